Source: an optimization exercise on an open RTL-to-GDS flow (aim: small area). Production flows keep margins and buffers that such runs may drop.
Where RTL was checked, it was by simulation tests only, not by an equivalence proof against the original.
Runs are listed by start time; runs that overlapped did not see each other's results, and the first one shown may already differ from the original design.
Some runs may be left out. An edit can pass the tests and still lose a function that they never use.
Function not checked in runs 3 and 4: the RTL went through the layout flow alone.
The clock port is modelled as an ideal driver; clocking choices that lean on that would not hold on a real chip.

File: design.v
module nexa_patrom (
    input  wire [1:0]  sym,
    output reg  [5:0]  len,
    output reg  [42:0] pat
);
    localparam [1:0] SYM_SYNC  = 2'b00;
    localparam [1:0] SYM_ZERO  = 2'b01;
    localparam [1:0] SYM_ONE   = 2'b10;
    localparam [1:0] SYM_PAUSE = 2'b11;
    always @(*) begin
        case (sym)
            SYM_SYNC:  begin len = 6'd11; pat = 43'h1;  end
            SYM_ZERO:  begin len = 6'd8;  pat = 43'h41; end
            SYM_ONE:   begin len = 6'd8;  pat = 43'h5;  end
            default:   begin len = 6'd43; pat = 43'h1;  end  
        endcase
    end
endmodule
module nexa_framesym (
    input  wire [5:0]  idx,
    input  wire [25:0] id,
    input  wire        act,
    input  wire [7:0]  unit,
    output reg  [1:0]  sym
);
    localparam [1:0] SYM_SYNC  = 2'b00;
    localparam [1:0] SYM_ZERO  = 2'b01;
    localparam [1:0] SYM_ONE   = 2'b10;
    localparam [1:0] SYM_PAUSE = 2'b11;
    reg [1:0] u1, u2;
    always @(*) begin
        case (unit)
            8'd1:    begin u1 = SYM_ONE;  u2 = SYM_ONE;  end
            8'd2:    begin u1 = SYM_ONE;  u2 = SYM_ZERO; end
            8'd3:    begin u1 = SYM_ZERO; u2 = SYM_ONE;  end
            default: begin u1 = SYM_ZERO; u2 = SYM_ZERO; end
        endcase
    end
    wire [5:0] bitpos = 6'd26 - idx;    
    always @(*) begin
        if (idx == 6'd0)
            sym = SYM_SYNC;
        else if (idx <= 6'd26)
            sym = id[bitpos[4:0]] ? SYM_ONE : SYM_ZERO;
        else case (idx)
            6'd27:   sym = SYM_ONE;                        
            6'd28:   sym = act ? SYM_ZERO : SYM_ONE;       
            6'd29:   sym = SYM_ONE;                        
            6'd30:   sym = SYM_ONE;                        
            6'd31:   sym = u1;                             
            6'd32:   sym = u2;                             
            default: sym = SYM_PAUSE;                      
        endcase
    end
endmodule
module nexa_tx (
    input  wire        clk,
    input  wire        rst,
    input  wire        start,
    input  wire [63:0] cmd,
    input  wire [31:0] now_us,
    output wire        pin,
    output wire        busy,
    output wire        fault
);
    localparam [1:0] S_IDLE = 2'd0;
    localparam [1:0] S_SLOT = 2'd1;
    localparam [1:0] S_GAP  = 2'd2;
    localparam [31:0] SLOT_US    = 32'd250;
    localparam [31:0] GAP_US     = 32'd35000;
    localparam [5:0]  FRAME_SYMS = 6'd34;
    reg [1:0]  fsm;
    reg [25:0] id_r;
    reg [7:0]  unit_r;
    reg        act_r;
    reg [15:0] reps_r;
    reg [15:0] rep_cnt;
    reg [5:0]  sym_idx;
    reg [5:0]  slot_idx;
    reg [31:0] t_next;
    reg [31:0] gap_end;
    reg        pin_r;
    reg        fault_r;
    assign pin   = pin_r;
    assign busy  = (fsm != S_IDLE);
    assign fault = fault_r;
    wire [25:0] cmd_id   = cmd[25:0];
    wire [7:0]  cmd_unit = cmd[39:32];
    wire        cmd_act  = cmd[40];
    wire [15:0] cmd_reps = cmd[63:48];
    wire        cmd_valid = (cmd_unit >= 8'd1) && (cmd_unit <= 8'd4) && (cmd_reps != 16'd0);
    wire [31:0] slot_diff = now_us - t_next;
    wire [31:0] gap_diff  = now_us - gap_end;
    wire slot_reached = ~slot_diff[31];
    wire gap_reached  = ~gap_diff[31];
    wire [1:0]  cur_sym;
    wire [5:0]  cur_len;
    wire [42:0] cur_pat;
    nexa_framesym u_cur_sym (.idx(sym_idx), .id(id_r), .act(act_r), .unit(unit_r), .sym(cur_sym));
    nexa_patrom   u_cur_rom (.sym(cur_sym), .len(cur_len), .pat(cur_pat));
    wire        more_slots = (slot_idx + 6'd1) < cur_len;
    wire        more_syms  = (sym_idx + 6'd1) < FRAME_SYMS;
    wire [5:0]  adv_sym    = more_slots ? sym_idx : sym_idx + 6'd1;
    wire [5:0]  adv_slot   = more_slots ? slot_idx + 6'd1 : 6'd0;
    wire [1:0]  adv_sym_code;
    wire [5:0]  adv_len;
    wire [42:0] adv_pat;
    nexa_framesym u_adv_sym (.idx(adv_sym), .id(id_r), .act(act_r), .unit(unit_r), .sym(adv_sym_code));
    nexa_patrom   u_adv_rom (.sym(adv_sym_code), .len(adv_len), .pat(adv_pat));
    wire        adv_level = adv_pat[adv_slot];
    wire [5:0]  sync_len;
    wire [42:0] sync_pat;
    nexa_patrom   u_sync_rom (.sym(2'b00), .len(sync_len), .pat(sync_pat));
    wire        first_level = sync_pat[0];
    wire [15:0] rep_next = rep_cnt + 16'd1;
    always @(posedge clk) begin
        if (rst) begin
            fsm     <= S_IDLE;
            pin_r   <= 1'b0;
            fault_r <= 1'b0;
        end else begin
            if (start && fsm != S_IDLE)
                fault_r <= 1'b1;
            case (fsm)
                S_IDLE: begin
                    if (start) begin
                        id_r   <= cmd_id;
                        unit_r <= cmd_unit;
                        act_r  <= cmd_act;
                        reps_r <= cmd_reps;
                        if (cmd_valid) begin
                            rep_cnt  <= 16'd0;
                            sym_idx  <= 6'd0;
                            slot_idx <= 6'd0;
                            t_next   <= now_us + SLOT_US;
                            pin_r    <= first_level;
                            fsm      <= S_SLOT;
                        end
                    end
                end
                S_SLOT: begin
                    if (slot_reached) begin
                        if (more_slots || more_syms) begin
                            sym_idx  <= adv_sym;
                            slot_idx <= adv_slot;
                            t_next   <= t_next + SLOT_US;
                            pin_r    <= adv_level;
                        end else begin
                            gap_end <= now_us + GAP_US;
                            fsm     <= S_GAP;
                        end
                    end
                end
                S_GAP: begin
                    if (gap_reached) begin
                        rep_cnt <= rep_next;
                        if (rep_next == reps_r) begin
                            fsm <= S_IDLE;
                        end else begin
                            sym_idx  <= 6'd0;
                            slot_idx <= 6'd0;
                            t_next   <= now_us + SLOT_US;
                            pin_r    <= first_level;
                            fsm      <= S_SLOT;
                        end
                    end
                end
                default: ;  
            endcase
        end
    end
endmodule
File: run.sh
#!/bin/bash
# synth_recipe.tcl (not shown) runs the flow's synth.tcl, then flattens the netlist and writes it again
# the make line also repeats each setting of config.mk as NAME=value (left out here)
make -C /OpenROAD-flow-scripts/flow DESIGN_CONFIG=/design/flow/config.mk WORK_HOME=/design/flow/orfs CLKGATE_MAP_FILE= SYNTH_SCRIPT=/design/flow/synth_recipe.tcl finish
File: config.mk
export PLATFORM = sky130hd
export DESIGN_NAME = nexa_tx
export DESIGN_NICKNAME = nexa_tx
export VERILOG_FILES = /design/flow/design.v
export SDC_FILE = /design/flow/constraint.sdc
export NUM_CORES = 4
export LEC_CHECK = 0
export CAP_MARGIN = 20
export CORE_MARGIN = 2
export CORE_UTILIZATION = 40
export PLACE_DENSITY = 0.6
export SLEW_MARGIN = 20
File: constraint.sdc
create_clock -name core_clock -period 10.0 [get_ports {clk}]
set_input_delay 2.0000 -clock core_clock [delete_from_list [all_inputs] [get_ports {clk}]]
set_output_delay 2.0000 -clock core_clock [all_outputs]
set_load 0.01 [all_outputs]
==> metrics.cfg, run 1 <==
[layout]
stdcell_count = 1396
syn2layout_area_growth_pct = 18.0
insertedDiodeCount = 0
multiInputGateArea_sq_mm = 0.00516
fin_nets = 1235
ff_latch_area_sq_mm = 0.00437
drive_gt1_frac = 0.0681
num-fill-cells = 2289

[clocking]
post_cts_buffers = 0
cts_tree = done
path_clk_slew_ns = 0.06
cts_max_level = 4
cts_sinks = 147
clock-root-buffer = clkbuf_16
insertion_delay_ns = 0.42
clock_path_buffers = 2
cts_buffers = 17
postCtsHoldBufs = 0
cts_resized = 0

[run]
cap_violations = 0

[setup_path]
arrival_ns = 7.61
cp_top_family = multiplexers
r2r-end = pin_r
path_cells = inv_1, ha_1, mux4_2, mux4_2, o21ai_0, nor3_1, a211oi_1, ha_1, ha_1, a211o_2, a211oi_4, nor2_1, mux2i_2, inv_1, ha_1, inv_1, mux4_2, mux2i_1, mux2i_1, a22oi_2, nand2_1, a41o_1
cp_slowest_cell = edfxtp_1
path_depth = 22
r2r_cells = 22
crit_fanout = 18
cp-end-kind = register
cp_num_buf_inv = 3
crit_path_frequent_cell = ha_1
r2r-start = sym_idx[0]
slowest_delay_ns = 0.87
crit_type = reg2reg
cp.required_ns = 10.31
worstSetupStartpointType = register
r2r_slack_ns = 2.70

[synth]
async_flop_share = 0
synth-seq-cells = 147
yosys.area.top_type = edfxtp_1
synth_xor_xnor_area_share = 0.0976
synth_compound_area_frac = 0.126
synth_mux_area_frac = 0.0421
synth_fp_nets = 1152
synth_top_cell_area_share = 0.432
synth_comb_area_leader = simple AND/OR/NAND/NOR gates
synthSimpleGateAreaFrac = 0.155
yosys_warnings = 3
synth-edff-count = 143
ys_dominant_reg_cell = edfxtp_1
postSynthCellCount = 977
synth_area_sq_mm = 0.00994
syn_avg_cell_area_sq_um = 10.2
netlist-cell-type-count = 72
ys_seq_area_frac = 0.440
synth_area_leaders = edfxtp_1 (43%), ha_1 (9.6%), xnor2_1 (6.5%)
synthAdderAreaFrac = 0.0956

[sta]
hold_viol = 0
tns_ns = 0
fin_crit_ns = 7.30
skew_ns = 0.0138
rsz0062_at_grt = false
maxSlewHeadroom = 0.340
drv_slew = 0
period_share = 0.730
setup_viol = 0
whs_ns = 0.498
tightest_slew_ns = 0.987
max_freq_mhz = 137

[drt]
first_pass_iters = 5
drtIter0Drc = 361
routed_wl_um = 22300
post-route-drc-count = 0
antenna_left = 0
num_vias = 7516
via_per_inst = 5.38
avgRoutedWirePerCell_um = 16.0

[run_status]
run_status = complete, no violations

[global_route]
antenna_found_initial = 0
grt-ovfl-total = 0
grt_max_degree = 59
grt_pass1_vias = 7344
gr-usage-all-layers = 0.176
grt_first_pass_wirelength_um = 36600

[place]
finalWeightedCongestion = 0.866
dpl.hpwl_um = 16600
place_inst = 1365
io_buffers = 88

[min_path]
hp-class = reg2reg
min_from = fault_r
holdPathEnd = fault_r
hold_depth = 2

[floorplanning]
start_util = 0.408
die_area_sq_mm = 0.0261
die_h_um = 162
rows = 57
die_w_um = 162
io_pins = 102
core_area_sq_mm = 0.0244

## synth_stat cells, types with 6 or more instances
cell	count
edfxtp_1	143
nor2_1	95
inv_1	84
ha_1	76
xnor2_1	74
nand2_1	67
a21oi_1	58
nand3_1	43
xor2_1	35
o21ai_0	33
nor3_1	23
clkbuf_1	22
and3_1	15
mux4_2	13
nand4_1	13
nor2b_1	13
a31oi_1	12
a21o_1	11
nor4_1	11
a211oi_1	10
mux2i_1	9
a41oi_1	7
nand2b_1	7
buf_2	6
## cell type report
| cell class | instances | area share |
|---|---|---|
| timing repair buffer | 95 | 0.0795 |
| tap | 324 | 0.0345 |
| multi-input combinational | 715 | 0.439 |
| sequential | 147 | 0.373 |
| clock buffer | 18 | 0.0366 |
| clock inverter | 13 | 0.0107 |
| inverter | 84 | 0.0269 |
## layer usage
layer  share of wire  wire (um)  GRT usage
met1            0.46      10100      0.231
met2            0.49      10900      0.296
met3           0.041        915     0.0317
met4           0.015        341     0.0543
met5               0          0          0
## worst max path at each step
stage	start	slack [ns]	end
6_report	sym_idx[0]	2.70	pin_r
5_1_grt	sym_idx[0]	2.20	pin_r
4_1_cts	sym_idx[0]	2.67	pin_r
3_5_place_dp	sym_idx[0]	2.70	pin_r
3_3_place_gp	sym_idx[0]	2.80	pin_r
2_1_floorplan	sym_idx[1]	3.63	slot_idx[0]
## worst min-delay path, cell delays in order, from the launching register on
cell     delay, ns
dfxtp_1       0.33
a21oi_1       0.04
nor2_1        0.08
## cell usage in the layout, fill, tap and decap left out, types with 5 or more instances in the layout
cell type | synthesis | routed
edfxtp_1 | 143 | 143
nor2_1 | 95 | 93
clkdlybuf4s50_1 | 0 | 88
inv_1 | 84 | 84
ha_1 | 76 | 76
xnor2_1 | 74 | 74
nand2_1 | 67 | 67
a21oi_1 | 58 | 58
nand3_1 | 43 | 43
xor2_1 | 35 | 35
o21ai_0 | 33 | 33
nor3_1 | 23 | 23
clkbuf_16 | 0 | 17
and3_1 | 15 | 15
mux4_2 | 13 | 13
nand4_1 | 13 | 13
nor2b_1 | 13 | 12
a31oi_1 | 12 | 12
a21o_1 | 11 | 11
nor4_1 | 11 | 11
a211oi_1 | 10 | 10
mux2i_1 | 9 | 9
a41oi_1 | 7 | 7
buf_4 | 0 | 7
nand2b_1 | 7 | 6
inv_6 | 0 | 5
clkinvlp_4 | 0 | 5
## flip-flops by register name (all words and copies together) (netlist names), 2 cells and up
register and cells:
fsm 2, gap_end 32, id_r 26, rep_cnt 16
reps_r 16, slot_idx 6, sym_idx 6, t_next 32
unit_r 8
## kinds of logic after synthesis
kind of cell,count (synthesis)
AO/OA/AOI/OAI,188
multiplexers,25
XOR/XNOR,110
flip-flops,147
AND/OR/NAND/NOR,316
buffers and inverters,115
adder cells (fa/ha/maj),76
## per-stage QoR
| stage | instance area, sq um | utilization | setup WS [ns] |
|---|---|---|---|
| after floorplan | 9940 | - | 3.63 |
| after global placement | 11200 | 0.459 | 2.80 |
| after detailed placement | 11200 | 0.459 | 2.70 |
| after CTS | 11700 | 0.481 | 2.67 |
| after global routing | 11700 | 0.481 | 2.20 |
| final | 11700 | 0.481 | 2.70 |
Power of run 1 is not shown: the default activity estimate is doubtful for this run.
==> run 2, diff against run 1 <==
==> design.v (replaced) <==
module nexa_tx (
    input  wire        clk,
    input  wire        rst,
    input  wire        start,
    input  wire [63:0] cmd,
    input  wire [31:0] now_us,
    output wire        pin,
    output wire        busy,
    output wire        fault
);
    localparam [8:0]  POS_SYNC = 9'd245;
    reg        busy_r;
    reg        fault_r;
    reg [28:0] bits_r;      
    reg [15:0] reps_left;
    reg [8:0]  pos;
    reg [31:0] dl;          
    assign busy  = busy_r;
    assign fault = fault_r;
    wire [7:0] cmd_unit  = cmd[39:32];
    wire       cmd_valid = (cmd_unit >= 8'd1) && (cmd_unit <= 8'd4) && (cmd[63:48] != 16'd0);
    wire [31:0] diff    = now_us - dl;
    wire        reached = ~diff[31];
    wire in_data  = pos[8];
    wire at_last  = ~pos[8] & ~pos[7] & pos[5] & pos[3] & pos[1] & ~pos[0];  
    wire in_gap   = ~pos[8] & ~pos[7] & pos[5] & pos[3] & pos[1] &  pos[0];  
    wire at_sync0 = ~pos[8] &  pos[7] & ~pos[3] & ~pos[1];                   
    wire at_pause0= ~pos[8] & ~pos[7] & (pos[5:0] == 6'd0);                  
    wire [31:0] frame_bits = {bits_r[28:3], 1'b1, bits_r[2], 1'b1, 1'b1, bits_r[1], bits_r[0]};
    wire        dbit = frame_bits[5'd31 - pos[7:3]];
    wire [2:0] j = pos[2:0];
    wire data_level = (j == 3'd0) | ((j == 3'd2) & dbit) | ((j == 3'd6) & ~dbit);
    assign pin = busy_r & (in_data ? data_level : (at_sync0 | at_pause0));
    wire last_rep = (reps_left == 16'd1);
    wire idle       = ~busy_r;
    wire go         = idle & start & cmd_valid;
    wire slot_step  = busy_r & ~in_gap & reached;
    wire gap_step   = busy_r &  in_gap & reached;
    wire restart    = gap_step & ~last_rep;
    wire        use_dl  = slot_step & ~at_last;
    wire [31:0] add_a   = use_dl ? dl : now_us;
    wire [31:0] add_b   = (slot_step & at_last) ? 32'd35000 : 32'd250;
    wire [31:0] dl_next = add_a + add_b;
    always @(posedge clk) begin
        if (rst) begin
            busy_r  <= 1'b0;
            fault_r <= 1'b0;
        end else begin
            if (start & busy_r)
                fault_r <= 1'b1;
            if (go)
                busy_r <= 1'b1;
            else if (gap_step & last_rep)
                busy_r <= 1'b0;
        end
        if (idle) begin
            bits_r    <= {cmd[25:0], ~cmd[40], cmd[33] ^ cmd[32], cmd[32]};
            reps_left <= cmd[63:48];
        end else if (gap_step) begin
            reps_left <= reps_left - 16'd1;
        end
        if (go | restart)
            pos <= POS_SYNC;
        else if (slot_step)
            pos <= pos + 9'd1;
        if (go | slot_step | restart)
            dl <= dl_next;
    end
endmodule
==> run 2 against run 1 <==
Effect of this change: area after synthesis fell by 39%; non-clock buffer count down 2; final cell count decreased by 38%; first-iteration DRC count down 30%; critical path depth is 3 lower; global-route usage shrank 0.055 points; hold slack worse by 0.012 ns; clock-buffer cell count down 8; sequential share of layout area decreased by 3.0 points; still clean on timing, DRC and antenna.
==> metrics.cfg, run 2 <==
[run_status]
run_status = complete, no violations

[sta]
max_freq_mhz = 141  ; +3.0%
tightest_slew_ns = 0.754  ; -0.232 ns
tns_ns = 0  ; unchanged
setup_viol = 0  ; unchanged
hold_viol = 0  ; unchanged
rsz0062_at_grt = false
period_share = 0.709  ; -0.0210
maxSlewHeadroom = 0.497  ; +0.157
skew_ns = 0.00943  ; -0.00438 ns
drv_slew = 0  ; unchanged
fin_crit_ns = 7.09  ; -0.210 ns

[floorplanning]
io_pins = 102  ; unchanged
die_h_um = 127  ; -22%
die_w_um = 127  ; -22%
rows = 44  ; -23%
start_util = 0.411  ; +0.00377
die_area_sq_mm = 0.0161  ; -39%
core_area_sq_mm = 0.0146  ; -40%

[setup_path]
cp_num_buf_inv = 1  ; -2
arrival_ns = 7.19  ; -0.42 ns
cp.required_ns = 10.10  ; -0.21 ns
worstSetupStartpointType = input pin
crit_path_frequent_cell = ha_1
path_cells = clkdlybuf4s50_1, ha_1, a21oi_1, o21ai_1, a22oi_1, o211ai_1, a32o_2, nor2_4, nand2b_4, o21ai_0, ha_1, ha_1, nor4_1, o21ai_0, a31oi_2, a211oi_4, nor2_2, nor3_1, xnor2_1
cp_slowest_cell = nand2b_4
crit_fanout = 61  ; +43
crit_type = in2reg
cp_top_family = compound AO/OA/AOI/OAI gates
slowest_delay_ns = 0.69  ; -0.18 ns
cp-end-kind = register

[synth]
synth-seq-cells = 88  ; -40%
netlist-cell-type-count = 65  ; -9.7%
yosys_warnings = 1  ; -2
yosys.area.top_type = edfxtp_1
synth_compound_area_frac = 0.124  ; -0.00169
synth_xor_xnor_area_share = 0.0712  ; -0.0264
synth_area_leaders = edfxtp_1 (38%), ha_1 (8.9%), xnor2_1 (4.7%)
ys_dominant_reg_cell = edfxtp_1
async_flop_share = 0  ; unchanged
syn_avg_cell_area_sq_um = 10.2  ; +0.34%
yosys.cell_count.top_type = edfxtp_1
synth_fp_nets = 732  ; -36%
synthAdderAreaFrac = 0.0893  ; -0.00634
synth_comb_area_leader = simple AND/OR/NAND/NOR gates
synthTopCellsByCount = edfxtp_1 (77), nand2_1 (47), ha_1 (43), nor2_1 (43)
synth_area_sq_mm = 0.00603  ; -39%
synth-edff-count = 77  ; -46%
postSynthCellCount = 590  ; -40%
synthSimpleGateAreaFrac = 0.170  ; +0.0160
synth_top_cell_area_share = 0.384  ; -0.0481
synth_mux_area_frac = 0.0835  ; +0.0413
ys_seq_area_frac = 0.420  ; -0.0196

[clocking]
cts_resized = 0  ; unchanged
path_clk_slew_ns = 0.07  ; about the same
cts_tree = done
postCtsHoldBufs = 0  ; unchanged
insertion_delay_ns = 0.35  ; -0.07 ns
post_cts_buffers = 0  ; unchanged
clock_path_buffers = 2  ; unchanged
cts_buffers = 9  ; -8
cts_max_level = 3  ; -1
cts_sinks = 88  ; -40%
clock-root-buffer = clkbuf_16

[drt]
post-route-drc-count = 0  ; unchanged
first_pass_iters = 4  ; -1
antenna_left = 0  ; unchanged
avgRoutedWirePerCell_um = 15.9  ; -0.18%
drtIter0Drc = 251  ; -30%
num_vias = 4767  ; -37%
routed_wl_um = 13800  ; -38%
via_per_inst = 5.50  ; +2.2%

[layout]
mostFrequentLayoutCell = clkdlybuf4s50_1
largest_reg_flops = 32
num-fill-cells = 1361  ; -41%
fin_nets = 819  ; -34%
reg_top3 = dl (32), bits_r (29), reps_left (16)
drive_gt1_frac = 0.0777  ; +0.00962
fin_area_sq_mm = 0.00739  ; -37%
utilization = 0.504  ; +0.0231
syn2layout_area_growth_pct = 22.6
top_register = dl
insertedDiodeCount = 0  ; unchanged
layout_common_cells = clkdlybuf4s50_1 (88), edfxtp_1 (77), nand2_1 (47)

[place]
io_buffers = 88  ; unchanged
dpl.hpwl_um = 10200  ; -39%
dpl_cell_area_sq_mm = 0.00708  ; -37%
finalWeightedCongestion = 0.884  ; +2.0%

[global_route]
gr-usage-all-layers = 0.175  ; -0.000555
antenna_found_initial = 0  ; unchanged
grt_pass1_vias = 4821  ; -34%
grt_max_degree = 62  ; +5.1%
grt-ovfl-total = 0  ; unchanged
grt_first_pass_wirelength_um = 22800  ; -38%

[run]
cap_violations = 0  ; unchanged

[min_path]
hp-class = reg2reg

run 2: worst register-to-register path, cell delays in order (launching register included):
cell and delay (ns):
edfxtp_1 0.44, inv_1 0.13, ha_1 0.25, a21oi_1 0.15, o21ai_0 0.11, a21oi_1 0.23
o21ai_1 0.16, a32o_2 0.27, nor2_4 0.33, nand2b_4 0.69, o21ai_0 0.19, ha_1 0.26
ha_1 0.26, nor4_1 0.27, o21ai_0 0.17, a31oi_2 0.46, a211oi_4 0.15, nor2_2 0.34
nor3_1 0.13, xnor2_1 0.14
run 2: path summary, 6_finish.rpt:
path / endpoint / cells past startpoint / slack [ns] / from
max: dl[25] / 19 / 2.91 / now_us[22]
min: fault_r / 2 / 0.49 / fault_r
max reg2reg: dl[25] / 19 / 4.64 / dl[12]
min reg2reg: fault_r / 2 / 0.49 / fault_r
run 2: layout make-up:
type	count	area, sq um	area share
tap	184	230	0.0312
sequential	88	2530	0.343
clock buffer	10	229	0.0310
timing repair buffer	93	918	0.124
inverter	41	154	0.0208
multi-input combinational	444	3250	0.440
clock inverter	6	75.1	0.0102
run 2: stage by stage:
| step | cells | setup slack, ns | hold WS, ns |
|---|---|---|---|
| 2_1_floorplan | 590 | 3.55 | 0.502 |
| 3_3_place_gp | 850 | 2.58 | 0.455 |
| 3_5_place_dp | 850 | 2.55 | 0.468 |
| 4_1_cts | 866 | 2.91 | 0.488 |
| 5_1_grt | 866 | 2.43 | 0.531 |
| 6_report | 866 | 2.91 | 0.486 |
run 2: logic make-up after synthesis:
logic type	count (synthesis)
AO/OA/AOI/OAI	116
XOR/XNOR	49
adder cells (fa/ha/maj)	43
buffers and inverters	58
flip-flops	88
multiplexers	39
AND/OR/NAND/NOR	197
run 2: per-layer routing:
metal	wire length (um)	track usage
met3	652	0.0325
met4	262	0.0621
met2	6480	0.293
met1	6400	0.228
met5	0	0
Power of run 2 is not shown: the default activity estimate is doubtful for this run.
==> run 3, diff against run 2 <==
--- a/design.v
+++ b/design.v
@@ -21,4 +21,9 @@
     wire       cmd_valid = (cmd_unit >= 8'd1) && (cmd_unit <= 8'd4) && (cmd[63:48] != 16'd0);
-    wire [31:0] diff    = now_us - dl;
-    wire        reached = ~diff[31];
+    wire [32:0] cc;
+    assign cc[0] = 1'b1;
+    genvar i;
+    generate for (i = 0; i < 32; i = i + 1) begin : g_cmp
+        assign cc[i+1] = (now_us[i] & ~dl[i]) | (now_us[i] & cc[i]) | (~dl[i] & cc[i]);
+    end endgenerate
+    wire reached = ~(now_us[31] ^ ~dl[31] ^ cc[31]);
     wire in_data  = pos[8];
@@ -28,4 +33,8 @@
     wire at_pause0= ~pos[8] & ~pos[7] & (pos[5:0] == 6'd0);                  
-    wire [31:0] frame_bits = {bits_r[28:3], 1'b1, bits_r[2], 1'b1, 1'b1, bits_r[1], bits_r[0]};
-    wire        dbit = frame_bits[5'd31 - pos[7:3]];
+    wire [31:0] frame_bits = {bits_r[0], bits_r[1], 1'b1, 1'b1, bits_r[2], 1'b1, bits_r[3], bits_r[4], bits_r[5],
+                              bits_r[6], bits_r[7], bits_r[8], bits_r[9], bits_r[10], bits_r[11], bits_r[12],
+                              bits_r[13], bits_r[14], bits_r[15], bits_r[16], bits_r[17], bits_r[18], bits_r[19],
+                              bits_r[20], bits_r[21], bits_r[22], bits_r[23], bits_r[24], bits_r[25], bits_r[26],
+                              bits_r[27], bits_r[28]};
+    wire        dbit = frame_bits[pos[7:3]];
     wire [2:0] j = pos[2:0];
@@ -40,5 +49,12 @@
     wire        use_dl  = slot_step & ~at_last;
+    wire        to_gap  = slot_step & at_last;
     wire [31:0] add_a   = use_dl ? dl : now_us;
-    wire [31:0] add_b   = (slot_step & at_last) ? 32'd35000 : 32'd250;
-    wire [31:0] dl_next = add_a + add_b;
+    wire [31:0] add_b   = {16'd0, to_gap, 3'd0, to_gap, 3'd0, 1'b1, ~to_gap, 1'b1, 1'b1, 1'b1, 1'b0, ~to_gap, 1'b0};
+    wire [31:0] dl_next;
+    wire [32:0] ac;
+    assign ac[0] = 1'b0;
+    generate for (i = 0; i < 32; i = i + 1) begin : g_add
+        assign dl_next[i] = add_a[i] ^ add_b[i] ^ ac[i];
+        assign ac[i+1]    = (add_a[i] & add_b[i]) | (add_a[i] & ac[i]) | (add_b[i] & ac[i]);
+    end endgenerate
     always @(posedge clk) begin
==> flow/run.sh (new file) <==
#!/bin/bash
# Standard ORFS layout, with single-drive port buffers and a lighter clock tree.
set -o pipefail
bash standard.sh BUFFER_PORTS_ARGS="-buffer_cell sky130_fd_sc_hd__buf_1" \
  CTS_ARGS="-sink_clustering_enable -repair_clock_nets -dont_use_dummy_load -buf_list {sky130_fd_sc_hd__clkbuf_8}" \
  finish > standard.log 2>&1
==> standard.sh (new file) <==
#!/bin/bash
# synth_recipe.tcl (not shown) runs the flow's synth.tcl, then flattens the netlist and writes it again
# the make line also repeats each setting of config.mk as NAME=value (left out here)
make -C /OpenROAD-flow-scripts/flow DESIGN_CONFIG=/design/flow/config.mk WORK_HOME=/design/flow/orfs CLKGATE_MAP_FILE= SYNTH_SCRIPT=/design/flow/synth_recipe.tcl "${@:-finish}"
removed: run.sh
==> run 3 against run 2 <==
Effect of this change: final cell count down 12%; synthesized cell count is 21% lower; hold slack improved by 0.0022 ns; sequential share of layout area up 3.4 points; design area shrank 9.0%; area after synthesis decreased by 9.7%; worst setup slack worse by 2.8 ns; critical path depth up 28; routed wire length shrank 21%.
==> metrics.cfg, run 3 <==
[run_status]
run_status = complete, no violations

[global_route]
grt_pass1_vias = 3874  ; -20%
grt-ovfl-total = 0  ; unchanged
gr-usage-all-layers = 0.157  ; -0.0180
antenna_found_initial = 0  ; unchanged
grt_first_pass_wirelength_um = 18000  ; -21%
grt_max_degree = 36  ; -42%

[synth]
synth_area_leaders = edfxtp_1 (42%), ha_1 (8.0%), mux2_4 (6.6%)
synth-seq-cells = 88  ; unchanged
async_flop_share = 0  ; unchanged
synthTopCellsByCount = edfxtp_1 (77), inv_1 (46), ha_1 (35)
yosys_warnings = 1  ; unchanged
synth-edff-count = 77  ; unchanged
ys_dominant_reg_cell = edfxtp_1
postSynthCellCount = 465  ; -21%
syn_avg_cell_area_sq_um = 11.7  ; +15%
ys_seq_area_frac = 0.465  ; +0.0450
yosys.area.top_type = edfxtp_1
synth_fp_nets = 602  ; -18%
synth_area_sq_mm = 0.00544  ; -9.7%
synth_top_cell_area_share = 0.425  ; +0.0411
netlist-cell-type-count = 60  ; -7.7%
yosys.cell_count.top_type = edfxtp_1

[layout]
insertedDiodeCount = 0  ; unchanged
fin_nets = 724  ; -12%
syn2layout_area_growth_pct = 23.5
largest_reg_flops = 32  ; unchanged
top_register = dl
drive_gt1_frac = 0.226  ; +0.148
mostFrequentLayoutCell = buf_1
reg_top3 = dl (32), bits_r (29), reps_left (16)
fin_area_sq_mm = 0.00672  ; -9.0%
layout_common_cells = buf_1 (87), edfxtp_1 (77), inv_1 (42)

[drt]
drtIter0Drc = 254  ; +1.2%
routed_wl_um = 10900  ; -21%
num_vias = 3847  ; -19%
via_per_inst = 5.06  ; -8.2%
avgRoutedWirePerCell_um = 14.3  ; -10%
first_pass_iters = 4  ; unchanged
antenna_left = 0  ; unchanged
post-route-drc-count = 0  ; unchanged

[sta]
setup_ws_ns = 0.109  ; -2.80 ns
hold_viol = 0  ; unchanged
maxSlewHeadroom = 0.462  ; -0.0346
drv_slew = 0  ; unchanged
skew_ns = 0.0207  ; +0.0113 ns
setup_viol = 0  ; unchanged
tightest_slew_ns = 0.795  ; +0.0406 ns
period_share = 0.989  ; +0.280
max_freq_mhz = 101  ; -28%
fin_crit_ns = 9.89  ; +2.80 ns
rsz0062_at_grt = true

[clocking]
clock_path_buffers = 2  ; unchanged
cts_tree = done
clock-root-buffer = clkbuf_8
path_clk_slew_ns = 0.08  ; about the same
cts_max_level = 3  ; unchanged
postCtsHoldBufs = 0  ; unchanged
insertion_delay_ns = 0.36  ; about the same
cts_buffers = 9  ; unchanged
cts_sinks = 88  ; unchanged

[place]
finalWeightedCongestion = 0.796  ; -9.9%
dpl_cell_area_sq_mm = 0.00653  ; -7.7%
pre_cts_ws_ns = -0.513  ; -3.06 ns
dpl.hpwl_um = 8080  ; -20%
io_buffers = 88  ; unchanged

[floorplanning]
core_area_sq_mm = 0.0132  ; -9.6%
die_area_sq_mm = 0.0146  ; -9.4%
die_h_um = 121  ; -4.8%
die_w_um = 121  ; -4.8%
io_pins = 102  ; unchanged
rows = 42  ; -4.5%
start_util = 0.411  ; -0.000486

[setup_path]
crit_type = in2reg
cp_num_buf_inv = 5  ; +4
slowest_delay_ns = 0.43  ; -0.26 ns
cp_top_family = adder cells
cp-end-kind = register
worstSetupStartpointType = input pin
arrival_ns = 10.12  ; +2.93 ns
crit_path_frequent_cell = ha_4
cp.required_ns = 10.23  ; +0.13 ns
crit_fanout = 4  ; -93%
cp_slowest_cell = a311oi_4

[min_path]
hp-class = reg2reg

[run]
cap_violations = 0  ; unchanged

-- run 3: cell types whose count changed after synthesis, sizes merged, moves of 14 or more --
cell | before | now
nand2 | 48 | 17
mux2 | 4 | 28
o21ai | 35 | 13
xnor2 | 32 | 12
a21oi | 41 | 22
mux2i | 27 | 12
nor2 | 45 | 31
-- run 3: kinds of logic (layout without fill, tap and decap cells) --
| group | after synthesis | count (layout) | share of synthesized area |
|---|---|---|---|
| adder cells (fa/ha/maj) | 51 | 51 | 0.116 |
| multiplexers | 47 | 47 | 0.126 |
| flip-flops | 88 | 88 | 0.465 |
| buffers and inverters | 62 | 182 | 0.0487 |
| XOR/XNOR | 16 | 16 | 0.0257 |
| AO/OA/AOI/OAI | 68 | 68 | 0.0874 |
| AND/OR/NAND/NOR | 133 | 133 | 0.132 |
-- run 3: layer usage --
layer	wire [um]	vias up	track usage
li1	-	1952	-
met1	5290	1800	0.211
met2	5010	86	0.253
met3	427	9	0.0274
met4	167	0	0.0610
met5	0	-	0
-- run 3: final timing paths --
kind	startpoint	to	slack, ns	depth (start not counted)
worst max-delay path	now_us[5]	dl[31]	0.11	47
worst min-delay path	fault_r	fault_r	0.49	2
worst max register to register	dl[12]	dl[31]	1.51	46
worst min register to register	fault_r	fault_r	0.49	2
-- run 3: repair_timing --
| action | in CTS | in global routing |
|---|---|---|
| resized for setup | 3 | 7 |
| endpoints found under the setup margin | 1 | 1 |
| setup buffers | 1 | 0 |
| pin swaps | 22 | 5 |
-- run 3: tightest hold or removal path, stage by stage, from the launching register on --
cell	delay, ns
dfxtp_1	0.33
a21oi_1	0.04
nor2_1	0.08
-- run 3: layout make-up --
class | count | area [sq um]
Clock buffer | 9 | 124
Sequential cell | 88 | 2530
Tap cell | 176 | 220
Multi-Input combinational cell | 315 | 3040
Timing Repair Buffer | 127 | 631
Fill cell | 1193 | 6520
Inverter | 46 | 173
-- run 3: stage by stage --
stage,cells,hold WS (ns),TNS (ns),utilization
CTS,761,0.491,0,0.504
detailed placement,751,0.473,-0.787,0.493
finish,761,0.488,0,0.508
floorplan,465,0.470,-0.265,-
global route,761,0.537,-0.135,0.508
global placement,751,0.447,-0.736,0.493
Power of run 3 is not shown: the default activity estimate is doubtful for this run.
==> run 4, diff against run 3 <==
==> flow/run.sh (replaced) <==
#!/bin/bash
# Standard ORFS layout, with single-drive port buffers and a lighter clock tree.
set -o pipefail
bash standard.sh BUFFER_PORTS_ARGS="-buffer_cell sky130_fd_sc_hd__buf_1" \
  CTS_ARGS="-sink_clustering_enable -repair_clock_nets -dont_use_dummy_load -buf_list {sky130_fd_sc_hd__clkbuf_4 sky130_fd_sc_hd__clkbuf_8}" \
  finish > standard.log 2>&1
==> run 4 against run 3 <==
Effect of this change: design area unchanged; critical path type unchanged; area after synthesis stayed put; clock skew unchanged; final cell count did not move; die area unchanged; utilization did not move; hold slack is the same; fmax unchanged; non-clock buffer count did not move; via count did not move.
==> metrics.cfg, run 4 <==
[clocking]
insertion_delay_ns = 0.36  ; about the same
cts_buffers = 9  ; unchanged
cts_max_level = 3  ; unchanged
clock-root-buffer = clkbuf_8
path_clk_slew_ns = 0.08  ; about the same
postCtsHoldBufs = 0  ; unchanged
cts_tree = done
cts_sinks = 88  ; unchanged
clock_path_buffers = 2  ; unchanged

[sta]
fin_crit_ns = 9.89  ; unchanged
max_freq_mhz = 101  ; unchanged
drv_slew = 0  ; unchanged
setup_viol = 0  ; unchanged
rsz0062_at_grt = true
maxSlewHeadroom = 0.462  ; unchanged
hold_viol = 0  ; unchanged
skew_ns = 0.0207  ; unchanged
period_share = 0.989  ; unchanged
tightest_slew_ns = 0.795  ; unchanged

[synth]
synth_top_cell_area_share = 0.425  ; unchanged
postSynthCellCount = 465  ; unchanged
synth_area_leaders = edfxtp_1 (42%), ha_1 (8.0%), mux2_4 (6.6%)
synth_fp_nets = 602  ; unchanged
synthTopCellsByCount = edfxtp_1 (77), inv_1 (46), ha_1 (35)
synth-edff-count = 77  ; unchanged
synth_compound_area_frac = 0.0874  ; unchanged
async_flop_share = 0  ; unchanged
synth_comb_area_leader = simple AND/OR/NAND/NOR gates
ys_seq_area_frac = 0.465  ; unchanged
yosys_warnings = 1  ; unchanged
yosys.area.top_type = edfxtp_1
synthSimpleGateAreaFrac = 0.132  ; unchanged
synth_xor_xnor_area_share = 0.0257  ; unchanged
synth_area_sq_mm = 0.00544  ; unchanged
syn_avg_cell_area_sq_um = 11.7  ; unchanged
netlist-cell-type-count = 60  ; unchanged
synth_mux_area_frac = 0.126  ; unchanged
synthAdderAreaFrac = 0.116  ; unchanged
ys_dominant_reg_cell = edfxtp_1
yosys.cell_count.top_type = edfxtp_1
synth-seq-cells = 88  ; unchanged

[setup_path]
cp_slowest_cell = a311oi_4
arrival_ns = 10.12  ; about the same
cp.required_ns = 10.23  ; about the same
r2r_slack_ns = 1.51  ; about the same
r2r-start = dl[12]
slowest_delay_ns = 0.43  ; about the same
r2r-end = dl[31]
worstSetupStartpointType = input pin
r2r_cells = 46  ; unchanged
cp_top_family = adder cells
crit_fanout = 4  ; unchanged
crit_type = in2reg
cp-end-kind = register
crit_path_frequent_cell = ha_4
cp_num_buf_inv = 5  ; unchanged

[layout]
largest_reg_flops = 32  ; unchanged
stdcell_count = 761  ; unchanged
syn2layout_area_growth_pct = 23.5  ; unchanged
mostFrequentLayoutCell = buf_1
fin_nets = 724  ; unchanged
top_register = dl
insertedDiodeCount = 0  ; unchanged
num-fill-cells = 1193  ; unchanged
reg_top3 = dl (32), bits_r (29), reps_left (16)
layout_common_cells = buf_1 (87), edfxtp_1 (77), inv_1 (42)
drive_gt1_frac = 0.226  ; unchanged

[drt]
num_vias = 3847  ; unchanged
routed_wl_um = 10900  ; unchanged
post-route-drc-count = 0  ; unchanged
first_pass_iters = 4  ; unchanged
via_per_inst = 5.06  ; unchanged
drtIter0Drc = 254  ; unchanged
antenna_left = 0  ; unchanged
avgRoutedWirePerCell_um = 14.3  ; unchanged

[place]
place_inst = 751  ; unchanged
finalWeightedCongestion = 0.796  ; unchanged
io_buffers = 88  ; unchanged
dpl.hpwl_um = 8080  ; unchanged

[floorplanning]
rows = 42  ; unchanged
die_h_um = 121  ; unchanged
io_pins = 102  ; unchanged
die_w_um = 121  ; unchanged
die_area_sq_mm = 0.0146  ; unchanged
core_area_sq_mm = 0.0132  ; unchanged
start_util = 0.411  ; unchanged

[global_route]
grt.met1_usage = 0.211  ; unchanged
met2_usage = 0.253  ; unchanged
grt_max_degree = 36  ; unchanged
grt_first_pass_wirelength_um = 18000  ; unchanged
gr-usage-all-layers = 0.157  ; unchanged
grt_use_met3 = 0.0274  ; unchanged
grt_pass1_vias = 3874  ; unchanged
grt-ovfl-total = 0  ; unchanged
antenna_found_initial = 0  ; unchanged
busiest_layer = met2

[min_path]
min_from = fault_r
hold_depth = 2  ; unchanged
holdPathEnd = fault_r
hp-class = reg2reg

[run]
cap_violations = 0  ; unchanged

[run_status]
run_status = complete, no violations

==> run 4: how the worst max path moves through the flow <==
| stage | start | endpoint | slack, ns | cells past startpoint |
|---|---|---|---|---|
| floorplan | now_us[5] | dl[31] | -0.27 | 47 |
| global placement | now_us[0] | dl[31] | -0.49 | 47 |
| detailed placement | now_us[0] | dl[31] | -0.51 | 47 |
| CTS | now_us[5] | dl[31] | 0.0005 | 47 |
| global route | now_us[5] | dl[31] | -0.14 | 47 |
| finish | now_us[5] | dl[31] | 0.11 | 47 |
==> run 4: cell type report <==
| class | count | area [sq um] | area share |
|---|---|---|---|
| timing repair buffer | 127 | 631 | 0.0938 |
| tap | 176 | 220 | 0.0328 |
| sequential | 88 | 2530 | 0.377 |
| clock buffer | 9 | 124 | 0.0184 |
| inverter | 46 | 173 | 0.0257 |
| multi-input combinational | 315 | 3040 | 0.453 |
==> run 4: routing by layer <==
| metal | wire [um] | share of wire |
|---|---|---|
| met1 | 5290 | 0.49 |
| met3 | 427 | 0.039 |
| met4 | 167 | 0.015 |
| met2 | 5010 | 0.46 |
| met5 | 0 | 0 |
==> run 4: through the flow <==
| stage | util | setup TNS [ns] | setup WS, ns | hold WS [ns] | cell area (sq um) |
|---|---|---|---|---|---|
| after floorplan | - | -0.265 | -0.265 | 0.470 | 5790 |
| final | 0.508 | 0 | 0.109 | 0.488 | 6720 |
| after detailed placement | 0.493 | -0.787 | -0.513 | 0.473 | 6530 |
| after CTS | 0.504 | 0 | 0.000457 | 0.491 | 6680 |
| after global placement | 0.493 | -0.736 | -0.485 | 0.447 | 6530 |
| after global routing | 0.508 | -0.135 | -0.135 | 0.537 | 6720 |
==> run 4: logic make-up (layout without fill, tap and decap cells) <==
logic type | Yosys count | after routing
muxes | 47 | 47
and+or+nand+nor | 133 | 133
DFF | 88 | 88
AOI/OAI and AO/OA | 68 | 68
buffers and inverters | 62 | 182
adders and majority gates | 51 | 51
xor gates and xnor gates | 16 | 16
==> run 4: worst reg2reg max path: cells and delay by family (launching register included) <==
kind	cells	cell delay [ns]
adders and majority gates	30	5.17
AOI/OAI and AO/OA	5	1.44
DFF	1	0.37
and+or+nand+nor	5	0.53
buffers and inverters	4	0.20
muxes	2	0.69
==> run 4: timing repair <==
item	4_1_cts	5_1_grt
setup buffers	1	0
endpoints found under the setup margin	1	1
pin swaps	22	5
gates resized for setup	3	7
Power of run 4 is not shown: the default activity estimate is doubtful for this run.
==> run 5, diff against run 4 <==
--- a/design.v
+++ b/design.v
@@ -48,4 +48,4 @@
     wire restart    = gap_step & ~last_rep;
-    wire        use_dl  = slot_step & ~at_last;
-    wire        to_gap  = slot_step & at_last;
+    wire        use_dl  = busy_r & ~in_gap & ~at_last;
+    wire        to_gap  = busy_r & at_last;
     wire [31:0] add_a   = use_dl ? dl : now_us;
@@ -77,6 +77,4 @@
         end
-        if (go | restart)
-            pos <= POS_SYNC;
-        else if (slot_step)
-            pos <= pos + 9'd1;
+        if (go | restart | slot_step)
+            pos <= (idle | in_gap) ? POS_SYNC : pos + 9'd1;
         if (go | slot_step | restart)
--- a/flow/run.sh
+++ b/flow/run.sh
@@ -1,3 +1,4 @@
 #!/bin/bash
-# Standard ORFS layout, with single-drive port buffers and a lighter clock tree.
+# Standard ORFS layout, with single-drive port buffers and a lighter clock tree
+# (no dummy loads). Full tool output goes to standard.log and ORFS's own logs.
 set -o pipefail
==> run 5 against run 4 <==
Effect of this change: hold slack lost 0.020 ns; worst setup slack improved by 2.0 ns; register-to-register slack improved by 0.57 ns; design area down 13%; via count shrank 7.5%; die area fell by 4.7%; routed wire length is 8.3% lower; utilization decreased by 4.5 points; synthesized cell count down 3.4%; highest routed layer unchanged; critical path depth shrank 8; clock-buffer cell count unchanged.
==> metrics.cfg, run 5 <==
[run_status]
run_status = complete, no violations

[run]
cap_violations = 0  ; unchanged

[global_route]
grt_first_pass_wirelength_um = 16900  ; -6.5%
gr-usage-all-layers = 0.153  ; -0.00400
grt_max_degree = 38  ; +5.6%
grt-ovfl-total = 0  ; unchanged
antenna_found_initial = 0  ; unchanged
grt_pass1_vias = 3655  ; -5.7%

[synth]
ys_dominant_reg_cell = edfxtp_1
syn_avg_cell_area_sq_um = 11.5  ; -1.4%
synth-edff-count = 86  ; +12%
synth_area_sq_mm = 0.00518  ; -4.8%
yosys_warnings = 1  ; unchanged
synth_top_cell_area_share = 0.498  ; +0.0736
async_flop_share = 0  ; unchanged
netlist-cell-type-count = 58  ; -3.3%
synth_area_leaders = edfxtp_1 (50%), ha_1 (8.5%), inv_1 (3.8%)
synthTopCellsByCount = edfxtp_1 (86), inv_1 (53), ha_1 (35)
yosys.cell_count.top_type = edfxtp_1
synth_fp_nets = 586  ; -2.7%
synth-seq-cells = 88  ; unchanged
ys_seq_area_frac = 0.506  ; +0.0409
yosys.area.top_type = edfxtp_1
postSynthCellCount = 449  ; -3.4%

[floorplanning]
core_area_sq_mm = 0.0126  ; -4.7%
io_pins = 102  ; unchanged
rows = 41  ; -2.4%
die_w_um = 118  ; -2.4%
die_area_sq_mm = 0.0139  ; -4.7%
start_util = 0.411  ; -0.000429
die_h_um = 118  ; -2.4%

[setup_path]
r2r_slack_ns = 2.08  ; +0.57 ns
r2r-start = pos[3]
crit_path_frequent_cell = ha_1
cp.required_ns = 10.12  ; -0.11 ns
cp-end-kind = register
r2r_cells = 39  ; -15%
worstSetupStartpointType = register
arrival_ns = 8.03  ; -2.09 ns
r2r-end = dl[31]
crit_type = reg2reg
cp_slowest_cell = edfxtp_1
crit_fanout = 14  ; +10
slowest_delay_ns = 0.80  ; +0.37 ns

[place]
dpl_cell_area_sq_mm = 0.00572  ; -12%
dpl.hpwl_um = 7500  ; -7.2%
io_buffers = 88  ; unchanged
finalWeightedCongestion = 0.808  ; +1.5%

[layout]
drive_gt1_frac = 0.0948  ; -0.131
fin_nets = 677  ; -6.5%
utilization = 0.463  ; -0.0446
syn2layout_area_growth_pct = 12.8
largest_reg_flops = 32  ; unchanged
top_register = dl
mostFrequentLayoutCell = buf_1
layout_common_cells = buf_1 (88), edfxtp_1 (86), inv_1 (53)
num-fill-cells = 1233  ; +3.4%
fin_area_sq_mm = 0.00584  ; -13%
reg_top3 = dl (32), bits_r (29), reps_left (16)
insertedDiodeCount = 0  ; unchanged

[sta]
fin_crit_ns = 7.92  ; -1.98 ns
tightest_slew_ns = 0.689  ; -0.106 ns
tns_ns = 0  ; unchanged
period_share = 0.792  ; -0.198
skew_ns = 0.0274  ; +0.00665 ns
hold_viol = 0  ; unchanged
setup_viol = 0  ; unchanged
max_freq_mhz = 126  ; +25%
drv_slew = 0  ; unchanged
maxSlewHeadroom = 0.541  ; +0.0784
rsz0062_at_grt = false

[clocking]
cts_max_level = 3  ; unchanged
insertion_delay_ns = 0.38  ; +0.02 ns
clock-root-buffer = clkbuf_8
cts_tree = done
cts_buffers = 9  ; unchanged
cts_sinks = 88  ; unchanged
clock_path_buffers = 2  ; unchanged
path_clk_slew_ns = 0.08  ; about the same
cts_resized = 0  ; -3
post_cts_buffers = 0  ; -1
postCtsHoldBufs = 0  ; unchanged

[min_path]
hp-class = reg2reg
holdPathEnd = fault_r
hold_depth = 2  ; unchanged
min_from = fault_r

[drt]
via_per_inst = 5.01  ; -0.84%
antenna_left = 0  ; unchanged
drtIter0Drc = 261  ; +2.8%
post-route-drc-count = 0  ; unchanged
first_pass_iters = 4  ; unchanged
num_vias = 3559  ; -7.5%
avgRoutedWirePerCell_um = 14.1  ; -1.7%
routed_wl_um = 10000  ; -8.3%

[run 5: stage by stage]
step,worst slack (ns),hold WS (ns),instances
after floorplan,2.21,0.502,449
after global placement,1.68,0.451,701
after detailed placement,1.65,0.456,701
after CTS,1.89,0.472,710
after global routing,1.55,0.542,710
final,2.08,0.468,710
[run 5: critical path: cells and delay by family, from the launching register on]
family,cells,cell delay [ns]
flip-flops,1,0.80
adder cells (fa/ha/maj),30,5.39
XOR/XNOR,1,0.12
AND/OR/NAND/NOR,2,1.04
buffers and inverters,6,0.32
[run 5: final cells by class]
cell class | count | area, sq um | share of cell area
timing repair buffer | 94 | 375 | 0.0643
tap | 172 | 215 | 0.0368
multi-input combinational | 293 | 2300 | 0.394
sequential | 88 | 2620 | 0.449
clock buffer | 9 | 124 | 0.0212
inverter | 54 | 203 | 0.0347
[run 5: cell families after synthesis]
kind of cell / share of synthesized area
AND/OR/NAND/NOR: 0.113
flip-flops: 0.506
AO/OA/AOI/OAI: 0.0903
buffers and inverters: 0.0524
adder cells (fa/ha/maj): 0.121
multiplexers: 0.0787
XOR/XNOR: 0.0386
[run 5: metal layers]
metal / GRT usage / routed length [um] / vias to the layer above
met5: 0 / 0 / -
met4: 0.0542 / 150 / 0
met3: 0.0446 / 535 / 10
met2: 0.254 / 4750 / 74
met1: 0.190 / 4560 / 1669
li1: - / - / 1806
[run 5: worst max-delay path by stage]
stage	start	end	slack (ns)	cells past startpoint
finish	pos[3]	dl[31]	2.08	39
global route	pos[3]	dl[31]	1.55	39
CTS	pos[3]	dl[31]	1.89	39
detailed placement	now_us[1]	dl[31]	1.65	39
global placement	now_us[1]	dl[31]	1.68	39
floorplan	now_us[1]	dl[31]	2.21	38
Power of run 5 is not shown: the default activity estimate is doubtful for this run.
==> run 6, diff against run 5 <==
--- a/config.mk
+++ b/config.mk
@@ -10,2 +10,3 @@
 export CORE_UTILIZATION = 40
+export GPL_TIMING_DRIVEN = 0
 export PLACE_DENSITY = 0.6
==> run 6 against run 5 <==
Effect of this change: global-route usage grew 0.78 points; critical path depth grew 3; via count grew 3.0%; sequential share of layout area shrank 0.48 points; area after synthesis is the same; design area grew 1.1%; clock-buffer cell count is the same; critical endpoint unchanged; routed wire length grew 5.8%; clock skew grew 0.0024 ns; worst setup slack lost 0.57 ns; register-to-register slack lost 0.57 ns; still clean on timing, DRC and antenna; fmax shrank 6.7%.
==> metrics.cfg, run 6 <==
[run_status]
run_status = complete, no violations

[floorplanning]
die_h_um = 118  ; unchanged
rows = 41  ; unchanged
die_area_sq_mm = 0.0139  ; unchanged
core_area_sq_mm = 0.0126  ; unchanged
start_util = 0.411  ; unchanged
die_w_um = 118  ; unchanged
io_pins = 102  ; unchanged

[setup_path]
slowest_delay_ns = 0.46  ; -0.34 ns
arrival_ns = 8.60  ; +0.57 ns
r2r-start = busy_r
crit_path_frequent_cell = ha_1
startpoint = busy_r
r2r-end = dl[31]
crit_fanout = 34  ; +20
worstSetupStartpointType = register
cp.required_ns = 10.12  ; about the same
cp-end-kind = register
crit_type = reg2reg
r2r_cells = 42  ; +7.7%
r2r_slack_ns = 1.52  ; -0.57 ns
cp_slowest_cell = a21oi_1
crit_end = dl[31]

[synth]
synth_mux_area_frac = 0.0787  ; unchanged
yosys.area.top_type = edfxtp_1
async_flop_share = 0  ; unchanged
synth_comb_area_leader = adder cells
synthSimpleGateAreaFrac = 0.113  ; unchanged
postSynthCellCount = 449  ; unchanged
ys_seq_area_frac = 0.506  ; unchanged
synth_compound_area_frac = 0.0903  ; unchanged
synth-seq-cells = 88  ; unchanged
yosys.cell_count.top_type = edfxtp_1
syn_avg_cell_area_sq_um = 11.5  ; unchanged
synthTopCellsByCount = edfxtp_1 (86), inv_1 (53), ha_1 (35)
synth_area_leaders = edfxtp_1 (50%), ha_1 (8.5%), inv_1 (3.8%)
synthAdderAreaFrac = 0.121  ; unchanged
netlist-cell-type-count = 58  ; unchanged
synth_area_sq_mm = 0.00518  ; unchanged
synth_fp_nets = 586  ; unchanged
synth_xor_xnor_area_share = 0.0386  ; unchanged
ys_dominant_reg_cell = edfxtp_1
yosys_warnings = 1  ; unchanged
synth_top_cell_area_share = 0.498  ; unchanged
synth-edff-count = 86  ; unchanged

[layout]
top_register = dl
reg_top3 = dl (32), bits_r (29), reps_left (16)
largest_reg_flops = 32  ; unchanged
mostFrequentLayoutCell = buf_1
num-fill-cells = 1202  ; -2.5%
fin_nets = 687  ; +1.5%
multiInputGateArea_sq_mm = 0.00230  ; unchanged
syn2layout_area_growth_pct = 14.0
insertedDiodeCount = 0  ; unchanged
ff_latch_area_sq_mm = 0.00262  ; unchanged
drive_gt1_frac = 0.0985  ; +0.00374
layout_common_cells = buf_1 (90), edfxtp_1 (86), inv_1 (52)

[sta]
skew_ns = 0.0298  ; +0.00239 ns
period_share = 0.848  ; +0.0568
hold_viol = 0  ; unchanged
max_freq_mhz = 118  ; -6.7%
fin_crit_ns = 8.48  ; +0.568 ns
setup_viol = 0  ; unchanged
rsz0062_at_grt = false
maxSlewHeadroom = 0.430  ; -0.111
tns_ns = 0  ; unchanged
drv_slew = 0  ; unchanged
tightest_slew_ns = 0.850  ; +0.161 ns

[global_route]
grt_pass1_vias = 3707  ; +1.4%
grt_first_pass_wirelength_um = 17700  ; +4.9%
gr-usage-all-layers = 0.161  ; +0.00777
antenna_found_initial = 0  ; unchanged
grt-ovfl-total = 0  ; unchanged
grt_max_degree = 35  ; -7.9%

[clocking]
cts_max_level = 3  ; unchanged
path_clk_slew_ns = 0.08  ; about the same
clock-root-buffer = clkbuf_8
cts_tree = done
clock_path_buffers = 2  ; unchanged
cts_buffers = 9  ; unchanged
insertion_delay_ns = 0.39  ; about the same
post_cts_buffers = 0  ; unchanged
cts_sinks = 88  ; unchanged
cts_resized = 0  ; unchanged
postCtsHoldBufs = 0  ; unchanged

[min_path]
hp-class = reg2reg

[place]
dpl.hpwl_um = 8020  ; +6.9%
finalWeightedCongestion = 0.791  ; -2.1%
io_buffers = 88  ; unchanged

[drt]
routed_wl_um = 10600  ; +5.8%
drtIter0Drc = 255  ; -2.3%
post-route-drc-count = 0  ; unchanged
first_pass_iters = 5  ; +1
via_per_inst = 5.09  ; +1.6%
avgRoutedWirePerCell_um = 14.7  ; +4.4%
antenna_left = 0  ; unchanged
num_vias = 3666  ; +3.0%

[run]
cap_violations = 0  ; unchanged

## run 6: cell types whose count changed in the layout (fill, tap and decap cells not counted), sizes merged
cell,change
clkbuf,+6
buf,+4
## run 6: area by class of cell
class | instances | share of cell area
inverter | 54 | 0.0343
buffer | 14 | 0.0117
sequential | 88 | 0.444
timing repair buffer | 90 | 0.0625
clock buffer | 9 | 0.0210
multi-input combinational | 293 | 0.390
tap | 172 | 0.0364
## run 6: worst min path at each step
stage                       start       to  slack (ns)  cells past startpoint
after floorplan           fault_r  fault_r        0.50                      2
after global placement    fault_r  fault_r        0.45                      2
after detailed placement  fault_r  fault_r        0.46                      2
after CTS                 fault_r  fault_r        0.47                      2
after global routing      fault_r  fault_r        0.54                      2
final                     fault_r  fault_r        0.47                      2
## run 6: cell families (layout without fill, tap and decap cells)
group,count (synthesis),after routing
DFF,88,88
xor gates and xnor gates,22,22
adders and majority gates,50,50
AOI/OAI and AO/OA,75,75
buffers and inverters,68,167
and+or+nand+nor,116,116
muxes,30,30
## run 6: metrics by stage
step,worst slack [ns],cells,utilization,hold WS [ns],cell area (sq um)
6_report,1.52,720,0.468,0.475,5900
5_1_grt,0.966,720,0.468,0.538,5900
4_1_cts,1.43,720,0.468,0.474,5900
3_5_place_dp,1.48,711,0.458,0.456,5780
3_3_place_gp,1.19,709,0.454,0.452,5730
2_1_floorplan,2.21,449,-,0.502,5180
## run 6: per-layer routing
layer,wire [um],global-route usage
met2,5040,0.269
met5,0,0
met1,4780,0.199
met4,187,0.0655
met3,572,0.0402
## run 6: critical path: cells and delay by family (launching register included)
kind	cells	cell delay [ns]
adder cells (fa/ha/maj)	29	5.17
XOR/XNOR	1	0.12
flip-flops	1	0.35
buffers and inverters	10	1.94
AO/OA/AOI/OAI	2	0.63
Power of run 6 is not shown: the default activity estimate is doubtful for this run.
==> run 7, diff against run 6 <==
==> flow/run.sh (replaced) <==
#!/bin/bash
# Standard ORFS layout with three changes:
#  - abc maps the combinational logic with an area-oriented script
#    (flow/abc_area.script, used through ABC_AREA=1 from a copy of the
#    ORFS scripts folder that differs only in that file);
#  - single-drive port buffers;
#  - a lighter clock tree (clkbuf_4/8, no dummy loads).
# Full tool output goes to standard.log and ORFS's own logs.
set -o pipefail
cp -r "$FLOW_HOME/scripts" scripts_mod
cp flow/abc_area.script scripts_mod/abc_area.script
bash standard.sh SCRIPTS_DIR="$PWD/scripts_mod" ABC_AREA=1 \
  BUFFER_PORTS_ARGS="-buffer_cell sky130_fd_sc_hd__buf_1" \
  CTS_ARGS="-sink_clustering_enable -repair_clock_nets -dont_use_dummy_load -buf_list {sky130_fd_sc_hd__clkbuf_4 sky130_fd_sc_hd__clkbuf_8}" \
  finish > standard.log 2>&1
==> flow/abc_area.script (new file) <==
&get -n
&st
&dch
&nf -R 1000 -p -a
&put
topo
dnsize -c
==> run 7 against run 6 <==
Effect of this change: the layout now fails its checks (setup timing); clock-buffer cell count unchanged; final cell count is 5.6% lower; clock skew decreased by 0.0092 ns; via count decreased by 8.2%; synthesized cell count decreased by 7.3%; register-to-register slack lost 2.3 ns; worst setup slack worse by 3.8 ns; area after synthesis is 5.8% lower; design area is 0.93% lower; sequential cell count is the same; critical path depth shrank 3; sequential share of layout area rose by 0.44 points; critical path type is now in2reg; critical endpoint is now dl[0]; largest cell class unchanged.
==> metrics.cfg, run 7 <==
[sta]
fin_crit_ns = 12.27  ; +3.79 ns
setup_viol = 58  ; +58
drv_slew = 0  ; unchanged
skew_ns = 0.0206  ; -0.00917 ns
tightest_slew_ns = 0.842  ; -0.00757 ns
max_freq_mhz = 81.5  ; -31%
setup_ws_ns = -2.27  ; -3.79 ns
whs_ns = 0.475  ; +0.000559 ns
rsz0062_at_grt = true
maxSlewHeadroom = 0.439  ; +0.00885
hold_viol = 0  ; unchanged
period_share = 1.23  ; +0.379

[synth]
synth_area_leaders = edfxtp_1 (53%), ha_1 (9.0%), maj3_1 (6.2%)
synthTopCellsByCount = edfxtp_1 (86), clkinv_1 (53), nand2_1 (45)
ys_seq_area_frac = 0.537  ; +0.0311
synth_area_sq_mm = 0.00488  ; -5.8%
postSynthCellCount = 416  ; -7.3%
netlist-cell-type-count = 33  ; -43%
yosys.cell_count.top_type = edfxtp_1
syn_avg_cell_area_sq_um = 11.7  ; +1.7%
yosys.area.top_type = edfxtp_1
yosys_warnings = 1  ; unchanged
synth-seq-cells = 88  ; unchanged
synth_top_cell_area_share = 0.529  ; +0.0307
ys_dominant_reg_cell = edfxtp_1
synth-edff-count = 86  ; unchanged
synth_fp_nets = 553  ; -5.6%
async_flop_share = 0  ; unchanged

[drt]
via_per_inst = 4.95  ; -2.8%
avgRoutedWirePerCell_um = 13.4  ; -8.5%
drtIter0Drc = 128  ; -50%
antenna_left = 0  ; unchanged
num_vias = 3367  ; -8.2%
post-route-drc-count = 0  ; unchanged
first_pass_iters = 4  ; -1
routed_wl_um = 9140  ; -14%

[layout]
mostFrequentLayoutCell = buf_1
layout_common_cells = buf_1 (88), edfxtp_1 (86), clkinv_1 (53)
fin_nets = 672  ; -2.2%
drive_gt1_frac = 0.139  ; +0.0403
top_register = dl
ff_latch_area_sq_mm = 0.00262  ; about the same
fin_area_sq_mm = 0.00585  ; -0.93%
insertedDiodeCount = 0  ; unchanged
multiInputGateArea_sq_mm = 0.00216  ; -6.3%
syn2layout_area_growth_pct = 19.8
num-fill-cells = 1114  ; -7.3%
largest_reg_flops = 32  ; unchanged
reg_top3 = dl (32), bits_r (29), reps_left (16)

[clocking]
clock-root-buffer = clkbuf_8
path_clk_slew_ns = 0.07  ; about the same
cts_buffers = 9  ; unchanged
cts_sinks = 88  ; unchanged
clock_path_buffers = 2  ; unchanged
cts_max_level = 3  ; unchanged
insertion_delay_ns = 0.37  ; -0.02 ns
cts_tree = done
postCtsHoldBufs = 0  ; unchanged

[setup_path]
crit_type = in2reg
crit_fanout = 4  ; -88%
arrival_ns = 12.34  ; +3.74 ns
crit_path_frequent_cell = maj3_2
r2r-end = dl[0]
r2r_cells = 38  ; -9.5%
cp_slowest_cell = or3_4
slowest_delay_ns = 0.34  ; -0.12 ns
r2r-start = dl[0]
startpoint = now_us[0]
worstSetupStartpointType = input pin
cp-end-kind = register
crit_end = dl[0]
r2r_slack_ns = -0.83  ; -2.35 ns
cp.required_ns = 10.07  ; -0.05 ns

[place]
dpl_cell_area_sq_mm = 0.00552  ; -4.6%
finalWeightedCongestion = 0.785  ; -0.73%
dpl.hpwl_um = 6570  ; -18%
io_buffers = 88  ; unchanged

[floorplanning]
core_area_sq_mm = 0.0120  ; -5.2%
io_pins = 102  ; unchanged
start_util = 0.408  ; -0.00251
die_area_sq_mm = 0.0131  ; -5.6%
die_h_um = 114  ; -2.8%
rows = 40  ; -2.4%
die_w_um = 114  ; -2.8%

[global_route]
gr-usage-all-layers = 0.149  ; -0.0119
grt_max_degree = 44  ; +26%
grt_first_pass_wirelength_um = 15100  ; -15%
grt-ovfl-total = 0  ; unchanged
grt_pass1_vias = 3345  ; -9.8%
antenna_found_initial = 0  ; unchanged

[run_status]
run_status = failed layout checks
so.violations = setup timing

[min_path]
hp-class = reg2reg
min_from = fault_r

[run]
cap_violations = 0  ; unchanged

-- run 7: cell count changes in the layout (fill, tap and decap cells not counted), sizes merged, moves of 11 or more --
cell,before,now
o21ai,19,30
mux2,13,1
nand2,27,46
clkinv,0,53
inv,54,0
maj3,12,30
-- run 7: cell type report --
cell class / count / share of cell area
inverter: 53 / 0.0340
multi-input combinational: 276 / 0.369
clock buffer: 9 / 0.0212
sequential: 88 / 0.449
timing repair buffer: 107 / 0.0960
tap: 147 / 0.0314
-- run 7: kinds of logic after synthesis --
kind of cell	after synthesis	share of synthesized area
buf+inv	53	0.0408
mux	19	0.0572
simple gates	111	0.102
xor+xnor	22	0.0395
compound gates	55	0.0597
fa+ha+maj	68	0.164
flops	88	0.537
-- run 7: worst min-delay path by stage --
stage / end / slack (ns) / cells after the start
after global placement: fault_r / 0.45 / 2
after global routing: fault_r / 0.50 / 2
final: fault_r / 0.48 / 2
after detailed placement: fault_r / 0.46 / 2
after CTS: fault_r / 0.48 / 2
after floorplan: fault_r / 0.50 / 2
-- run 7: critical path: cells and delay by family --
| family | cells | cell delay (ns) |
|---|---|---|
| AO/OA/AOI/OAI | 1 | 0.13 |
| XOR/XNOR | 1 | 0.16 |
| adder cells (fa/ha/maj) | 30 | 8.90 |
| buffers and inverters | 3 | 0.39 |
| AND/OR/NAND/NOR | 4 | 0.75 |
-- run 7: timing repair --
item / CTS / global route
pin swaps: 3 / 3
cloned: 1 / 0
endpoints found under the setup margin: 58 / 58
setup buffers: 13 / 3
gates resized for setup: 9 / 4
hold endpoints to repair: 0 / 0
-- run 7: metal layers --
layer  wire length, um  GRT usage  vias to the layer above
met5                 0          0                        -
met4               228     0.0740                        0
met3               292     0.0281                       16
met2              4360      0.243                       53
met1              4260      0.190                     1568
li1                  -          -                     1730
-- run 7: per-stage QoR --
stage           util  setup TNS (ns)  setup slack, ns  cells
3_5_place_dp   0.461         -156.72            -3.19    656
5_1_grt        0.489         -137.31            -2.58    680
6_report       0.489         -120.69            -2.27    680
3_3_place_gp   0.457         -196.67            -4.36    651
2_1_floorplan      -         -140.05            -3.03    416
4_1_cts        0.486         -128.40            -2.41    679
Power of run 7 is not shown: the default activity estimate is doubtful for this run.
==> run 8, diff against run 7 <==
==> flow/abc_area.script (replaced) <==
&get -n
&st
&dch
&nf
&put
buffer -c
topo
stime -c
upsize -c
dnsize -c
--- a/config.mk
+++ b/config.mk
@@ -10,3 +10,2 @@
 export CORE_UTILIZATION = 40
-export GPL_TIMING_DRIVEN = 0
 export PLACE_DENSITY = 0.6
==> run 8 against run 7 <==
Effect of this change: the run now finishes clean; first-iteration DRC count up 26%; sequential share of layout area up 1.7 points; hold slack better by 0.00090 ns; non-clock buffer count down 13; utilization down 2.2 points; sequential cell count unchanged; largest cell class unchanged; area after synthesis up 1.5%; critical path depth unchanged; worst setup slack better by 4.4 ns; routed wire length up 6.7%; critical endpoint is now dl[31]; via count up 5.4%.
==> metrics.cfg, run 8 <==
[floorplanning]
core_area_sq_mm = 0.0121  ; +0.84%
die_area_sq_mm = 0.0133  ; +1.5%
start_util = 0.411  ; +0.00284
die_w_um = 115  ; +0.74%
rows = 40  ; unchanged
die_h_um = 115  ; +0.74%
io_pins = 102  ; unchanged

[setup_path]
crit_fanout = 3  ; -1
cp-end-kind = register
crit_type = in2reg
r2r-start = pos[3]
arrival_ns = 8.04  ; -4.30 ns
cp_slowest_cell = mux2_2
path_depth = 39  ; unchanged
worstSetupStartpointType = input pin
cp.required_ns = 10.12  ; +0.05 ns
cp_num_buf_inv = 7  ; +4
r2r_slack_ns = 2.22  ; +3.05 ns
r2r_cells = 41  ; +7.9%
startpoint = now_us[1]
slowest_delay_ns = 0.26  ; -0.08 ns
crit_end = dl[31]
cp_top_family = adder cells
crit_path_frequent_cell = ha_1
r2r-end = dl[31]

[clocking]
cts_sinks = 88  ; unchanged
path_clk_slew_ns = 0.08  ; about the same
cts_buffers = 9  ; unchanged
postCtsHoldBufs = 0  ; unchanged
post_cts_buffers = 0  ; -13
insertion_delay_ns = 0.38  ; about the same
cts_resized = 0  ; -9
clock_path_buffers = 2  ; unchanged
cts_tree = done
cts_max_level = 3  ; unchanged
clock-root-buffer = clkbuf_8

[place]
finalWeightedCongestion = 0.811  ; +3.3%
dpl.hpwl_um = 7320  ; +11%
io_buffers = 88  ; unchanged
dpl_cell_area_sq_mm = 0.00548  ; -0.61%

[synth]
yosys_warnings = 1  ; unchanged
synth_fp_nets = 586  ; +6.0%
yosys.area.top_type = edfxtp_1
synth-seq-cells = 88  ; unchanged
synth-edff-count = 86  ; unchanged
async_flop_share = 0  ; unchanged
postSynthCellCount = 449  ; +7.9%
synth_area_sq_mm = 0.00496  ; +1.5%
netlist-cell-type-count = 43  ; +30%
yosys.cell_count.top_type = edfxtp_1
synthTopCellsByCount = edfxtp_1 (86), inv_1 (53), nor2_1 (46)
syn_avg_cell_area_sq_um = 11.0  ; -5.9%
ys_dominant_reg_cell = edfxtp_1
synth_top_cell_area_share = 0.521  ; -0.00801
synth_area_leaders = edfxtp_1 (52%), ha_1 (8.8%), inv_1 (4.0%)
ys_seq_area_frac = 0.529  ; -0.00814

[global_route]
antenna_found_initial = 0  ; unchanged
grt_pass1_vias = 3520  ; +5.2%
busiest_layer = met2
grt-ovfl-total = 0  ; unchanged
gr-usage-all-layers = 0.156  ; +0.00682
grt_use_met3 = 0.0395  ; +0.0115
grt.met1_usage = 0.196  ; +0.00546
met2_usage = 0.257  ; +0.0143
grt_first_pass_wirelength_um = 16000  ; +6.4%
grt_max_degree = 61  ; +39%

[layout]
mostFrequentLayoutCell = buf_1
insertedDiodeCount = 0  ; unchanged
largest_reg_flops = 32  ; unchanged
syn2layout_area_growth_pct = 13.7
top_register = dl
fin_nets = 677  ; +0.74%
fin_area_sq_mm = 0.00563  ; -3.7%
reg_top3 = dl (32), bits_r (29), reps_left (16)
layout_common_cells = buf_1 (88), edfxtp_1 (86), inv_1 (53)
drive_gt1_frac = 0.0520  ; -0.0868

[drt]
post-route-drc-count = 0  ; unchanged
via_per_inst = 5.03  ; +1.5%
drtIter0Drc = 161  ; +26%
avgRoutedWirePerCell_um = 13.8  ; +2.8%
num_vias = 3549  ; +5.4%
first_pass_iters = 4  ; unchanged
antenna_left = 0  ; unchanged
routed_wl_um = 9760  ; +6.7%

[sta]
max_freq_mhz = 126  ; +55%
hold_viol = 0  ; unchanged
tightest_slew_ns = 0.677  ; -0.165 ns
drv_slew = 0  ; unchanged
setup_viol = 0  ; -100%
rsz0062_at_grt = false
period_share = 0.792  ; -0.435
tns_ns = 0  ; +120.69 ns
fin_crit_ns = 7.92  ; -4.35 ns
maxSlewHeadroom = 0.549  ; +0.110
skew_ns = 0.0350  ; +0.0144 ns

[run]
cap_violations = 0  ; unchanged

[min_path]
hp-class = reg2reg

[run_status]
run_status = complete, no violations

-- run 8: routing by layer --
layer | part of all wire | wire, um
met3 | 0.056 | 551
met4 | 0.016 | 158
met5 | 0 | 0
met2 | 0.48 | 4710
met1 | 0.44 | 4340
-- run 8: worst min-delay path, delay by kind of cell (launching register included) --
family,cells,cell delay (ns)
flip-flops,1,0.33
AND/OR/NAND/NOR,1,0.07
AO/OA/AOI/OAI,1,0.04
-- run 8: worst min path at each step --
stage	startpoint	endpoint	cells past startpoint
2_1_floorplan	fault_r	fault_r	2
3_3_place_gp	fault_r	fault_r	2
3_5_place_dp	fault_r	fault_r	2
4_1_cts	fault_r	fault_r	2
5_1_grt	fault_r	fault_r	2
6_report	fault_r	fault_r	2
-- run 8: kinds of logic (layout without fill, tap and decap cells) --
kind of cell    after synthesis  in the layout  synth area share
xor+xnor                     22             22            0.0404
compound gates               94             94             0.121
mux                          13             13            0.0444
flops                        88             88             0.529
fa+ha+maj                    38             38             0.100
simple gates                127            127             0.113
buf+inv                      67            156            0.0510
-- run 8: through the flow --
step                       util  hold slack [ns]  setup slack (ns)  instances
after CTS                 0.465            0.485              2.03        705
after global routing      0.467            0.543              1.56        706
final                     0.467            0.476              2.08        706
after global placement    0.455            0.456              1.73        696
after floorplan               -            0.502              2.21        449
after detailed placement  0.455            0.464              1.64        696
-- run 8: area by class of cell --
| type | count | area [sq um] |
|---|---|---|
| fillers | 1154 | 6430 |
| repair buffers | 94 | 395 |
| inverters | 53 | 199 |
| clock buffers | 9 | 124 |
| well taps | 168 | 210 |
| multi-input cells | 294 | 2080 |
| flip-flops and latches | 88 | 2620 |
Power of run 8 is not shown: the default activity estimate is doubtful for this run.
==> run 9, diff against run 8 <==
==> flow/abc_area.script (replaced) <==
&get -n
&st
&dch
&nf -p
&st
&dch
&nf -p
&put
buffer -c
topo
stime -c
upsize -c
dnsize -c
==> run 9 against run 8 <==
Effect of this change: sequential cell count did not move; area after synthesis rose by 0.23%; clock skew fell by 0.0045 ns; clock-buffer cell count did not move; worst setup slack improved by 0.23 ns; synthesized cell count rose by 3.3%; global-route usage rose by 0.29 points; first-iteration DRC count rose by 35%; routed wire length rose by 2.8%.
==> metrics.cfg, run 9 <==
[global_route]
grt_first_pass_wirelength_um = 16300  ; +1.8%
antenna_found_initial = 0  ; unchanged
grt_max_degree = 42  ; -31%
grt_pass1_vias = 3473  ; -1.3%
grt-ovfl-total = 0  ; unchanged
gr-usage-all-layers = 0.159  ; +0.00290

[clocking]
clock_path_buffers = 2  ; unchanged
postCtsHoldBufs = 0  ; unchanged
cts_buffers = 9  ; unchanged
cts_sinks = 88  ; unchanged
post_cts_buffers = 0  ; unchanged
clock-root-buffer = clkbuf_8
insertion_delay_ns = 0.38  ; about the same
cts_tree = done
path_clk_slew_ns = 0.08  ; about the same
cts_resized = 0  ; unchanged
cts_max_level = 3  ; unchanged

[synth]
synth_top_cell_area_share = 0.520  ; -0.00118
synthTopCellsByCount = edfxtp_1 (86), inv_1 (57), nand2_1 (51)
async_flop_share = 0  ; unchanged
ys_seq_area_frac = 0.528  ; -0.00120
netlist-cell-type-count = 48  ; +12%
yosys.cell_count.top_type = edfxtp_1
postSynthCellCount = 464  ; +3.3%
ys_dominant_reg_cell = edfxtp_1
yosys.area.top_type = edfxtp_1
yosys_warnings = 1  ; unchanged
synth_fp_nets = 601  ; +2.6%
syn_avg_cell_area_sq_um = 10.7  ; -3.0%
synth-edff-count = 86  ; unchanged
synth_area_leaders = edfxtp_1 (52%), ha_1 (8.8%), inv_1 (4.3%)
synth_area_sq_mm = 0.00497  ; +0.23%
synth-seq-cells = 88  ; unchanged

[place]
dpl_cell_area_sq_mm = 0.00549  ; +0.11%
dpl.hpwl_um = 7260  ; -0.92%
finalWeightedCongestion = 0.753  ; -7.2%
io_buffers = 88  ; unchanged

[sta]
max_freq_mhz = 130  ; +3.0%
rsz0062_at_grt = false
tns_ns = 0  ; unchanged
setup_viol = 0  ; unchanged
hold_viol = 0  ; unchanged
drv_slew = 0  ; unchanged
fin_crit_ns = 7.69  ; -0.232 ns
maxSlewHeadroom = 0.471  ; -0.0777
tightest_slew_ns = 0.794  ; +0.117 ns
skew_ns = 0.0305  ; -0.00452 ns
period_share = 0.769  ; -0.0232

[layout]
mostFrequentLayoutCell = buf_1
fin_nets = 690  ; +1.9%
syn2layout_area_growth_pct = 13.0
insertedDiodeCount = 0  ; unchanged
reg_top3 = dl (32), bits_r (29), reps_left (16)
layout_common_cells = buf_1 (88), edfxtp_1 (86), inv_1 (57)
fin_area_sq_mm = 0.00561  ; -0.38%
drive_gt1_frac = 0.0381  ; -0.0139
largest_reg_flops = 32  ; unchanged
top_register = dl

[min_path]
hp-class = reg2reg
hold_depth = 2  ; unchanged
holdPathEnd = fault_r
min_from = fault_r

[drt]
drtIter0Drc = 218  ; +35%
avgRoutedWirePerCell_um = 13.9  ; +0.90%
post-route-drc-count = 0  ; unchanged
num_vias = 3639  ; +2.5%
first_pass_iters = 5  ; +1
routed_wl_um = 10000  ; +2.8%
antenna_left = 0  ; unchanged
via_per_inst = 5.06  ; +0.68%

[setup_path]
cp_num_buf_inv = 7  ; unchanged
crit_type = in2reg
worstSetupStartpointType = input pin
slowest_delay_ns = 0.19  ; -0.07 ns
cp.required_ns = 10.12  ; about the same
crit_fanout = 3  ; unchanged
startpoint = now_us[1]
cp_top_family = adder cells
r2r-start = pos[3]
r2r-end = dl[30]
arrival_ns = 7.81  ; -0.23 ns
r2r_cells = 41  ; unchanged
crit_path_frequent_cell = ha_1
cp-end-kind = register
cp_slowest_cell = ha_1
r2r_slack_ns = 2.31  ; +0.09 ns

[floorplanning]
io_pins = 102  ; unchanged
rows = 40  ; unchanged
start_util = 0.412  ; +0.000934
die_w_um = 115  ; +0.11%
core_area_sq_mm = 0.0121  ; unchanged
die_area_sq_mm = 0.0133  ; +0.22%
die_h_um = 115  ; +0.11%

[run_status]
run_status = complete, no violations

[run]
cap_violations = 0  ; unchanged

## run 9: changes by cell type after synthesis, moves of 3 or more
| cell | change |
|---|---|
| nand2b_1 | +3 |
| o21ai_0 | +17 |
| mux4_2 | -6 |
| mux2i_1 | +7 |
| nand4_1 | +3 |
| nor2_1 | -13 |
| xnor2_1 | -8 |
| a31oi_1 | +10 |
| and4_1 | +3 |
| a21oi_1 | -14 |
| inv_1 | +4 |
| nand2_1 | +7 |
## run 9: cells by family after synthesis
logic type,after synthesis,synth area share
mux,12,0.0267
flops,88,0.528
fa+ha+maj,38,0.100
buf+inv,72,0.0544
simple gates,130,0.123
compound gates,111,0.143
xor+xnor,13,0.0244
## run 9: final cells by class
cell class              count  area (sq um)
flip-flops and latches     88          2620
inverters                  57           214
fillers                  1176          6450
multi-input cells         304          2070
well taps                 168           210
repair buffers             93           368
clock buffers               9           124
## run 9: worst max-delay path by stage
stage,endpoint,cells past startpoint
after global placement,dl[31],40
after detailed placement,dl[31],40
after CTS,dl[30],41
after global routing,dl[31],42
final,dl[31],40
after floorplan,dl[31],39
## run 9: worst reg2reg max path: cells and delay by family, from the launching register on
family,cells,cell delay (ns)
adders and majority gates,30,5.13
buffers and inverters,7,0.68
DFF,1,0.88
and+or+nand+nor,4,0.74
## run 9: per-layer routing
metal / routed length [um] / track usage / up-vias
met2: 4880 / 0.263 / 66
met4: 91 / 0.0434 / 0
met5: 0 / 0 / -
met3: 471 / 0.0507 / 8
li1: - / - / 1869
met1: 4590 / 0.201 / 1696
## run 9: per-stage QoR
| stage | worst slack [ns] | instances | util | hold WS (ns) |
|---|---|---|---|---|
| 6_report | 2.31 | 719 | 0.465 | 0.497 |
| 5_1_grt | 1.65 | 719 | 0.465 | 0.548 |
| 4_1_cts | 2.24 | 719 | 0.465 | 0.503 |
| 3_5_place_dp | 1.89 | 710 | 0.455 | 0.483 |
| 3_3_place_gp | 1.90 | 710 | 0.455 | 0.450 |
| 2_1_floorplan | 2.38 | 464 | - | 0.502 |
Power of run 9 is not shown: the default activity estimate is doubtful for this run.
==> run 10, diff against run 9 <==
--- a/flow/run.sh
+++ b/flow/run.sh
@@ -13,3 +13,3 @@
   BUFFER_PORTS_ARGS="-buffer_cell sky130_fd_sc_hd__buf_1" \
-  CTS_ARGS="-sink_clustering_enable -repair_clock_nets -dont_use_dummy_load -buf_list {sky130_fd_sc_hd__clkbuf_4 sky130_fd_sc_hd__clkbuf_8}" \
+  CTS_ARGS="-sink_clustering_enable -repair_clock_nets -dont_use_dummy_load -sink_clustering_size 30 -sink_clustering_max_diameter 150 -buf_list {sky130_fd_sc_hd__clkbuf_8 sky130_fd_sc_hd__clkbuf_16}" \
   finish > standard.log 2>&1
==> run 10 against run 9 <==
Effect of this change: sequential cell count is the same; via count is 0.33% higher; clock-buffer cell count unchanged; final cell count stayed put; die area unchanged; hold slack got worse by 0.0052 ns; utilization increased by 0.84 points; design area is 1.8% higher; routed wire length is 0.15% higher; highest routed layer unchanged.
==> metrics.cfg, run 10 <==
[run_status]
run_status = complete, no violations

[global_route]
grt_use_met3 = 0.0492  ; -0.00157
antenna_found_initial = 0  ; unchanged
grt-ovfl-total = 0  ; unchanged
busiest_layer = met2
grt_max_degree = 42  ; unchanged
grt.met1_usage = 0.203  ; +0.00278
gr-usage-all-layers = 0.160  ; +0.000912
met2_usage = 0.264  ; +0.00117
grt_first_pass_wirelength_um = 16500  ; +0.80%
grt_pass1_vias = 3489  ; +0.46%

[clocking]
postCtsHoldBufs = 0  ; unchanged
cts_max_level = 3  ; unchanged
insertion_delay_ns = 0.35  ; -0.03 ns
cts_sinks = 88  ; unchanged
cts_resized = 0  ; unchanged
cts_tree = done
cts_buffers = 9  ; unchanged
path_clk_slew_ns = 0.06  ; -0.02 ns
clock_path_buffers = 2  ; unchanged
post_cts_buffers = 0  ; unchanged
clock-root-buffer = clkbuf_16

[setup_path]
slowest_delay_ns = 0.19  ; about the same
cp_num_buf_inv = 7  ; unchanged
arrival_ns = 7.82  ; about the same
r2r_cells = 41  ; unchanged
crit_type = in2reg
cp_slowest_cell = ha_1
r2r-end = dl[30]
r2r_slack_ns = 2.32  ; about the same
cp.required_ns = 10.09  ; -0.03 ns
cp_top_family = adder cells
r2r-start = pos[3]
crit_path_frequent_cell = ha_1
worstSetupStartpointType = input pin
crit_fanout = 3  ; unchanged
path_depth = 40  ; unchanged
cp-end-kind = register
startpoint = now_us[1]

[drt]
routed_wl_um = 10000  ; +0.15%
via_per_inst = 5.08  ; +0.33%
post-route-drc-count = 0  ; unchanged
num_vias = 3651  ; +0.33%
drtIter0Drc = 192  ; -12%
first_pass_iters = 5  ; unchanged
avgRoutedWirePerCell_um = 14.0  ; +0.15%
antenna_left = 0  ; unchanged

[min_path]
min_from = fault_r
hp-class = reg2reg
holdPathEnd = fault_r
hold_depth = 2  ; unchanged

[sta]
tightest_slew_ns = 0.799  ; +0.00585 ns
tns_ns = 0  ; unchanged
hold_viol = 0  ; unchanged
max_freq_mhz = 129  ; -0.48%
period_share = 0.773  ; +0.00370
maxSlewHeadroom = 0.467  ; -0.00390
skew_ns = 0.0208  ; -0.00968 ns
drv_slew = 0  ; unchanged
rsz0062_at_grt = false
fin_crit_ns = 7.73  ; +0.0370 ns
setup_viol = 0  ; unchanged

[synth]
yosys.area.top_type = edfxtp_1
yosys_warnings = 1  ; unchanged
synth_area_sq_mm = 0.00497  ; unchanged
synth-edff-count = 86  ; unchanged
synth_area_leaders = edfxtp_1 (52%), ha_1 (8.8%), inv_1 (4.3%)
ys_dominant_reg_cell = edfxtp_1
postSynthCellCount = 464  ; unchanged
synth_fp_nets = 601  ; unchanged
ys_seq_area_frac = 0.528  ; unchanged
netlist-cell-type-count = 48  ; unchanged
synth-seq-cells = 88  ; unchanged
yosys.cell_count.top_type = edfxtp_1
synth_top_cell_area_share = 0.520  ; unchanged
async_flop_share = 0  ; unchanged
syn_avg_cell_area_sq_um = 10.7  ; unchanged
synthTopCellsByCount = edfxtp_1 (86), inv_1 (57), nand2_1 (51)

[floorplanning]
rows = 40  ; unchanged
start_util = 0.412  ; unchanged
core_area_sq_mm = 0.0121  ; unchanged
die_h_um = 115  ; unchanged
die_area_sq_mm = 0.0133  ; unchanged
io_pins = 102  ; unchanged
die_w_um = 115  ; unchanged

[place]
io_buffers = 88  ; unchanged
dpl.hpwl_um = 7260  ; unchanged
finalWeightedCongestion = 0.753  ; unchanged

[layout]
top_register = dl
mostFrequentLayoutCell = buf_1
fin_nets = 690  ; unchanged
layout_common_cells = buf_1 (88), edfxtp_1 (86), inv_1 (57)
num-fill-cells = 1169  ; -0.60%
syn2layout_area_growth_pct = 15.0
reg_top3 = dl (32), bits_r (29), reps_left (16)
largest_reg_flops = 32  ; unchanged
drive_gt1_frac = 0.0381  ; unchanged
insertedDiodeCount = 0  ; unchanged

[run]
cap_violations = 0  ; unchanged

==> run 10: cell counts after synthesis <==
No cell type changed its count.
==> run 10: worst max path at each step <==
stage / end / slack [ns]
3_3_place_gp: dl[31] / 1.90
2_1_floorplan: dl[31] / 2.38
3_5_place_dp: dl[31] / 1.89
6_report: dl[31] / 2.27
4_1_cts: dl[31] / 2.24
5_1_grt: dl[31] / 1.65
==> run 10: per-stage QoR <==
step / hold slack (ns) / setup WS (ns) / util / instance area (sq um) / instances
global route: 0.543 / 1.65 / 0.474 / 5710 / 719
finish: 0.492 / 2.27 / 0.474 / 5710 / 719
detailed placement: 0.483 / 1.89 / 0.455 / 5490 / 710
global placement: 0.450 / 1.90 / 0.455 / 5490 / 710
CTS: 0.498 / 2.24 / 0.474 / 5710 / 719
floorplan: 0.502 / 2.38 / - / 4970 / 464
==> run 10: logic make-up after synthesis <==
logic type	after synthesis	synth area share
mux	12	0.0267
xor+xnor	13	0.0244
buf+inv	72	0.0544
compound gates	111	0.143
simple gates	130	0.123
flops	88	0.528
fa+ha+maj	38	0.100
==> run 10: layer usage <==
layer / vias to the layer above / wire length (um)
li1: 1873 / -
met1: 1699 / 4660
met2: 68 / 4810
met3: 11 / 465
met4: 0 / 107
met5: - / 0
==> run 10: layout make-up <==
cell class / count / area [sq um] / area share
sequential: 88 / 2620 / 0.459
inverter: 57 / 214 / 0.0374
multi-input combinational: 304 / 2070 / 0.363
tap: 168 / 210 / 0.0368
clock buffer: 9 / 225 / 0.0394
timing repair buffer: 93 / 368 / 0.0644
==> run 10: worst reg2reg max path: cells and delay by family (launching register included) <==
family                   cells  cell delay [ns]
flip-flops                   1             0.87
adder cells (fa/ha/maj)     30             5.12
buffers and inverters        7             0.68
AND/OR/NAND/NOR              4             0.74
Power of run 10 is not shown: the default activity estimate is doubtful for this run.
==> run 11, diff against run 10 <==
--- a/flow/run.sh
+++ b/flow/run.sh
@@ -13,3 +13,3 @@
   BUFFER_PORTS_ARGS="-buffer_cell sky130_fd_sc_hd__buf_1" \
-  CTS_ARGS="-sink_clustering_enable -repair_clock_nets -dont_use_dummy_load -sink_clustering_size 30 -sink_clustering_max_diameter 150 -buf_list {sky130_fd_sc_hd__clkbuf_8 sky130_fd_sc_hd__clkbuf_16}" \
+  CTS_ARGS="-sink_clustering_enable -repair_clock_nets -dont_use_dummy_load -buf_list {sky130_fd_sc_hd__clkbuf_4 sky130_fd_sc_hd__clkbuf_8}" \
   finish > standard.log 2>&1
--- a/config.mk
+++ b/config.mk
@@ -9,4 +9,4 @@
 export CORE_MARGIN = 2
-export CORE_UTILIZATION = 40
-export PLACE_DENSITY = 0.6
+export CORE_UTILIZATION = 65
+export PLACE_DENSITY = 0.75
 export SLEW_MARGIN = 20
==> run 11 against run 10 <==
Effect of this change: via count increased by 2.6%; worst setup slack got worse by 0.098 ns; fmax decreased by 1.2%; die area decreased by 37%; clock-buffer cell count unchanged; critical endpoint unchanged; hold slack got worse by 0.019 ns.
==> metrics.cfg, run 11 <==
[floorplanning]
rows = 31  ; -23%
die_h_um = 91.4  ; -21%
core_area_sq_mm = 0.00733  ; -39%
io_pins = 102  ; unchanged
die_w_um = 91.4  ; -21%
die_area_sq_mm = 0.00836  ; -37%
start_util = 0.678  ; +0.266

[min_path]
hold_depth = 2  ; unchanged
holdPathEnd = fault_r
min_from = fault_r
hp-class = reg2reg

[clocking]
cts_buffers = 9  ; unchanged
post_cts_buffers = 0  ; unchanged
postCtsHoldBufs = 0  ; unchanged
cts_tree = done
clock_path_buffers = 2  ; unchanged
insertion_delay_ns = 0.36  ; about the same
path_clk_slew_ns = 0.07  ; about the same
cts_sinks = 88  ; unchanged
cts_max_level = 3  ; unchanged
cts_resized = 0  ; unchanged
clock-root-buffer = clkbuf_8

[setup_path]
crit_path_frequent_cell = ha_1
r2r_slack_ns = 2.24  ; -0.08 ns
cp.required_ns = 10.09  ; about the same
r2r-start = pos[3]
crit_type = in2reg
cp_slowest_cell = ha_1
crit_fanout = 3  ; unchanged
cp-end-kind = register
r2r_cells = 42  ; +2.4%
slowest_delay_ns = 0.21  ; +0.02 ns
r2r-end = dl[31]
arrival_ns = 7.92  ; +0.10 ns
worstSetupStartpointType = input pin

[global_route]
grt_pass1_vias = 3694  ; +5.9%
grt_first_pass_wirelength_um = 16200  ; -1.5%
grt_max_degree = 41  ; -2.4%
gr-usage-all-layers = 0.244  ; +0.0848
antenna_found_initial = 0  ; unchanged
grt-ovfl-total = 0  ; unchanged

[drt]
antenna_left = 0  ; unchanged
via_per_inst = 5.77  ; +14%
post-route-drc-count = 0  ; unchanged
first_pass_iters = 5  ; unchanged
drtIter0Drc = 197  ; +2.6%
routed_wl_um = 9640  ; -4.1%
num_vias = 3745  ; +2.6%
avgRoutedWirePerCell_um = 14.8  ; +6.3%

[synth]
synth_area_leaders = edfxtp_1 (52%), ha_1 (8.8%), inv_1 (4.3%)
syn_avg_cell_area_sq_um = 10.7  ; unchanged
netlist-cell-type-count = 48  ; unchanged
yosys.area.top_type = edfxtp_1
synth_area_sq_mm = 0.00497  ; unchanged
synth-seq-cells = 88  ; unchanged
synth_top_cell_area_share = 0.520  ; unchanged
synth_fp_nets = 601  ; unchanged
async_flop_share = 0  ; unchanged
yosys.cell_count.top_type = edfxtp_1
postSynthCellCount = 464  ; unchanged
ys_seq_area_frac = 0.528  ; unchanged
synth-edff-count = 86  ; unchanged
ys_dominant_reg_cell = edfxtp_1
synthTopCellsByCount = edfxtp_1 (86), inv_1 (57), nand2_1 (51)
yosys_warnings = 1  ; unchanged

[sta]
tightest_slew_ns = 0.778  ; -0.0218 ns
drv_slew = 0  ; unchanged
maxSlewHeadroom = 0.482  ; +0.0146
max_freq_mhz = 128  ; -1.2%
skew_ns = 0.0220  ; +0.00124 ns
fin_crit_ns = 7.83  ; +0.0977 ns
rsz0062_at_grt = false
period_share = 0.783  ; +0.00977
setup_viol = 0  ; unchanged
tns_ns = 0  ; unchanged
hold_viol = 0  ; unchanged

[layout]
syn2layout_area_growth_pct = 11.1
largest_reg_flops = 32  ; unchanged
layout_common_cells = buf_1 (88), edfxtp_1 (86), inv_1 (56)
fin_nets = 689  ; -0.14%
top_register = dl
insertedDiodeCount = 0  ; unchanged
drive_gt1_frac = 0.0382  ; +0.0000693
reg_top3 = dl (32), bits_r (29), reps_left (16)
mostFrequentLayoutCell = buf_1

[place]
finalWeightedCongestion = 0.818  ; +8.7%
dpl.hpwl_um = 7170  ; -1.1%
io_buffers = 88  ; unchanged

[run]
cap_violations = 0  ; unchanged

[run_status]
run_status = complete, no violations

[run 11: cell counts after synthesis]
No cell type changed its count.
[run 11: worst max-delay path by stage]
| stage | start | endpoint | slack (ns) | depth (start not counted) |
|---|---|---|---|---|
| 4_1_cts | now_us[1] | dl[31] | 2.16 | 40 |
| 5_1_grt | pos[3] | dl[31] | 1.56 | 42 |
| 3_3_place_gp | now_us[1] | dl[31] | 1.92 | 40 |
| 3_5_place_dp | now_us[1] | dl[31] | 1.79 | 40 |
| 6_report | now_us[1] | dl[31] | 2.17 | 40 |
| 2_1_floorplan | now_us[1] | dl[31] | 2.38 | 39 |
[run 11: per-stage QoR]
stage | util | cell area, sq um | setup slack, ns | std cells | hold WS (ns)
2_1_floorplan | - | 4970 | 2.38 | 464 | 0.502
3_3_place_gp | 0.736 | 5400 | 1.92 | 640 | 0.448
3_5_place_dp | 0.736 | 5400 | 1.79 | 640 | 0.461
4_1_cts | 0.753 | 5520 | 2.16 | 649 | 0.477
5_1_grt | 0.753 | 5520 | 1.56 | 649 | 0.511
6_report | 0.753 | 5520 | 2.17 | 649 | 0.473
[run 11: cells by family (layout without fill, tap and decap cells)]
group                    after synthesis  after routing  share of synthesized area
AO/OA/AOI/OAI                        111            111                      0.143
XOR/XNOR                              13             13                     0.0244
adder cells (fa/ha/maj)               38             38                      0.100
buffers and inverters                 72            158                     0.0544
flip-flops                            88             88                      0.528
multiplexers                          12             12                     0.0267
AND/OR/NAND/NOR                      130            130                      0.123
[run 11: cell type report]
type	count	area (sq um)
well taps	99	124
multi-input cells	304	2070
clock buffers	9	124
flip-flops and latches	88	2620
inverters	57	214
repair buffers	92	360
fillers	547	1810
[run 11: critical path: cells and delay by family]
kind | cells | cell delay [ns]
xor gates and xnor gates | 1 | 0.12
buffers and inverters | 7 | 0.41
and+or+nand+nor | 2 | 0.14
adders and majority gates | 30 | 5.28
[run 11: routing by layer]
layer | part of all wire | global-route usage | vias to the layer above
li1 | - | - | 1866
met2 | 0.53 | 0.449 | 98
met3 | 0.053 | 0.0614 | 15
met1 | 0.41 | 0.282 | 1766
met4 | 0.013 | 0.0631 | 0
met5 | 0 | 0 | -
Power of run 11 is not shown: the default activity estimate is doubtful for this run.
==> run 12, diff against run 11 <==
--- a/design.v
+++ b/design.v
@@ -16,3 +16,4 @@
     reg [8:0]  pos;
-    reg [31:0] dl;          
+    reg [31:1] ndl;         
+    reg        dl0;         
     assign busy  = busy_r;
@@ -23,7 +24,8 @@
     assign cc[0] = 1'b1;
+    assign cc[1] = now_us[0] | ~dl0;
     genvar i;
-    generate for (i = 0; i < 32; i = i + 1) begin : g_cmp
-        assign cc[i+1] = (now_us[i] & ~dl[i]) | (now_us[i] & cc[i]) | (~dl[i] & cc[i]);
+    generate for (i = 1; i < 32; i = i + 1) begin : g_cmp
+        assign cc[i+1] = (now_us[i] & ndl[i]) | (now_us[i] & cc[i]) | (ndl[i] & cc[i]);
     end endgenerate
-    wire reached = ~(now_us[31] ^ ~dl[31] ^ cc[31]);
+    wire reached = ~(now_us[31] ^ ndl[31] ^ cc[31]);
     wire in_data  = pos[8];
@@ -50,11 +52,13 @@
     wire        to_gap  = busy_r & at_last;
-    wire [31:0] add_a   = use_dl ? dl : now_us;
-    wire [31:0] add_b   = {16'd0, to_gap, 3'd0, to_gap, 3'd0, 1'b1, ~to_gap, 1'b1, 1'b1, 1'b1, 1'b0, ~to_gap, 1'b0};
-    wire [31:0] dl_next;
-    wire [32:0] ac;
-    assign ac[0] = 1'b0;
-    generate for (i = 0; i < 32; i = i + 1) begin : g_add
-        assign dl_next[i] = add_a[i] ^ add_b[i] ^ ac[i];
-        assign ac[i+1]    = (add_a[i] & add_b[i]) | (add_a[i] & ac[i]) | (add_b[i] & ac[i]);
+    wire [31:1] add_a   = use_dl ? ndl : ~now_us[31:1];
+    wire [31:0] k       = {16'd0, to_gap, 3'd0, to_gap, 3'd0, 1'b1, ~to_gap, 1'b1, 1'b1, 1'b1, 1'b0, ~to_gap, 1'b0};
+    wire [31:0] add_b   = ~k + 32'd1;    
+    wire [31:1] ndl_next;
+    wire [32:1] ac;
+    assign ac[1] = 1'b0;
+    generate for (i = 1; i < 32; i = i + 1) begin : g_add
+        assign ndl_next[i] = add_a[i] ^ add_b[i] ^ ac[i];
+        assign ac[i+1]     = (add_a[i] & add_b[i]) | (add_a[i] & ac[i]) | (add_b[i] & ac[i]);
     end endgenerate
+    wire        dl0_next = use_dl ? dl0 : now_us[0];
     always @(posedge clk) begin
@@ -80,3 +84,6 @@
         if (go | slot_step | restart)
-            dl <= dl_next;
+        begin
+            ndl <= ndl_next;
+            dl0 <= dl0_next;
+        end
     end
==> flow/run.sh (replaced) <==
#!/bin/bash
# Standard ORFS layout with these changes:
#  - abc maps the combinational logic with flow/abc_area.script (through
#    ABC_AREA=1 from a copy of the ORFS scripts folder that differs only in
#    that file);
#  - single-drive (buf_1) port buffers;
#  - clock tree from clkbuf_4 without dummy loads; flow/post_cts.tcl then
#    upsizes any leaf buffer whose flip-flop clock pins would be slow.
# Full tool output goes to standard.log and ORFS's own logs.
set -o pipefail
cp -r "$FLOW_HOME/scripts" scripts_mod
cp flow/abc_area.script scripts_mod/abc_area.script
bash standard.sh SCRIPTS_DIR="$PWD/scripts_mod" ABC_AREA=1 \
  BUFFER_PORTS_ARGS="-buffer_cell sky130_fd_sc_hd__buf_1" \
  CTS_ARGS="-sink_clustering_enable -repair_clock_nets -dont_use_dummy_load -buf_list {sky130_fd_sc_hd__clkbuf_4}" \
  POST_CTS_TCL="$PWD/flow/post_cts.tcl" \
  finish > standard.log 2>&1
==> flow/post_cts.tcl (new file) <==
# After clock tree synthesis (built from clkbuf_4 only): upsize each clock
# buffer that drives a flip-flop clock pin whose estimated slew exceeds 100 ps
# to clkbuf_8, then legalize the placement again.
estimate_parasitics -placement
set upsized {}
foreach pin [all_registers -clock_pins -edge_triggered] {
  set worst 0
  foreach edge {rise fall} {
    foreach a {min max} {
      set s [sta::time_ui_sta [get_property $pin slew_${a}_$edge]]
      set worst [expr {max($worst, $s * 1e12)}]
    }
  }
  if {$worst > 100} {
    set net [get_nets -of_objects $pin]
    foreach drv [get_pins -of_objects $net -filter "direction==output"] {
      set inst [get_cells -of_objects $drv]
      set name [get_full_name $inst]
      if {[get_property $inst ref_name] eq "sky130_fd_sc_hd__clkbuf_4" && [lsearch $upsized $name] < 0} {
        puts "post_cts: upsizing $name (clock pin slew [format %.1f $worst] ps)"
        replace_cell $name sky130_fd_sc_hd__clkbuf_8
        lappend upsized $name
      }
    }
  }
}
if {[llength $upsized]} {
  estimate_parasitics -placement
  detailed_placement
  check_placement -verbose
}
==> run 12 against run 11 <==
Effect of this change: first-iteration DRC count rose by 7.1%; clock skew is essentially flat; clock-buffer cell count did not move; global-route usage up 0.50 points; area after synthesis down 1.9%; non-clock buffer count grew 1; sequential share of layout area rose by 0.92 points.
==> metrics.cfg, run 12 <==
[global_route]
grt_max_degree = 45  ; +9.8%
grt_first_pass_wirelength_um = 16400  ; +1.1%
grt_pass1_vias = 3588  ; -2.9%
grt-ovfl-total = 0  ; unchanged
antenna_found_initial = 0  ; unchanged
gr-usage-all-layers = 0.249  ; +0.00498

[drt]
drtIter0Drc = 211  ; +7.1%
routed_wl_um = 9660  ; +0.19%
first_pass_iters = 6  ; +1
avgRoutedWirePerCell_um = 15.3  ; +2.7%
num_vias = 3720  ; -0.67%
post-route-drc-count = 0  ; unchanged
antenna_left = 0  ; unchanged
via_per_inst = 5.88  ; +1.8%

[floorplanning]
die_h_um = 90.6  ; -0.94%
die_area_sq_mm = 0.00820  ; -1.9%
core_area_sq_mm = 0.00725  ; -1.1%
io_pins = 102  ; unchanged
rows = 31  ; unchanged
die_w_um = 90.6  ; -0.94%
start_util = 0.672  ; -0.00604

[clocking]
cts_sinks = 88  ; unchanged
insertion_delay_ns = 0.43  ; +0.07 ns
path_clk_slew_ns = 0.07  ; about the same
cts_tree = done

[synth]
synthSimpleGateAreaFrac = 0.119  ; -0.00450
ys_seq_area_frac = 0.538  ; +0.0104
synth-edff-count = 86  ; unchanged
synth_compound_area_frac = 0.169  ; +0.0257
syn_avg_cell_area_sq_um = 10.8  ; +1.3%
postSynthCellCount = 449  ; -3.2%
synth_mux_area_frac = 0.00462  ; -0.0221
synthAdderAreaFrac = 0.104  ; +0.00352
yosys.area.top_type = edfxtp_1
synth_top_cell_area_share = 0.530  ; +0.0103
synth_fp_nets = 586  ; -2.5%
yosys_warnings = 1  ; unchanged
synth_xor_xnor_area_share = 0.0234  ; -0.00106
ys_dominant_reg_cell = edfxtp_1
synth_area_sq_mm = 0.00487  ; -1.9%
synth_comb_area_leader = compound AO/OA/AOI/OAI gates
synthTopCellsByCount = edfxtp_1 (86), nand2_1 (40), inv_1 (38)
async_flop_share = 0  ; unchanged
netlist-cell-type-count = 42  ; -13%
yosys.cell_count.top_type = edfxtp_1
synth_area_leaders = edfxtp_1 (53%), ha_1 (8.7%), o21ai_0 (3.8%)
synth-seq-cells = 88  ; unchanged

[place]
dpl.hpwl_um = 7020  ; -2.1%
io_buffers = 88  ; unchanged
finalWeightedCongestion = 0.853  ; +4.3%

[setup_path]
r2r_cells = 38  ; -9.5%
cp.required_ns = 10.17  ; +0.08 ns
cp_slowest_cell = fa_1
slowest_delay_ns = 0.38  ; +0.17 ns
crit_type = in2reg
crit_path_frequent_cell = ha_1
startpoint = now_us[1]
r2r_slack_ns = 1.84  ; -0.40 ns
worstSetupStartpointType = input pin
arrival_ns = 8.38  ; +0.46 ns
crit_end = ndl[31]
r2r-end = ndl[31]
cp-end-kind = register
crit_fanout = 3  ; unchanged
r2r-start = pos[3]

[sta]
setup_viol = 0  ; unchanged
maxSlewHeadroom = 0.318  ; -0.164
fin_crit_ns = 8.21  ; +0.388 ns
skew_ns = 0.0219  ; -0.000109 ns
max_freq_mhz = 122  ; -4.7%
rsz0062_at_grt = false
drv_slew = 0  ; unchanged
tns_ns = 0  ; unchanged
tightest_slew_ns = 1.02  ; +0.244 ns
hold_viol = 0  ; unchanged
period_share = 0.821  ; +0.0388

[min_path]
hp-class = reg2reg
hold_depth = 2  ; unchanged

[layout]
syn2layout_area_growth_pct = 11.1  ; about the same
top_register = ndl
mostFrequentLayoutCell = buf_1
layout_common_cells = buf_1 (88), edfxtp_1 (86), nand2_1 (40)
fin_nets = 673  ; -2.3%
drive_gt1_frac = 0.0393  ; +0.00114
largest_reg_flops = 31  ; -3.1%
reg_top3 = ndl (31), bits_r (29), reps_left (16)
insertedDiodeCount = 0  ; unchanged

[run]
cap_violations = 0  ; unchanged

[run_status]
run_status = complete, no violations

-- run 12: worst max-delay path: cells and delay by family --
family / cells / cell delay (ns)
AO/OA/AOI/OAI: 1 / 0.14
XOR/XNOR: 1 / 0.13
adder cells (fa/ha/maj): 29 / 5.85
buffers and inverters: 3 / 0.22
AND/OR/NAND/NOR: 1 / 0.07
-- run 12: logic make-up (layout without fill, tap and decap cells) --
logic type,after synthesis,in the layout
flip-flops,88,88
AO/OA/AOI/OAI,132,132
adder cells (fa/ha/maj),38,38
AND/OR/NAND/NOR,122,122
multiplexers,1,1
buffers and inverters,55,140
XOR/XNOR,13,13
-- run 12: worst min path at each step --
stage	slack, ns	start	endpoint
global route	0.54	fault_r	fault_r
floorplan	0.50	fault_r	fault_r
detailed placement	0.46	fault_r	fault_r
finish	0.47	fault_r	fault_r
global placement	0.45	fault_r	fault_r
-- run 12: through the flow --
stage	hold WS (ns)	setup slack (ns)	cell area (sq um)	std cells	util
after global routing	0.535	1.21	5410	633	0.746
after global placement	0.447	1.52	5300	624	0.731
after detailed placement	0.459	1.36	5300	624	0.731
final	0.468	1.79	5410	633	0.746
after floorplan	0.502	1.93	4870	449	-
-- run 12: final cells by class --
cell class / instances / area [sq um]
timing repair buffer: 93 / 368
tap: 99 / 124
sequential: 88 / 2620
multi-input combinational: 306 / 2050
inverter: 38 / 143
clock buffer: 9 / 111
fill: 543 / 1840
-- run 12: per-layer routing --
metal / global-route usage / share of wire / up-vias
met1: 0.322 / 0.42 / 1723
met2: 0.432 / 0.50 / 125
met4: 0.0808 / 0.016 / 0
met3: 0.0401 / 0.065 / 20
li1: - / - / 1852
met5: 0 / 0 / -
Power of run 12 is not shown: the default activity estimate is doubtful for this run.
==> run 13, diff against run 12 <==
--- a/flow/run.sh
+++ b/flow/run.sh
@@ -14,3 +14,3 @@
   BUFFER_PORTS_ARGS="-buffer_cell sky130_fd_sc_hd__buf_1" \
-  CTS_ARGS="-sink_clustering_enable -repair_clock_nets -dont_use_dummy_load -buf_list {sky130_fd_sc_hd__clkbuf_4}" \
+  CTS_ARGS="-sink_clustering_enable -repair_clock_nets -dont_use_dummy_load -balance_levels -sink_clustering_size 24 -sink_clustering_max_diameter 300 -distance_between_buffers 500 -branching_point_buffers_distance 500 -buf_list {sky130_fd_sc_hd__clkbuf_8}" \
   POST_CTS_TCL="$PWD/flow/post_cts.tcl" \
==> run 13 against run 12 <==
Effect of this change: still clean on timing, DRC and antenna; die area stayed put; critical path type unchanged; largest cell class unchanged; clock-buffer cell count unchanged; design area is 0.23% higher.
==> metrics.cfg, run 13 <==
[run_status]
run_status = complete, no violations

[setup_path]
r2r-start = pos[3]
crit_type = in2reg
cp_slowest_cell = fa_1
r2r-end = ndl[31]
crit_fanout = 3  ; unchanged
cp.required_ns = 10.09  ; -0.08 ns
cp_num_buf_inv = 3  ; unchanged
slowest_delay_ns = 0.39  ; about the same
r2r_slack_ns = 1.91  ; +0.07 ns
r2r_cells = 38  ; unchanged
worstSetupStartpointType = input pin
cp_top_family = adder cells
cp-end-kind = register
crit_path_frequent_cell = ha_1
arrival_ns = 8.36  ; -0.02 ns

[synth]
synth_area_leaders = edfxtp_1 (53%), ha_1 (8.7%), o21ai_0 (3.8%)
ys_dominant_reg_cell = edfxtp_1
synthTopCellsByCount = edfxtp_1 (86), nand2_1 (40), inv_1 (38)
yosys_warnings = 1  ; unchanged
netlist-cell-type-count = 42  ; unchanged
syn_avg_cell_area_sq_um = 10.8  ; unchanged
synth-seq-cells = 88  ; unchanged
async_flop_share = 0  ; unchanged
yosys.area.top_type = edfxtp_1
yosys.cell_count.top_type = edfxtp_1
synth_area_sq_mm = 0.00487  ; unchanged
synth-edff-count = 86  ; unchanged
ys_seq_area_frac = 0.538  ; unchanged
synth_fp_nets = 586  ; unchanged
postSynthCellCount = 449  ; unchanged
synth_top_cell_area_share = 0.530  ; unchanged

[clocking]
cts_tree = done
insertion_delay_ns = 0.35  ; -0.08 ns
path_clk_slew_ns = 0.07  ; about the same
cts_sinks = 88  ; unchanged

[layout]
mostFrequentLayoutCell = buf_1
reg_top3 = ndl (31), bits_r (29), reps_left (16)
insertedDiodeCount = 0  ; unchanged
fin_nets = 673  ; unchanged
fin_area_sq_mm = 0.00543  ; +0.23%
top_register = ndl
largest_reg_flops = 31  ; unchanged
layout_common_cells = buf_1 (88), edfxtp_1 (86), nand2_1 (40)
drive_gt1_frac = 0.0393  ; unchanged
syn2layout_area_growth_pct = 11.4

[sta]
max_freq_mhz = 121  ; -0.64%
tns_ns = 0  ; unchanged
maxSlewHeadroom = 0.317  ; -0.00112
setup_viol = 0  ; unchanged
fin_crit_ns = 8.27  ; +0.0531 ns
skew_ns = 0.0208  ; -0.00109 ns
period_share = 0.827  ; +0.00531
hold_viol = 0  ; unchanged
tightest_slew_ns = 1.02  ; +0.00168 ns
rsz0062_at_grt = false
drv_slew = 0  ; unchanged

[min_path]
holdPathEnd = fault_r
min_from = fault_r
hold_depth = 2  ; unchanged
hp-class = reg2reg

[place]
finalWeightedCongestion = 0.853  ; unchanged
io_buffers = 88  ; unchanged
dpl_cell_area_sq_mm = 0.00530  ; unchanged
dpl.hpwl_um = 7020  ; unchanged

[global_route]
antenna_found_initial = 0  ; unchanged
gr-usage-all-layers = 0.249  ; -0.000728
grt_pass1_vias = 3589  ; +0.028%
grt-ovfl-total = 0  ; unchanged
grt_first_pass_wirelength_um = 16300  ; -0.29%
grt_max_degree = 45  ; unchanged

[floorplanning]
start_util = 0.672  ; unchanged
die_h_um = 90.6  ; unchanged
core_area_sq_mm = 0.00725  ; unchanged
io_pins = 102  ; unchanged
rows = 31  ; unchanged
die_w_um = 90.6  ; unchanged
die_area_sq_mm = 0.00820  ; unchanged

[drt]
post-route-drc-count = 0  ; unchanged
via_per_inst = 5.84  ; -0.65%
first_pass_iters = 5  ; -1
antenna_left = 0  ; unchanged
num_vias = 3696  ; -0.65%
routed_wl_um = 9600  ; -0.55%
drtIter0Drc = 184  ; -13%
avgRoutedWirePerCell_um = 15.2  ; -0.55%

[run]
cap_violations = 0  ; unchanged

## run 13: cell count changes in the layout (fill, tap and decap cells not counted)
cell      previous run  this run
clkbuf_8             7         9
clkbuf_4             2         0
## run 13: per-stage QoR
step                      utilization  hold WS [ns]  std cells  worst slack (ns)
final                           0.748         0.468        633              1.73
after global placement          0.731         0.447        624              1.52
after floorplan                     -         0.502        449              1.93
after detailed placement        0.731         0.459        624              1.36
after global routing            0.748         0.535        633              1.23
## run 13: cells by family after synthesis
kind of cell | count (synthesis) | synth area share
compound gates | 132 | 0.169
fa+ha+maj | 38 | 0.104
xor+xnor | 13 | 0.0234
simple gates | 122 | 0.119
flops | 88 | 0.538
mux | 1 | 0.00462
buf+inv | 55 | 0.0424
## run 13: layout make-up
class / instances / area, sq um
clock buffers: 9 / 124
repair buffers: 93 / 368
well taps: 99 / 124
flip-flops and latches: 88 / 2620
inverters: 38 / 143
fillers: 545 / 1830
multi-input cells: 306 / 2050
## run 13: worst max-delay path by stage
| stage | from | endpoint | slack [ns] | depth (start not counted) |
|---|---|---|---|---|
| after global routing | pos[3] | ndl[31] | 1.23 | 38 |
| after floorplan | now_us[1] | ndl[31] | 1.93 | 34 |
| after detailed placement | now_us[1] | ndl[31] | 1.36 | 35 |
| final | now_us[1] | ndl[31] | 1.73 | 35 |
| after global placement | now_us[1] | ndl[31] | 1.52 | 35 |
## run 13: layer usage
layer | vias to the layer above | GRT usage | wire length, um
met4 | 0 | 0.0846 | 140
met1 | 1714 | 0.323 | 4090
li1 | 1854 | - | -
met5 | - | 0 | 0
met3 | 14 | 0.0401 | 551
met2 | 114 | 0.427 | 4820
## run 13: worst register-to-register path, delay by kind of cell (launching register included)
kind,cells,cell delay (ns)
buffers and inverters,3,0.48
adder cells (fa/ha/maj),29,5.84
AO/OA/AOI/OAI,1,0.13
flip-flops,1,0.73
AND/OR/NAND/NOR,4,0.57
XOR/XNOR,1,0.12
Power of run 13 is not shown: the default activity estimate is doubtful for this run.
==> run 14, diff against run 13 <==
--- a/flow/run.sh
+++ b/flow/run.sh
@@ -14,3 +14,3 @@
   BUFFER_PORTS_ARGS="-buffer_cell sky130_fd_sc_hd__buf_1" \
-  CTS_ARGS="-sink_clustering_enable -repair_clock_nets -dont_use_dummy_load -balance_levels -sink_clustering_size 24 -sink_clustering_max_diameter 300 -distance_between_buffers 500 -branching_point_buffers_distance 500 -buf_list {sky130_fd_sc_hd__clkbuf_8}" \
+  CTS_ARGS="-sink_clustering_enable -repair_clock_nets -dont_use_dummy_load -sink_clustering_levels 1 -sink_clustering_size 24 -sink_clustering_max_diameter 300 -buf_list {sky130_fd_sc_hd__clkbuf_8}" \
   POST_CTS_TCL="$PWD/flow/post_cts.tcl" \
==> run 14 against run 13 <==
Effect of this change: still clean; via count unchanged; final cell count is the same; hold slack stayed put; first-iteration DRC count did not move; sequential cell count unchanged; synthesized cell count stayed put; largest cell class unchanged.
==> metrics.cfg, run 14 <==
[run_status]
run_status = complete, no violations

[layout]
insertedDiodeCount = 0  ; unchanged
drive_gt1_frac = 0.0393  ; unchanged
layout_common_cells = buf_1 (88), edfxtp_1 (86), nand2_1 (40)
top_register = ndl
utilization = 0.748  ; unchanged
mostFrequentLayoutCell = buf_1
largest_reg_flops = 31  ; unchanged
reg_top3 = ndl (31), bits_r (29), reps_left (16)
syn2layout_area_growth_pct = 11.4  ; unchanged
fin_area_sq_mm = 0.00543  ; unchanged
fin_nets = 673  ; unchanged

[global_route]
grt_first_pass_wirelength_um = 16300  ; unchanged
antenna_found_initial = 0  ; unchanged
grt-ovfl-total = 0  ; unchanged
gr-usage-all-layers = 0.249  ; unchanged
grt_max_degree = 45  ; unchanged
grt_pass1_vias = 3589  ; unchanged

[drt]
drtIter0Drc = 184  ; unchanged
post-route-drc-count = 0  ; unchanged
first_pass_iters = 5  ; unchanged
antenna_left = 0  ; unchanged
avgRoutedWirePerCell_um = 15.2  ; unchanged
via_per_inst = 5.84  ; unchanged
routed_wl_um = 9600  ; unchanged
num_vias = 3696  ; unchanged

[setup_path]
cp_slowest_cell = fa_1
worstSetupStartpointType = input pin
cp.required_ns = 10.09  ; about the same
crit_type = in2reg
crit_path_frequent_cell = ha_1
arrival_ns = 8.36  ; about the same
slowest_delay_ns = 0.39  ; about the same
crit_fanout = 3  ; unchanged
cp-end-kind = register

[clocking]
insertion_delay_ns = 0.35  ; about the same
cts_sinks = 88  ; unchanged
path_clk_slew_ns = 0.07  ; about the same
cts_tree = done

[synth]
yosys.area.top_type = edfxtp_1
synth_area_leaders = edfxtp_1 (53%), ha_1 (8.7%), o21ai_0 (3.8%)
synth-edff-count = 86  ; unchanged
synth_fp_nets = 586  ; unchanged
synthTopCellsByCount = edfxtp_1 (86), nand2_1 (40), inv_1 (38)
ys_seq_area_frac = 0.538  ; unchanged
ys_dominant_reg_cell = edfxtp_1
synth_area_sq_mm = 0.00487  ; unchanged
netlist-cell-type-count = 42  ; unchanged
async_flop_share = 0  ; unchanged
synth-seq-cells = 88  ; unchanged
postSynthCellCount = 449  ; unchanged
yosys.cell_count.top_type = edfxtp_1
yosys_warnings = 1  ; unchanged
synth_top_cell_area_share = 0.530  ; unchanged
syn_avg_cell_area_sq_um = 10.8  ; unchanged

[floorplanning]
io_pins = 102  ; unchanged
die_area_sq_mm = 0.00820  ; unchanged
start_util = 0.672  ; unchanged
core_area_sq_mm = 0.00725  ; unchanged
rows = 31  ; unchanged
die_h_um = 90.6  ; unchanged
die_w_um = 90.6  ; unchanged

[place]
dpl_cell_area_sq_mm = 0.00530  ; unchanged
finalWeightedCongestion = 0.853  ; unchanged
dpl.hpwl_um = 7020  ; unchanged
io_buffers = 88  ; unchanged

[run]
cap_violations = 0  ; unchanged

[sta]
fin_crit_ns = 8.27  ; unchanged
max_freq_mhz = 121  ; unchanged
hold_viol = 0  ; unchanged
maxSlewHeadroom = 0.317  ; unchanged
rsz0062_at_grt = false
tightest_slew_ns = 1.02  ; unchanged
setup_viol = 0  ; unchanged
period_share = 0.827  ; unchanged
skew_ns = 0.0208  ; unchanged
drv_slew = 0  ; unchanged
tns_ns = 0  ; unchanged

[min_path]
hp-class = reg2reg

==> run 14: through the flow <==
step / hold WS, ns / setup WS [ns] / instances
floorplan: 0.502 / 1.93 / 449
global placement: 0.447 / 1.52 / 624
detailed placement: 0.459 / 1.36 / 624
global route: 0.535 / 1.23 / 633
finish: 0.468 / 1.73 / 633
==> run 14: cell type report <==
class / count / area [sq um]
Sequential cell: 88 / 2620
Multi-Input combinational cell: 306 / 2050
Fill cell: 545 / 1830
Timing Repair Buffer: 93 / 368
Inverter: 38 / 143
Clock buffer: 9 / 124
Tap cell: 99 / 124
==> run 14: worst paths after layout <==
kind | from | to | slack, ns | cells after the start
setup / recovery | now_us[1] | ndl[31] | 1.73 | 35
hold / removal | fault_r | fault_r | 0.47 | 2
setup reg to reg | pos[3] | ndl[31] | 1.91 | 38
hold reg to reg | fault_r | fault_r | 0.47 | 2
==> run 14: kinds of logic after synthesis <==
kind of cell	synth area share
DFF	0.538
buffers and inverters	0.0424
AOI/OAI and AO/OA	0.169
and+or+nand+nor	0.119
muxes	0.00462
adders and majority gates	0.104
xor gates and xnor gates	0.0234
==> run 14: worst max-delay path, delay by kind of cell <==
| kind | cells | cell delay [ns] |
|---|---|---|
| AND/OR/NAND/NOR | 1 | 0.07 |
| XOR/XNOR | 1 | 0.12 |
| AO/OA/AOI/OAI | 1 | 0.14 |
| buffers and inverters | 3 | 0.22 |
| adder cells (fa/ha/maj) | 29 | 5.84 |
==> run 14: layer usage <==
| metal | share of wire | up-vias | global-route usage |
|---|---|---|---|
| met5 | 0 | - | 0 |
| li1 | - | 1854 | - |
| met2 | 0.50 | 114 | 0.427 |
| met1 | 0.43 | 1714 | 0.323 |
| met3 | 0.057 | 14 | 0.0401 |
| met4 | 0.015 | 0 | 0.0846 |
Power of run 14 is not shown: the default activity estimate is doubtful for this run.
==> run 15, diff against run 14 <==
--- a/flow/run.sh
+++ b/flow/run.sh
@@ -14,3 +14,3 @@
   BUFFER_PORTS_ARGS="-buffer_cell sky130_fd_sc_hd__buf_1" \
-  CTS_ARGS="-sink_clustering_enable -repair_clock_nets -dont_use_dummy_load -sink_clustering_levels 1 -sink_clustering_size 24 -sink_clustering_max_diameter 300 -buf_list {sky130_fd_sc_hd__clkbuf_8}" \
+  CTS_ARGS="-sink_clustering_enable -repair_clock_nets -dont_use_dummy_load -buf_list {sky130_fd_sc_hd__clkbuf_4}" \
   POST_CTS_TCL="$PWD/flow/post_cts.tcl" \
--- a/flow/abc_area.script
+++ b/flow/abc_area.script
@@ -4,2 +4,5 @@
 &nf -p
+&put
+mfs2
+&get -n
 &st
==> run 15 against run 14 <==
Effect of this change: still clean; utilization rose by 0.31 points; area after synthesis barely moved; sequential cell count did not move; design area rose by 0.42%; hold slack improved by 0.027 ns; worst setup slack got worse by 0.25 ns; register-to-register slack got worse by 0.43 ns; clock skew rose by 0.0090 ns; largest cell class unchanged.
==> metrics.cfg, run 15 <==
[run_status]
run_status = complete, no violations

[place]
finalWeightedCongestion = 0.798  ; -6.5%
dpl_cell_area_sq_mm = 0.00532  ; +0.26%
io_buffers = 88  ; unchanged
dpl.hpwl_um = 6940  ; -1.2%
place_inst = 606  ; -2.9%
pre_cts_ws_ns = 1.37  ; +0.0107 ns

[synth]
synth-edff-count = 86  ; unchanged
ys_seq_area_frac = 0.539  ; about the same
netlist-cell-type-count = 42  ; unchanged
ys_dominant_reg_cell = edfxtp_1
yosys.cell_count.top_type = edfxtp_1
yosys.area.top_type = edfxtp_1
async_flop_share = 0  ; unchanged
postSynthCellCount = 428  ; -4.7%
synth_fp_nets = 565  ; -3.6%
syn_avg_cell_area_sq_um = 11.4  ; +4.9%
synth-seq-cells = 88  ; unchanged
yosys_warnings = 1  ; unchanged
synth_area_leaders = edfxtp_1 (53%), ha_1 (8.7%), mux4_2 (3.2%)
synth_area_sq_mm = 0.00487  ; about the same
synth_top_cell_area_share = 0.530  ; about the same
synthTopCellsByCount = edfxtp_1 (86), nand2_1 (40), nor2_1 (38)

[global_route]
grt-ovfl-total = 0  ; unchanged
grt_pass1_vias = 3480  ; -3.0%
gr-usage-all-layers = 0.237  ; -0.0114
grt_first_pass_wirelength_um = 15500  ; -5.4%
grt_max_degree = 43  ; -4.4%
antenna_found_initial = 0  ; unchanged

[setup_path]
cp-end-kind = register
crit_fanout = 29  ; +26
crit_path_frequent_cell = ha_1
cp.required_ns = 10.17  ; +0.08 ns
r2r_cells = 38  ; unchanged
crit_type = reg2reg
r2r-start = pos[3]
arrival_ns = 8.69  ; +0.33 ns
r2r_slack_ns = 1.48  ; -0.43 ns
cp_slowest_cell = edfxtp_1
crit_end = ndl[31]
slowest_delay_ns = 0.78  ; +0.39 ns
startpoint = pos[3]
r2r-end = ndl[31]
worstSetupStartpointType = register

[sta]
drv_slew = 0  ; unchanged
tns_ns = 0  ; unchanged
period_share = 0.852  ; +0.0252
maxSlewHeadroom = 0.490  ; +0.173
fin_crit_ns = 8.52  ; +0.252 ns
rsz0062_at_grt = false
setup_viol = 0  ; unchanged
setup_ws_ns = 1.48  ; -0.252 ns
hold_viol = 0  ; unchanged
max_freq_mhz = 117  ; -3.0%
tightest_slew_ns = 0.765  ; -0.258 ns
skew_ns = 0.0298  ; +0.00898 ns

[layout]
mostFrequentLayoutCell = buf_1
drive_gt1_frac = 0.0638  ; +0.0245
ff_latch_area_sq_mm = 0.00262  ; unchanged
num-fill-cells = 526  ; -3.5%
insertedDiodeCount = 0  ; unchanged
largest_reg_flops = 31  ; unchanged
multiInputGateArea_sq_mm = 0.00206  ; +0.86%
layout_common_cells = buf_1 (88), edfxtp_1 (86), nand2_1 (40)
fin_nets = 656  ; -2.5%
top_register = ndl
fin_area_sq_mm = 0.00545  ; +0.42%
syn2layout_area_growth_pct = 11.9
stdcell_count = 616  ; -2.7%
reg_top3 = ndl (31), bits_r (29), reps_left (16)

[clocking]
cts_sinks = 88  ; unchanged
insertion_delay_ns = 0.44  ; +0.09 ns
path_clk_slew_ns = 0.08  ; about the same
cts_tree = done

[floorplanning]
start_util = 0.671  ; about the same
die_h_um = 90.5  ; about the same
die_w_um = 90.5  ; about the same
core_area_sq_mm = 0.00725  ; unchanged
die_area_sq_mm = 0.00820  ; about the same
io_pins = 102  ; unchanged
rows = 31  ; unchanged

[drt]
via_per_inst = 5.75  ; -1.6%
first_pass_iters = 5  ; unchanged
num_vias = 3539  ; -4.2%
routed_wl_um = 9340  ; -2.7%
avgRoutedWirePerCell_um = 15.2  ; about the same
antenna_left = 0  ; unchanged
drtIter0Drc = 231  ; +26%
post-route-drc-count = 0  ; unchanged

[run]
cap_violations = 0  ; unchanged

[min_path]
hp-class = reg2reg

-- run 15: worst min-delay path by stage --
stage	from	to	slack, ns	cells after the start
floorplan	fault_r	fault_r	0.50	2
global placement	fault_r	fault_r	0.45	2
detailed placement	fault_r	fault_r	0.49	2
global route	fault_r	fault_r	0.56	2
finish	fault_r	fault_r	0.49	2
-- run 15: logic make-up (layout without fill, tap and decap cells) --
logic type | Yosys count | in the layout | synth area share
simple gates | 117 | 117 | 0.111
compound gates | 104 | 104 | 0.133
flops | 88 | 88 | 0.539
buf+inv | 51 | 140 | 0.0393
fa+ha+maj | 38 | 38 | 0.104
xor+xnor | 21 | 21 | 0.0378
mux | 9 | 9 | 0.0368
-- run 15: worst max-delay path, delay by kind of cell, from the launching register on --
family / cells / cell delay [ns]
AOI/OAI and AO/OA: 1 / 0.13
xor gates and xnor gates: 1 / 0.12
adders and majority gates: 29 / 5.79
buffers and inverters: 3 / 0.47
DFF: 1 / 0.78
and+or+nand+nor: 4 / 0.98
-- run 15: per-stage QoR --
stage | hold slack (ns) | utilization
after floorplan | 0.502 | -
after global routing | 0.564 | 0.751
after global placement | 0.450 | 0.733
after detailed placement | 0.488 | 0.733
final | 0.495 | 0.751
-- run 15: final cells by class --
class | count | share of cell area
Clock buffer | 9 | 0.0216
Sequential cell | 88 | 0.481
Timing Repair Buffer | 94 | 0.0703
Multi-Input combinational cell | 289 | 0.379
Tap cell | 99 | 0.0227
Inverter | 37 | 0.0255
-- run 15: per-layer routing --
metal,track usage,routed length [um]
met1,0.290,3830
met2,0.406,4800
met3,0.0451,435
met4,0.114,275
met5,0,0
Power of run 15 is not shown: the default activity estimate is doubtful for this run.

port drivers added, routing unchanged:
No port has a modelled driver above. Below, the same layouts with a new extraction and two added sets of constraints. Step 1: set_driving_cell puts a clkbuf_16 on clk and a buf_2 on each other input, an assumption about the parent block. Step 2 adds t to the input delays and takes it off the output delays; t is the mean of the earliest and latest rising clock arrival at the registers after step 1. Input paths then give back, and output paths get back, about the clock's delay inside the block. Three values: ideal ports, drivers, drivers and shift; two values: the first two.
run | t, ns | slack for setup (ns) | worst hold slack (ns) | worst setup path at the end | worst slew at a driven data input, ns
run 1 | 0.466 | 2.698 / 2.698 / 2.698 | 0.498 / 0.498 / 0.498 | register to register | 0.09
run 2 | 0.383 | 2.908 / 2.922 / 2.540 | 0.486 / 0.486 / 0.486 | input to register | 0.04
run 3 | 0.386 | 0.109 / 0.110 / -0.276 | 0.488 / 0.488 / 0.488 | input to register | 0.05
run 4 | 0.386 | 0.109 / 0.110 / -0.276 | 0.488 / 0.488 / 0.488 | input to register | 0.05
run 5 | 0.395 | 2.085 / 2.085 / 1.716 | 0.468 / 0.468 / 0.468 | input to register | 0.05
run 6 | 0.404 | 1.517 / 1.517 / 1.517 | 0.475 / 0.475 / 0.475 | register to register | 0.05
run 7 | 0.389 | -2.274 / -2.269 / -2.657 | 0.475 / 0.475 / 0.475 | input to register | 0.05
run 8 | 0.395 | 2.077 / 2.074 / 1.679 | 0.476 / 0.476 / 0.476 | input to register | 0.05
run 9 | 0.396 | 2.309 / 2.310 / 1.917 | 0.497 / 0.497 / 0.497 | input to register | 0.05
run 10 | 0.376 | 2.273 / 2.281 / 1.905 | 0.492 / 0.492 / 0.492 | input to register | 0.05
run 11 | 0.379 | 2.175 / 2.186 / 1.807 | 0.473 / 0.473 / 0.473 | input to register | 0.05
run 12 | 0.447 | 1.787 / 1.785 / 1.338 | 0.468 / 0.468 / 0.468 | input to register | 0.05
run 13 | 0.372 | 1.734 / 1.735 / 1.363 | 0.468 / 0.468 / 0.468 | input to register | 0.05
run 14 | 0.372 | 1.734 / 1.735 / 1.363 | 0.468 / 0.468 / 0.468 | input to register | 0.05
run 15 | 0.454 | 1.482 / 1.482 / 1.388 | 0.495 / 0.495 / 0.495 | input to register | 0.05
With both steps, setup timing fails in run 3 and run 4, where it was met with ideal ports. For run 12, which loses most, drivers alone change the setup slack by -0.002 ns; drivers and shift together by -0.449 ns.
